Background: an optimization exercise with open tools, aiming at small area, a short achievable clock period and few clock cycles per item. Do not read the settings as production practice. Only simulation tests tie the RTL to the original design; equivalence was not proved. The runs stand in the order in which they began. Some may have run side by side, so a run need not build on the results above it, and the first need not be the original design. The series may have gaps, and a smaller design here may also do less where the tests do not look. Power is estimated from default activity; no workload was simulated.

[design.v]
module fp_add (
    input  wire [31:0] a,
    input  wire [31:0] b,
    output reg  [31:0] y
);
    wire       a_nan = (a[30:23] == 8'hFF) && (a[22:0] != 0);
    wire       b_nan = (b[30:23] == 8'hFF) && (b[22:0] != 0);
    wire       a_inf = (a[30:23] == 8'hFF) && (a[22:0] == 0);
    wire       b_inf = (b[30:23] == 8'hFF) && (b[22:0] == 0);
    wire        a_ge = (a[30:0] >= b[30:0]);
    wire [31:0] x    = a_ge ? a : b;
    wire [31:0] z    = a_ge ? b : a;
    wire        sx   = x[31];
    wire        sub  = x[31] ^ z[31];
    wire [7:0]  ex   = (x[30:23] == 0) ? 8'd1 : x[30:23];
    wire [7:0]  ez   = (z[30:23] == 0) ? 8'd1 : z[30:23];
    wire [23:0] mx   = {x[30:23] != 0, x[22:0]};
    wire [23:0] mz   = {z[30:23] != 0, z[22:0]};
    wire [7:0]  d    = ex - ez;
    wire [26:0] mx_al = {mx, 3'b000};
    wire [49:0] mz_sh = {mz, 26'b0} >> d;
    wire [26:0] mz_al = (d >= 8'd26) ? {26'b0, |mz} : {mz_sh[49:24], |mz_sh[23:0]};
    wire [27:0] s = sub ? ({1'b0, mx_al} - {1'b0, mz_al}) : ({1'b0, mx_al} + {1'b0, mz_al});
    reg [4:0]  lz;
    reg [4:0]  sh;
    reg [26:0] n;
    reg        stk;
    reg [8:0]  e;
    reg [30:0] pack;
    reg        inc;
    integer    i;
    always @* begin
        lz = 5'd27;
        for (i = 0; i < 27; i = i + 1)
            if (s[i]) lz = 5'd26 - i[4:0];
        stk = 1'b0;
        sh  = 5'd0;
        if (s[27]) begin
            n   = s[27:1];
            stk = s[0];
            e   = {1'b0, ex} + 9'd1;
        end else begin
            if ({3'b0, lz} < ex - 8'd1) sh = lz;
            else                        sh = ex[4:0] - 5'd1;
            n  = s[26:0] << sh;
            e  = {1'b0, ex} - {4'b0, sh};
        end
        pack = {(n[26] ? e[7:0] : 8'd0), n[25:3]};
        inc  = n[2] & (n[1] | n[0] | stk | n[3]);
        if (a_nan || b_nan || (a_inf && b_inf && (a[31] != b[31])))
            y = 32'h7FC00000;
        else if (a_inf)
            y = a;
        else if (b_inf)
            y = b;
        else if (s == 0)
            y = {sub ? 1'b0 : sx, 31'b0};
        else if (e >= 9'd255)
            y = {sx, 8'hFF, 23'b0};
        else
            y = {sx, pack + {30'b0, inc}};
    end
endmodule
module fp_mul (
    input  wire [31:0] a,
    input  wire [31:0] b,
    output reg  [31:0] y
);
    wire       a_nan  = (a[30:23] == 8'hFF) && (a[22:0] != 0);
    wire       b_nan  = (b[30:23] == 8'hFF) && (b[22:0] != 0);
    wire       a_inf  = (a[30:23] == 8'hFF) && (a[22:0] == 0);
    wire       b_inf  = (b[30:23] == 8'hFF) && (b[22:0] == 0);
    wire       a_zero = (a[30:0] == 0);
    wire       b_zero = (b[30:0] == 0);
    wire       sy     = a[31] ^ b[31];
    wire [7:0]  ea = (a[30:23] == 0) ? 8'd1 : a[30:23];
    wire [7:0]  eb = (b[30:23] == 0) ? 8'd1 : b[30:23];
    wire [23:0] ma = {a[30:23] != 0, a[22:0]};
    wire [23:0] mb = {b[30:23] != 0, b[22:0]};
    wire [47:0] p = ma * mb;
    reg [5:0]         lz;
    reg [47:0]        pn;
    reg signed [10:0] e;
    reg [10:0]        rs;
    reg [47:0]        q;
    reg               lost;
    reg [30:0]        pack;
    reg               g;
    reg               stk;
    reg               inc;
    integer           i;
    always @* begin
        lz = 6'd48;
        for (i = 0; i < 48; i = i + 1)
            if (p[i]) lz = 6'd47 - i[5:0];
        pn = p << lz;
        e  = $signed({3'b0, ea}) + $signed({3'b0, eb}) - 11'sd126 - $signed({5'b0, lz});
        rs   = 11'd0;
        q    = pn;
        lost = 1'b0;
        if (e <= 0) begin
            rs = 11'd1 - e;
            if (rs >= 11'd48) begin
                q    = 48'b0;
                lost = |pn;
            end else begin
                q    = pn >> rs;
                lost = |(pn & ~({48{1'b1}} << rs));
            end
        end
        pack = {(e > 0 ? e[7:0] : 8'd0), q[46:24]};
        g    = q[23];
        stk  = (|q[22:0]) | lost;
        inc  = g & (stk | q[24]);
        if (a_nan || b_nan || (a_inf && b_zero) || (b_inf && a_zero))
            y = 32'h7FC00000;
        else if (a_inf || b_inf)
            y = {sy, 8'hFF, 23'b0};
        else if (a_zero || b_zero)
            y = {sy, 31'b0};
        else if (e >= 11'sd255)
            y = {sy, 8'hFF, 23'b0};
        else
            y = {sy, pack + {30'b0, inc}};
    end
endmodule
module fm_mixer (
    input  wire        clk,
    input  wire        rst,
    input  wire        in_valid,
    output wire        in_ready,
    input  wire [31:0] fl,
    input  wire [31:0] fr,
    input  wire [31:0] rl,
    input  wire [31:0] rr,
    input  wire [31:0] pilot,
    input  wire [31:0] s38,
    input  wire [31:0] c38,
    input  wire [31:0] s76,
    input  wire [31:0] g_mono,
    input  wire [31:0] g_pilot,
    input  wire [31:0] g_s38,
    input  wire [31:0] g_c38,
    input  wire [31:0] g_s76,
    output reg         out_valid,
    output reg  [31:0] out_result
);
    localparam [31:0] QUARTER = 32'h3E800000;   
    localparam [31:0] SIGN    = 32'h80000000;
    localparam [4:0]  LAST    = 5'd26;
    reg        busy;
    reg [4:0]  step;
    reg [31:0] r_fl, r_fr, r_rl, r_rr, r_p, r_s38, r_c38, r_s76;
    reg [31:0] r_gm, r_gp, r_g1, r_g2, r_g3;
    reg [31:0] t_a, t_b, t_c, t_m, t_d1, t_d2, t_d3, t_acc;
    reg  [31:0] add_a, add_b, mul_a, mul_b;
    wire [31:0] add_y, mul_y;
    fp_add u_add (.a(add_a), .b(add_b), .y(add_y));
    fp_mul u_mul (.a(mul_a), .b(mul_b), .y(mul_y));
    assign in_ready = !busy;
    always @* begin
        add_a = 32'b0;
        add_b = 32'b0;
        mul_a = 32'b0;
        mul_b = 32'b0;
        case (step)
            5'd0:  begin add_a = r_fl;  add_b = r_fr;        end   
            5'd1:  begin add_a = t_a;   add_b = r_rl;        end   
            5'd2:  begin add_a = t_b;   add_b = r_rr;        end   
            5'd3:  begin mul_a = t_b;   mul_b = QUARTER;     end   
            5'd4:  begin add_a = r_fl;  add_b = r_rl;        end   
            5'd5:  begin add_a = r_fr;  add_b = r_rr;        end   
            5'd6:  begin add_a = t_b;   add_b = t_c ^ SIGN;  end   
            5'd7:  begin mul_a = t_b;   mul_b = QUARTER;     end   
            5'd8:  begin add_a = r_fl;  add_b = r_rr;        end   
            5'd9:  begin add_a = r_rl;  add_b = r_fr;        end   
            5'd10: begin add_a = t_b;   add_b = t_c ^ SIGN;  end   
            5'd11: begin mul_a = t_b;   mul_b = QUARTER;     end   
            5'd12: begin add_a = r_rl;  add_b = r_rr;        end   
            5'd13: begin add_a = t_a;   add_b = t_c ^ SIGN;  end   
            5'd14: begin mul_a = t_b;   mul_b = QUARTER;     end   
            5'd15: begin mul_a = t_m;   mul_b = r_gm;        end   
            5'd16: begin mul_a = r_p;   mul_b = r_gp;        end   
            5'd17: begin add_a = t_b;   add_b = t_c;         end   
            5'd18: begin mul_a = r_s38; mul_b = t_d1;        end   
            5'd19: begin mul_a = t_b;   mul_b = r_g1;        end   
            5'd20: begin add_a = t_acc; add_b = t_b;         end   
            5'd21: begin mul_a = r_c38; mul_b = t_d2;        end   
            5'd22: begin mul_a = t_b;   mul_b = r_g2;        end   
            5'd23: begin add_a = t_acc; add_b = t_b;         end   
            5'd24: begin mul_a = r_s76; mul_b = t_d3;        end   
            5'd25: begin mul_a = t_b;   mul_b = r_g3;        end   
            5'd26: begin add_a = t_acc; add_b = t_b;         end   
            default: ;
        endcase
    end
    always @(posedge clk) begin
        if (rst) begin
            busy      <= 1'b0;
            step      <= 5'd0;
            out_valid <= 1'b0;
        end else begin
            out_valid <= 1'b0;
            if (!busy) begin
                if (in_valid) begin
                    busy <= 1'b1;
                    step <= 5'd0;
                end
            end else begin
                step <= step + 5'd1;
                if (step == LAST) begin
                    busy      <= 1'b0;
                    out_valid <= 1'b1;
                end
            end
        end
    end
    always @(posedge clk) begin
        if (!busy) begin
            if (in_valid) begin
                r_fl  <= fl;
                r_fr  <= fr;
                r_rl  <= rl;
                r_rr  <= rr;
                r_p   <= pilot;
                r_s38 <= s38;
                r_c38 <= c38;
                r_s76 <= s76;
                r_gm  <= g_mono;
                r_gp  <= g_pilot;
                r_g1  <= g_s38;
                r_g2  <= g_c38;
                r_g3  <= g_s76;
            end
        end else begin
            case (step)
                5'd0:  t_a   <= add_y;
                5'd1:  t_b   <= add_y;
                5'd2:  t_b   <= add_y;
                5'd3:  t_m   <= mul_y;
                5'd4:  t_b   <= add_y;
                5'd5:  t_c   <= add_y;
                5'd6:  t_b   <= add_y;
                5'd7:  t_d1  <= mul_y;
                5'd8:  t_b   <= add_y;
                5'd9:  t_c   <= add_y;
                5'd10: t_b   <= add_y;
                5'd11: t_d2  <= mul_y;
                5'd12: t_c   <= add_y;
                5'd13: t_b   <= add_y;
                5'd14: t_d3  <= mul_y;
                5'd15: t_b   <= mul_y;
                5'd16: t_c   <= mul_y;
                5'd17: t_acc <= add_y;
                5'd18: t_b   <= mul_y;
                5'd19: t_b   <= mul_y;
                5'd20: t_acc <= add_y;
                5'd21: t_b   <= mul_y;
                5'd22: t_b   <= mul_y;
                5'd23: t_acc <= add_y;
                5'd24: t_b   <= mul_y;
                5'd25: t_b   <= mul_y;
                5'd26: out_result <= add_y;
                default: ;
            endcase
        end
    end
endmodule
[config.mk]
export PLATFORM = sky130hd
export DESIGN_NAME = fm_mixer
export DESIGN_NICKNAME = fm_mixer
export VERILOG_FILES = /design/flow/design.v
export SDC_FILE = /design/flow/constraint.sdc
export NUM_CORES = 4
export LEC_CHECK = 0
export CAP_MARGIN = 20
export CORE_MARGIN = 2
export CORE_UTILIZATION = 40
export SLEW_MARGIN = 20
[run.sh]
#!/bin/bash
# synth_recipe.tcl (not shown) runs the flow's synth.tcl, then flattens the netlist and writes it again
# the make line also repeats each setting of config.mk as NAME=value (left out here)
make -C /OpenROAD-flow-scripts/flow DESIGN_CONFIG=/design/flow/config.mk WORK_HOME=/design/flow/orfs CLKGATE_MAP_FILE= SYNTH_SCRIPT=/design/flow/synth_recipe.tcl finish
[constraint.sdc]
create_clock -name core_clock -period 20.0 [get_ports {clk}]
set_input_delay 4.0000 -clock core_clock [delete_from_list [all_inputs] [get_ports {clk}]]
set_output_delay 4.0000 -clock core_clock [all_outputs]
set_load 0.01 [all_outputs]
==> out/metrics.csv, run 1 <==
metric;value;unit
synth warn;3;
mux contribution to synthesized area;2.76;%
outcome;timing/DRC/antenna clean;
vias in the first global route;63800;
post-layout util;47.1;%
Layout area overhead;17.0;%
largest family of logic cells by synthesized area;compound AO/OA/AOI/OAI gates;
skew final;0.0476;ns
Critical-path top delay cell;nor4_1;
Hold Fails Final Rpt;0;
initial DRC count;9433;
layout cell share with drive strength beyond 1;9.93;%
DR DRC count;0;
Slew Viols, Final;0;
Crit Path Max Fanout;32;
period utilisation layout;95.0;%
Post-synth EDFFs;704;
R2R depth;73;
max frequency;0.0526;GHz
area share of xor/xnor cells in the synthesized design;1.90;%
final setup fails;0;
Setup CP Type;flip-flop to flip-flop;
worst path buffer plus inverter count;9;
Synth Register Bits;711;
boundary pin count;453;
Routed WL per cell;31.5;um
die width;417;um
VDD IR max;0.000155;V
setup_tns;0;ns
routed vias;65600;
die area;0.174;sq mm
Critical Path Stages;73;
Vias/cell;6.52;
Initial Util;40.3;%
initial antenna violation count;21;
Worst slew margin;17.8;%
first-pass detailed-route iteration total;14;
PwrDens;124;mW/mm^2
share of the synthesized area in the top cell type;31.0;%
critical path required time;20.40;ns
Crit. End Element;flip-flop;
CP Data Arrival Time;19.40;ns
chip height;417;um
Final GP Congestion;1.05;
TritonCTS Buffers;74;
Most common cell on crit path;buf_4;
Leak Pwr;29.1;nW
final-stage net count;9000;
unrepaired setup endpoints after global routing;false;
Distinct cells, synth;127;
Top FF cell, synth;edfxtp_1;
total grt overflow;0;
Routed Antenna Nets;0;
Worst path top cell family by delay;compound AO/OA/AOI/OAI gates;
CTS tree;built;
first-pass GRT wire length;455000;um
clock-pin slew on the worst setup and hold paths;0.06;ns
Post-Route WL;317000;um
Synth Net Count;8508;
overall global routing resource usage;35.6;%
Gate Count Post-Synth;7295;
Final HPWL DP;253000;um
startpoint class of the critical path;flip-flop;
adder-cell share of the synthesized area;19.9;%
top cells by area, synth;edfxtp_1, fa_1, ha_1, nand2_1, inv_1;
Yosys top cell by area;edfxtp_1;
worst-margin pin slew;1.22;ns
Avg Cell Area, Syn;9.36;sq um
clk root buf;clkbuf_16;
Simple-Gate Fraction of Synth Area;17.6;%
max_cap viols;0;
Max Root-Sink Buffers;3;
hold crit path type;flip-flop to flip-flop;
Final min period;19.00;ns
hold-critical path depth;2;
CP max stage delay;0.64;ns
Compound-Gate Fraction of Synth Area;21.0;%
PortBufs;452;
Core Box Area;0.169;sq mm
asr flop ratio synth;0;%
largest net degree at the start of global routing;94;
worst-skew pair later-pin latency;0.67;ns
# rows;151;
Post-Syn Area;0.0683;sq mm
post-synthesis sequential area ratio;31.2;%
CTS Sinks;711;
H-tree depth reported by CTS;3;
-- cells by family after synthesis --
kind of cell	after synthesis
AOI/OAI and AO/OA	1980
xor gates and xnor gates	144
adders and majority gates	795
buffers and inverters	999
DFF	711
muxes	150
and+or+nand+nor	2516
-- cell usage after synthesis, types with 171 or more instances --
| master | n |
|---|---|
| clkbuf_1 | 349 |
| nand3_1 | 263 |
| inv_1 | 527 |
| o21ai_0 | 277 |
| ha_1 | 307 |
| a22oi_1 | 177 |
| fa_1 | 487 |
| and2_1 | 171 |
| a21oi_1 | 336 |
| nand2_1 | 972 |
| edfxtp_1 | 704 |
| nor2_1 | 439 |
-- layout make-up --
class,instances,area (sq um)
fill,16000,89600
tap,2218,2780
clock buffer,93,1930
sequential,711,21300
inverter,537,2020
multi-input combinational,5585,43500
clock inverter,39,514
timing repair buffer,878,7850
antenna,13,32.5
-- metal layers --
metal / global-route usage (%) / wire [um]
met1: 47.2 / 123000
met2: 56.0 / 142000
met3: 6.38 / 33100
met4: 17.8 / 18700
met5: 0 / 28
-- cell usage in the layout (no fill, tap or decap), types with 52 or more instances in the layout --
master / count
a211oi_1: 73
a21o_1: 74
a21oi_1: 332
a221oi_1: 65
a222oi_1: 71
a22o_1: 78
a22oi_1: 177
a31oi_1: 70
and2_1: 170
and3_1: 60
buf_4: 414
clkbuf_16: 74
clkdlybuf4s50_1: 452
edfxtp_1: 704
fa_1: 487
ha_1: 304
inv_1: 526
mux2i_1: 79
nand2_1: 972
nand2b_1: 52
nand3_1: 260
nand4_1: 59
nor2_1: 429
nor3_1: 164
nor4_1: 73
o211ai_1: 100
o21ai_0: 275
o22ai_1: 63
xnor2_1: 98
-- sequential cells by signal, summed over array words and instances (netlist names), 32 cells and up --
register,count
r_g1,32
r_g3,32
t_d3,32
r_gp,32
r_rr,32
r_fl,32
r_gm,32
t_acc,32
r_fr,32
t_d2,32
t_m,32
r_s38,32
r_c38,32
r_g2,32
t_c,32
r_s76,32
r_rl,32
t_a,32
t_b,32
t_d1,32
r_p,32
out_result,32
-- report_power, final --
| part | leakage, nW | internal [mW] | switching (mW) |
|---|---|---|---|
| clock | 1.18 | 0.801 | 0.623 |
| combinational | 21.2 | 2.23 | 4.03 |
| sequential | 6.66 | 2.08 | 0.122 |
| total | 29.1 | 5.11 | 4.77 |
-- stage by stage --
stage               hold WS, ns  instances  setup WS [ns]  total power [mW]  cell area, sq um
finish                    0.612      10100           1.00              9.88             79900
global route              0.650      10100         0.0431              10.3             79800
CTS                       0.614      10100          0.749              9.64             79700
detailed placement        0.599       9927          0.837              8.22             77300
global placement          0.566       9927          0.985              8.23             77200
floorplan                 0.548       7295           2.27              5.64             68300
-- worst paths after layout --
path,startpoint,end,slack [ns]
max,step[0],t_b[24],1.00
max reg2reg,step[0],t_b[24],1.00
min reg2reg,step[0],step[0],0.61
min,step[0],step[0],0.61
-- worst min-delay path: cells and delay by family (launching register included) --
kind | cells | cell delay, ns
multiplexers | 1 | 0.14
AND/OR/NAND/NOR | 1 | 0.08
flip-flops | 1 | 0.36
-- timing repair --
| item | in CTS | in global routing |
|---|---|---|
| hold buffers | 0 | 0 |
| setup endpoints to repair | 0 | 159 |
| setup buffers | 0 | 0 |
| resized for setup | 0 | 19 |
Testbench counts, summed over its fixed seeds: cycles 28,680, items 1,024.
==> run 2, diff against run 1 <==
==> design.v (replaced) <==
module fp_add #(
    parameter C1 = 0,
    parameter C2 = 1,
    parameter C3 = 0,
    parameter C4 = 0,
    parameter CD = 0,
    parameter CO = 1,
    parameter DIV4 = 0
) (
    input  wire        clk,
    input  wire [31:0] a,
    input  wire [31:0] b,
    output wire [31:0] y
);
    wire       a_nan = (a[30:23] == 8'hFF) && (a[22:0] != 0);
    wire       b_nan = (b[30:23] == 8'hFF) && (b[22:0] != 0);
    wire       a_inf = (a[30:23] == 8'hFF) && (a[22:0] == 0);
    wire       b_inf = (b[30:23] == 8'hFF) && (b[22:0] == 0);
    wire       s_nan = a_nan || b_nan || (a_inf && b_inf && (a[31] != b[31]));
    wire       s_inf = (a_inf || b_inf) && !s_nan;
    wire       s_isg = a_inf ? a[31] : b[31];
    wire [7:0]  ea   = (a[30:23] == 0) ? 8'd1 : a[30:23];
    wire [7:0]  eb   = (b[30:23] == 0) ? 8'd1 : b[30:23];
    wire [8:0]  dab  = {1'b0, ea} - {1'b0, eb};
    wire [8:0]  dba  = {1'b0, eb} - {1'b0, ea};
    wire        a_ge = (a[30:0] >= b[30:0]);
    wire        sx   = a_ge ? a[31] : b[31];
    wire        sub  = a[31] ^ b[31];
    wire [7:0]  ex   = a_ge ? ea : eb;
    wire [23:0] mx   = a_ge ? {a[30:23] != 0, a[22:0]} : {b[30:23] != 0, b[22:0]};
    wire [23:0] mz   = a_ge ? {b[30:23] != 0, b[22:0]} : {a[30:23] != 0, a[22:0]};
    wire [4:0]  dlab = ea[4:0] - eb[4:0];
    wire [4:0]  dlba = eb[4:0] - ea[4:0];
    wire [4:0]  dl   = a_ge ? dlab : dlba;
    wire        big  = a_ge ? (dab[7:5] != 3'b000) : (dba[7:5] != 3'b000);
    wire [25:0] mz2  = {mz, 2'b00};
    wire [25:0] zshl = mz2 >> dl;
    wire [25:0] zsh  = big ? 26'd0 : zshl;
    wire [25:0] lmsk = ~(26'h3FFFFFF << dl);    
    wire        zstk = big ? (mz != 24'd0) : |(mz2 & lmsk);
    wire        q1_sx, q1_sub;
    wire [7:0]  q1_ex;
    wire [23:0] q1_mx;
    wire [26:0] q1_mz;
    wire [2:0]  q1_spec;
    pipe_reg #(.EN(C1), .W(1+1+8+24+27+3)) r1 (
        .clk(clk),
        .d({sx, sub, ex, mx, zsh, zstk, s_nan, s_inf, s_isg}),
        .q({q1_sx, q1_sub, q1_ex, q1_mx, q1_mz, q1_spec}));
    wire [27:0] s = q1_sub ? ({1'b0, q1_mx, 3'b000} - {1'b0, q1_mz})
                           : ({1'b0, q1_mx, 3'b000} + {1'b0, q1_mz});
    wire        q2_sx, q2_sub;
    wire [7:0]  q2_ex;
    wire [27:0] q2_s;
    wire [2:0]  q2_spec;
    pipe_reg #(.EN(C2), .W(1+1+8+28+3)) r2 (
        .clk(clk),
        .d({q1_sx, q1_sub, q1_ex, s, q1_spec}),
        .q({q2_sx, q2_sub, q2_ex, q2_s, q2_spec}));
    wire [31:0] lim  = (q2_ex <= 8'd27) ? (32'h80000000 >> q2_ex) : 32'd0;
    wire [31:0] lzin = {q2_s, 4'b1000} | lim;
    wire [4:0]  nsh;
    wire        nz_unused;
    lzc #(.W(32), .L(5)) u_lzc (.v(lzin), .n(nsh), .z(nz_unused));
    wire        zero = (q2_s == 28'd0);
    wire        q3_sx, q3_sub, q3_zero;
    wire [7:0]  q3_ex;
    wire [4:0]  q3_nsh;
    wire [27:0] q3_s;
    wire [2:0]  q3_spec;
    pipe_reg #(.EN(C3), .W(1+1+1+8+5+28+3)) r3 (
        .clk(clk),
        .d({q2_sx, q2_sub, zero, q2_ex, nsh, q2_s, q2_spec}),
        .q({q3_sx, q3_sub, q3_zero, q3_ex, q3_nsh, q3_s, q3_spec}));
    wire [27:0] n28 = q3_s << q3_nsh;
    wire [8:0]  e   = {1'b0, q3_ex} + 9'd1 - {4'b0, q3_nsh};
    wire        q4_sx, q4_sub, q4_zero;
    wire [8:0]  q4_e;
    wire [27:0] q4_n;
    wire [2:0]  q4_spec;
    pipe_reg #(.EN(C4), .W(1+1+1+9+28+3)) r4 (
        .clk(clk),
        .d({q3_sx, q3_sub, q3_zero, e, n28, q3_spec}),
        .q({q4_sx, q4_sub, q4_zero, q4_e, q4_n, q4_spec}));
    wire [26:0] n    = q4_n[27:1];
    wire        stk  = q4_n[0];
    wire [30:0] pack = {(n[26] ? q4_e[7:0] : 8'd0), n[25:3]};
    wire [30:0] pinc = pack + 31'd1;
    wire        inc  = n[2] & (n[1] | n[0] | stk | n[3]);
    reg  [31:0] r;
    always @* begin
        if (q4_spec[2])
            r = 32'h7FC00000;
        else if (q4_spec[1])
            r = {q4_spec[0], 8'hFF, 23'b0};
        else if (q4_zero)
            r = {q4_sub ? 1'b0 : q4_sx, 31'b0};
        else if (q4_e >= 9'd255)
            r = {q4_sx, 8'hFF, 23'b0};
        else
            r = {q4_sx, inc ? pinc : pack};
    end
    wire [31:0] rd;
    generate
        if (DIV4) begin : g_div
            wire [31:0] rq;
            pipe_reg #(.EN(CD), .W(32)) rdv (.clk(clk), .d(r), .q(rq));
            fp_div4 u_div (.a(rq), .y(rd));
        end else begin : g_nodiv
            assign rd = r;
        end
    endgenerate
    pipe_reg #(.EN(CO), .W(32)) ro (.clk(clk), .d(rd), .q(y));
endmodule
module fp_div4 (
    input  wire [31:0] a,
    output reg  [31:0] y
);
    wire [23:0] m  = {a[30:23] != 0, a[22:0]};
    wire        s2 = (a[30:23] <= 8'd1);           
    wire [22:0] f  = s2 ? m[23:2] : m[23:1];
    wire        g  = s2 ? m[1] : m[0];
    wire        st = s2 & m[0];
    wire        inc = g & (st | f[0]);
    always @* begin
        if (a[30:23] == 8'hFF)
            y = a;
        else if (a[30:23] >= 8'd3)
            y = {a[31], a[30:23] - 8'd2, a[22:0]};
        else
            y = {a[31], {8'b0, f} + {30'b0, inc}};
    end
endmodule
module lzc #(
    parameter W = 32,
    parameter L = 5
) (
    input  wire [W-1:0] v,
    output wire [L-1:0] n,
    output wire         z
);
    generate
        if (W == 2) begin : g_leaf
            assign z = ~(v[1] | v[0]);
            assign n = ~v[1];
        end else begin : g_node
            wire [L-2:0] nh, nl;
            wire         zh, zl;
            lzc #(.W(W/2), .L(L-1)) u_h (.v(v[W-1:W/2]), .n(nh), .z(zh));
            lzc #(.W(W/2), .L(L-1)) u_l (.v(v[W/2-1:0]), .n(nl), .z(zl));
            assign z = zh & zl;
            assign n = zh ? {1'b1, nl} : {1'b0, nh};
        end
    endgenerate
endmodule
module pipe_reg #(
    parameter EN = 1,
    parameter W  = 32
) (
    input  wire         clk,
    input  wire [W-1:0] d,
    output wire [W-1:0] q
);
    generate
        if (EN) begin : g_r
            reg [W-1:0] r;
            always @(posedge clk) r <= d;
            assign q = r;
        end else begin : g_w
            assign q = d;
        end
    endgenerate
endmodule
module pipe_dly #(
    parameter N = 1,
    parameter W = 32
) (
    input  wire         clk,
    input  wire [W-1:0] d,
    output wire [W-1:0] q
);
    generate
        if (N == 0) begin : g_w
            assign q = d;
        end else if (N == 1) begin : g_r1
            reg [W-1:0] r;
            always @(posedge clk) r <= d;
            assign q = r;
        end else begin : g_r
            reg [N*W-1:0] r;
            always @(posedge clk) r <= {r[(N-1)*W-1:0], d};
            assign q = r[N*W-1:(N-1)*W];
        end
    endgenerate
endmodule
module fp_mul #(
    parameter C1 = 0,
    parameter C2 = 1,
    parameter CO = 1
) (
    input  wire        clk,
    input  wire [31:0] a,
    input  wire [31:0] b,
    output wire [31:0] y
);
    wire       a_nan  = (a[30:23] == 8'hFF) && (a[22:0] != 0);
    wire       b_nan  = (b[30:23] == 8'hFF) && (b[22:0] != 0);
    wire       a_inf  = (a[30:23] == 8'hFF) && (a[22:0] == 0);
    wire       b_inf  = (b[30:23] == 8'hFF) && (b[22:0] == 0);
    wire       a_zero = (a[30:0] == 0);
    wire       b_zero = (b[30:0] == 0);
    wire       s_nan  = a_nan || b_nan || (a_inf && b_zero) || (b_inf && a_zero);
    wire       s_inf  = (a_inf || b_inf) && !s_nan;
    wire       s_zero = (a_zero || b_zero) && !s_nan && !s_inf;
    wire       sy     = a[31] ^ b[31];
    wire [7:0]  ea = (a[30:23] == 0) ? 8'd1 : a[30:23];
    wire [7:0]  eb = (b[30:23] == 0) ? 8'd1 : b[30:23];
    wire [23:0] ma = {a[30:23] != 0, a[22:0]};
    wire [23:0] mb = {b[30:23] != 0, b[22:0]};
    wire [9:0]  e0 = {2'b0, ea} + {2'b0, eb} - 10'd126;
    wire [4:0]  lz_a, lz_b;
    wire        za_unused, zb_unused;
    lzc #(.W(32), .L(5)) u_lza (.v({ma, 8'hFF}), .n(lz_a), .z(za_unused));
    lzc #(.W(32), .L(5)) u_lzb (.v({mb, 8'hFF}), .n(lz_b), .z(zb_unused));
    wire [5:0]  lza = {1'b0, lz_a} + {1'b0, lz_b};
    wire [47:0] ts, tc;
    mul24_tree u_tree (.a(ma), .b(mb), .s(ts), .c(tc));
    wire        q1_sy;
    wire [2:0]  q1_spec;
    wire [9:0]  q1_e0;
    wire [5:0]  q1_lza;
    wire [47:0] q1_ts, q1_tc;
    pipe_reg #(.EN(C1), .W(1+3+10+6+96)) r1 (
        .clk(clk),
        .d({sy, s_nan, s_inf, s_zero, e0, lza, ts, tc}),
        .q({q1_sy, q1_spec, q1_e0, q1_lza, q1_ts, q1_tc}));
    wire [47:0] p = q1_ts + q1_tc;
    wire        e0pos = !q1_e0[9] && (q1_e0 != 10'd0);
    wire [9:0]  em1   = q1_e0 - 10'd1;
    wire [9:0]  d0    = q1_e0 - {4'b0, q1_lza};              
    wire [9:0]  d1    = q1_e0 + ~{4'b0, q1_lza};             
    wire        c_lim = d1[9];                               
    wire [4:0]  c     = !e0pos ? 5'd0 : (c_lim ? em1[4:0] : q1_lza[4:0]);
    wire        fok   = e0pos && !c_lim && (d1 != 10'd0);
    wire [9:0]  rsw   = 10'd1 - q1_e0;
    wire [4:0]  rs    = e0pos ? 5'd0 : ((rsw > 10'd25) ? 5'd25 : rsw[4:0]);
    wire [9:0]  ec0   = c_lim ? 10'd1 : d0;
    wire [9:0]  ec1   = c_lim ? 10'd0 : d1;
    wire        q2_sy, q2_pos, q2_fok;
    wire [2:0]  q2_spec;
    wire [4:0]  q2_c, q2_rs;
    wire [9:0]  q2_ec0, q2_ec1;
    wire [47:0] q2_p;
    pipe_reg #(.EN(C2), .W(1+1+1+3+5+5+10+10+48)) r2 (
        .clk(clk),
        .d({q1_sy, e0pos, fok, q1_spec, c, rs, ec0, ec1, p}),
        .q({q2_sy, q2_pos, q2_fok, q2_spec, q2_c, q2_rs, q2_ec0, q2_ec1, q2_p}));
    wire [47:0] pl   = q2_p << q2_c;
    wire        f    = q2_fok && !pl[47];
    wire [24:0] ql   = f ? pl[46:22] : pl[47:23];
    wire [22:0] lm0  = 23'h7FFFFF >> q2_c;
    wire        lst0 = |(q2_p[22:0] & lm0);
    wire        lst1 = |(q2_p[22:0] & {1'b0, lm0[22:1]});
    wire        lstk = f ? lst1 : lst0;
    wire [24:0] qr   = q2_p[47:23] >> q2_rs;
    wire [24:0] rmsk = ~(25'h1FFFFFF << q2_rs);
    wire        rstk = (|q2_p[22:0]) | (|(q2_p[47:23] & rmsk));
    wire [24:0] q    = q2_pos ? ql : qr;
    wire        stk  = q2_pos ? lstk : rstk;
    wire [9:0]  en   = f ? q2_ec1 : q2_ec0;
    wire        ovf  = q2_pos && (en >= 10'd255);
    wire [30:0] pack = {(q[24] ? en[7:0] : 8'd0), q[23:1]};
    wire [30:0] pinc = pack + 31'd1;
    wire        inc  = q[0] & (stk | q[1]);
    reg  [31:0] r;
    always @* begin
        if (q2_spec[2])
            r = 32'h7FC00000;
        else if (q2_spec[1] || ovf)
            r = {q2_sy, 8'hFF, 23'b0};
        else if (q2_spec[0])
            r = {q2_sy, 31'b0};
        else
            r = {q2_sy, inc ? pinc : pack};
    end
    pipe_reg #(.EN(CO), .W(32)) ro (.clk(clk), .d(r), .q(y));
endmodule
module mul24_tree (
    input  wire [23:0] a,
    input  wire [23:0] b,
    output wire [47:0] s,
    output wire [47:0] c
);
    wire [26:0] bx = {2'b00, b, 1'b0};
    wire [25:0] ax = {1'b0, a, 1'b0};
    wire [12:0] ng;
    wire [24:0] pp0;
    wire [24:0] pp1;
    wire [24:0] pp2;
    wire [24:0] pp3;
    wire [24:0] pp4;
    wire [24:0] pp5;
    wire [24:0] pp6;
    wire [24:0] pp7;
    wire [24:0] pp8;
    wire [24:0] pp9;
    wire [24:0] pp10;
    wire [24:0] pp11;
    wire [24:0] pp12;
    genvar gi;
    generate for (gi = 0; gi < 13; gi = gi + 1) begin : g_booth
        wire b0 = bx[2*gi];
        wire b1 = bx[2*gi+1];
        wire b2 = bx[2*gi+2];
        wire one = b1 ^ b0;
        wire two = (b2 & ~b1 & ~b0) | (~b2 & b1 & b0);
        assign ng[gi] = b2;
        wire [24:0] mag = ({25{one}} & ax[25:1]) | ({25{two}} & ax[24:0]);
        if (gi == 0) begin : g_p0
            assign pp0 = mag ^ {25{b2}};
        end
        if (gi == 1) begin : g_p1
            assign pp1 = mag ^ {25{b2}};
        end
        if (gi == 2) begin : g_p2
            assign pp2 = mag ^ {25{b2}};
        end
        if (gi == 3) begin : g_p3
            assign pp3 = mag ^ {25{b2}};
        end
        if (gi == 4) begin : g_p4
            assign pp4 = mag ^ {25{b2}};
        end
        if (gi == 5) begin : g_p5
            assign pp5 = mag ^ {25{b2}};
        end
        if (gi == 6) begin : g_p6
            assign pp6 = mag ^ {25{b2}};
        end
        if (gi == 7) begin : g_p7
            assign pp7 = mag ^ {25{b2}};
        end
        if (gi == 8) begin : g_p8
            assign pp8 = mag ^ {25{b2}};
        end
        if (gi == 9) begin : g_p9
            assign pp9 = mag ^ {25{b2}};
        end
        if (gi == 10) begin : g_p10
            assign pp10 = mag ^ {25{b2}};
        end
        if (gi == 11) begin : g_p11
            assign pp11 = mag ^ {25{b2}};
        end
        if (gi == 12) begin : g_p12
            assign pp12 = mag ^ {25{b2}};
        end
    end endgenerate
    wire t1;
    wire t2;
    wire t3;
    wire t4;
    wire t5;
    wire t6;
    wire t7;
    wire t8;
    wire t9;
    wire t10;
    wire t11;
    wire t12;
    wire t13;
    wire t14;
    wire t15;
    wire t16;
    wire t17;
    wire t18;
    wire t19;
    wire t20;
    wire t21;
    wire t22;
    wire t23;
    wire t24;
    wire t25;
    wire t26;
    wire t27;
    wire t28;
    wire t29;
    wire t30;
    wire t31;
    wire t32;
    wire t33;
    wire t34;
    wire t35;
    wire t36;
    wire t37;
    wire t38;
    wire t39;
    wire t40;
    wire t41;
    wire t42;
    wire t43;
    wire t44;
    wire t45;
    wire t46;
    wire t47;
    wire t48;
    wire t49;
    wire t50;
    wire t51;
    wire t52;
    wire t53;
    wire t54;
    wire t55;
    wire t56;
    wire t57;
    wire t58;
    wire t59;
    wire t60;
    wire t61;
    wire t62;
    wire t63;
    wire t64;
    wire t65;
    wire t66;
    wire t67;
    wire t68;
    wire t69;
    wire t70;
    wire t71;
    wire t72;
    wire t73;
    wire t74;
    wire t75;
    wire t76;
    wire t77;
    wire t78;
    wire t79;
    wire t80;
    wire t81;
    wire t82;
    wire t83;
    wire t84;
    wire t85;
    wire t86;
    wire t87;
    wire t88;
    wire t89;
    wire t90;
    wire t91;
    wire t92;
    wire t93;
    wire t94;
    wire t95;
    wire t96;
    wire t97;
    wire t98;
    wire t99;
    wire t100;
    wire t101;
    wire t102;
    wire t103;
    wire t104;
    wire t105;
    wire t106;
    wire t107;
    wire t108;
    wire t109;
    wire t110;
    wire t111;
    wire t112;
    wire t113;
    wire t114;
    wire t115;
    wire t116;
    wire t117;
    wire t118;
    wire t119;
    wire t120;
    wire t121;
    wire t122;
    wire t123;
    wire t124;
    wire t125;
    wire t126;
    wire t127;
    wire t128;
    wire t129;
    wire t130;
    wire t131;
    wire t132;
    wire t133;
    wire t134;
    wire t135;
    wire t136;
    wire t137;
    wire t138;
    wire t139;
    wire t140;
    wire t141;
    wire t142;
    wire t143;
    wire t144;
    wire t145;
    wire t146;
    wire t147;
    wire t148;
    wire t149;
    wire t150;
    wire t151;
    wire t152;
    wire t153;
    wire t154;
    wire t155;
    wire t156;
    wire t157;
    wire t158;
    wire t159;
    wire t160;
    wire t161;
    wire t162;
    wire t163;
    wire t164;
    wire t165;
    wire t166;
    wire t167;
    wire t168;
    wire t169;
    wire t170;
    wire t171;
    wire t172;
    wire t173;
    wire t174;
    wire t175;
    wire t176;
    wire t177;
    wire t178;
    wire t179;
    wire t180;
    wire t181;
    wire t182;
    wire t183;
    wire t184;
    wire t185;
    wire t186;
    wire t187;
    wire t188;
    wire t189;
    wire t190;
    wire t191;
    wire t192;
    wire t193;
    wire t194;
    wire t195;
    wire t196;
    wire t197;
    wire t198;
    wire t199;
    wire t200;
    wire t201;
    wire t202;
    wire t203;
    wire t204;
    wire t205;
    wire t206;
    wire t207;
    wire t208;
    wire t209;
    wire t210;
    wire t211;
    wire t212;
    wire t213;
    wire t214;
    wire t215;
    wire t216;
    wire t217;
    wire t218;
    wire t219;
    wire t220;
    wire t221;
    wire t222;
    wire t223;
    wire t224;
    wire t225;
    wire t226;
    wire t227;
    wire t228;
    wire t229;
    wire t230;
    wire t231;
    wire t232;
    wire t233;
    wire t234;
    wire t235;
    wire t236;
    wire t237;
    wire t238;
    wire t239;
    wire t240;
    wire t241;
    wire t242;
    wire t243;
    wire t244;
    wire t245;
    wire t246;
    wire t247;
    wire t248;
    wire t249;
    wire t250;
    wire t251;
    wire t252;
    wire t253;
    wire t254;
    wire t255;
    wire t256;
    wire t257;
    wire t258;
    wire t259;
    wire t260;
    wire t261;
    wire t262;
    wire t263;
    wire t264;
    wire t265;
    wire t266;
    wire t267;
    wire t268;
    wire t269;
    wire t270;
    wire t271;
    wire t272;
    wire t273;
    wire t274;
    wire t275;
    wire t276;
    wire t277;
    wire t278;
    wire t279;
    wire t280;
    wire t281;
    wire t282;
    wire t283;
    wire t284;
    wire t285;
    wire t286;
    wire t287;
    wire t288;
    wire t289;
    wire t290;
    wire t291;
    wire t292;
    wire t293;
    wire t294;
    wire t295;
    wire t296;
    wire t297;
    wire t298;
    wire t299;
    wire t300;
    wire t301;
    wire t302;
    wire t303;
    wire t304;
    wire t305;
    wire t306;
    wire t307;
    wire t308;
    wire t309;
    wire t310;
    wire t311;
    wire t312;
    wire t313;
    wire t314;
    wire t315;
    wire t316;
    wire t317;
    wire t318;
    wire t319;
    wire t320;
    wire t321;
    wire t322;
    wire t323;
    wire t324;
    wire t325;
    wire t326;
    wire t327;
    wire t328;
    wire t329;
    wire t330;
    wire t331;
    wire t332;
    wire t333;
    wire t334;
    wire t335;
    wire t336;
    wire t337;
    wire t338;
    wire t339;
    wire t340;
    wire t341;
    wire t342;
    wire t343;
    wire t344;
    wire t345;
    wire t346;
    wire t347;
    wire t348;
    wire t349;
    wire t350;
    wire t351;
    wire t352;
    wire t353;
    wire t354;
    wire t355;
    wire t356;
    wire t357;
    wire t358;
    wire t359;
    wire t360;
    wire t361;
    wire t362;
    wire t363;
    wire t364;
    wire t365;
    wire t366;
    wire t367;
    wire t368;
    wire t369;
    wire t370;
    wire t371;
    wire t372;
    wire t373;
    wire t374;
    wire t375;
    wire t376;
    wire t377;
    wire t378;
    wire t379;
    wire t380;
    wire t381;
    wire t382;
    wire t383;
    wire t384;
    wire t385;
    wire t386;
    wire t387;
    wire t388;
    wire t389;
    wire t390;
    wire t391;
    wire t392;
    wire t393;
    wire t394;
    wire t395;
    wire t396;
    wire t397;
    wire t398;
    wire t399;
    wire t400;
    wire t401;
    wire t402;
    wire t403;
    wire t404;
    wire t405;
    wire t406;
    wire t407;
    wire t408;
    wire t409;
    wire t410;
    wire t411;
    wire t412;
    wire t413;
    wire t414;
    wire t415;
    wire t416;
    wire t417;
    wire t418;
    wire t419;
    wire t420;
    wire t421;
    wire t422;
    wire t423;
    wire t424;
    wire t425;
    wire t426;
    wire t427;
    wire t428;
    wire t429;
    wire t430;
    wire t431;
    wire t432;
    wire t433;
    wire t434;
    wire t435;
    wire t436;
    wire t437;
    wire t438;
    wire t439;
    wire t440;
    wire t441;
    wire t442;
    wire t443;
    wire t444;
    wire t445;
    wire t446;
    wire t447;
    wire t448;
    wire t449;
    wire t450;
    wire t451;
    wire t452;
    wire t453;
    wire t454;
    wire t455;
    wire t456;
    wire t457;
    wire t458;
    wire t459;
    wire t460;
    wire t461;
    wire t462;
    wire t463;
    wire t464;
    wire t465;
    wire t466;
    wire t467;
    wire t468;
    wire t469;
    wire t470;
    wire t471;
    wire t472;
    wire t473;
    wire t474;
    wire t475;
    wire t476;
    wire t477;
    wire t478;
    wire t479;
    wire t480;
    wire t481;
    wire t482;
    wire t483;
    wire t484;
    wire t485;
    wire t486;
    wire t487;
    wire t488;
    wire t489;
    wire t490;
    wire t491;
    wire t492;
    wire t493;
    wire t494;
    wire t495;
    wire t496;
    wire t497;
    wire t498;
    wire t499;
    wire t500;
    wire t501;
    wire t502;
    wire t503;
    wire t504;
    wire t505;
    wire t506;
    wire t507;
    wire t508;
    wire t509;
    wire t510;
    wire t511;
    wire t512;
    wire t513;
    wire t514;
    wire t515;
    wire t516;
    wire t517;
    wire t518;
    wire t519;
    wire t520;
    wire t521;
    wire t522;
    wire t523;
    wire t524;
    wire t525;
    wire t526;
    wire t527;
    wire t528;
    wire t529;
    wire t530;
    wire t531;
    wire t532;
    wire t533;
    wire t534;
    wire t535;
    wire t536;
    wire t537;
    wire t538;
    wire t539;
    wire t540;
    wire t541;
    wire t542;
    wire t543;
    wire t544;
    wire t545;
    wire t546;
    wire t547;
    wire t548;
    wire t549;
    wire t550;
    wire t551;
    wire t552;
    wire t553;
    wire t554;
    wire t555;
    wire t556;
    wire t557;
    wire t558;
    wire t559;
    wire t560;
    wire t561;
    wire t562;
    wire t563;
    wire t564;
    wire t565;
    wire t566;
    wire t567;
    wire t568;
    wire t569;
    wire t570;
    wire t571;
    wire t572;
    wire t573;
    wire t574;
    wire t575;
    wire t576;
    wire t577;
    wire t578;
    wire t579;
    wire t580;
    wire t581;
    wire t582;
    wire t583;
    wire t584;
    wire t585;
    wire t586;
    wire t587;
    wire t588;
    wire t589;
    wire t590;
    wire t591;
    wire t592;
    assign t1 = pp0[16] ^ pp1[14];
    assign t2 = pp0[16] & pp1[14];
    assign t3 = pp0[17] ^ pp1[15];
    assign t4 = pp0[17] & pp1[15];
    assign t5 = pp0[18] ^ pp1[16] ^ pp2[14];
    assign t6 = (pp0[18] & pp1[16]) | (pp0[18] & pp2[14]) | (pp1[16] & pp2[14]);
    assign t7 = pp3[12] ^ pp4[10];
    assign t8 = pp3[12] & pp4[10];
    assign t9 = pp0[19] ^ pp1[17] ^ pp2[15];
    assign t10 = (pp0[19] & pp1[17]) | (pp0[19] & pp2[15]) | (pp1[17] & pp2[15]);
    assign t11 = pp3[13] ^ pp4[11];
    assign t12 = pp3[13] & pp4[11];
    assign t13 = pp0[20] ^ pp1[18] ^ pp2[16];
    assign t14 = (pp0[20] & pp1[18]) | (pp0[20] & pp2[16]) | (pp1[18] & pp2[16]);
    assign t15 = pp3[14] ^ pp4[12] ^ pp5[10];
    assign t16 = (pp3[14] & pp4[12]) | (pp3[14] & pp5[10]) | (pp4[12] & pp5[10]);
    assign t17 = pp6[8] ^ pp7[6];
    assign t18 = pp6[8] & pp7[6];
    assign t19 = pp0[21] ^ pp1[19] ^ pp2[17];
    assign t20 = (pp0[21] & pp1[19]) | (pp0[21] & pp2[17]) | (pp1[19] & pp2[17]);
    assign t21 = pp3[15] ^ pp4[13] ^ pp5[11];
    assign t22 = (pp3[15] & pp4[13]) | (pp3[15] & pp5[11]) | (pp4[13] & pp5[11]);
    assign t23 = pp6[9] ^ pp7[7];
    assign t24 = pp6[9] & pp7[7];
    assign t25 = pp0[22] ^ pp1[20] ^ pp2[18];
    assign t26 = (pp0[22] & pp1[20]) | (pp0[22] & pp2[18]) | (pp1[20] & pp2[18]);
    assign t27 = pp3[16] ^ pp4[14] ^ pp5[12];
    assign t28 = (pp3[16] & pp4[14]) | (pp3[16] & pp5[12]) | (pp4[14] & pp5[12]);
    assign t29 = pp6[10] ^ pp7[8] ^ pp8[6];
    assign t30 = (pp6[10] & pp7[8]) | (pp6[10] & pp8[6]) | (pp7[8] & pp8[6]);
    assign t31 = pp9[4] ^ pp10[2];
    assign t32 = pp9[4] & pp10[2];
    assign t33 = pp0[23] ^ pp1[21] ^ pp2[19];
    assign t34 = (pp0[23] & pp1[21]) | (pp0[23] & pp2[19]) | (pp1[21] & pp2[19]);
    assign t35 = pp3[17] ^ pp4[15] ^ pp5[13];
    assign t36 = (pp3[17] & pp4[15]) | (pp3[17] & pp5[13]) | (pp4[15] & pp5[13]);
    assign t37 = pp6[11] ^ pp7[9] ^ pp8[7];
    assign t38 = (pp6[11] & pp7[9]) | (pp6[11] & pp8[7]) | (pp7[9] & pp8[7]);
    assign t39 = pp9[5] ^ pp10[3];
    assign t40 = pp9[5] & pp10[3];
    assign t41 = pp0[24] ^ pp1[22] ^ pp2[20];
    assign t42 = (pp0[24] & pp1[22]) | (pp0[24] & pp2[20]) | (pp1[22] & pp2[20]);
    assign t43 = pp3[18] ^ pp4[16] ^ pp5[14];
    assign t44 = (pp3[18] & pp4[16]) | (pp3[18] & pp5[14]) | (pp4[16] & pp5[14]);
    assign t45 = pp6[12] ^ pp7[10] ^ pp8[8];
    assign t46 = (pp6[12] & pp7[10]) | (pp6[12] & pp8[8]) | (pp7[10] & pp8[8]);
    assign t47 = pp9[6] ^ pp10[4] ^ pp11[2];
    assign t48 = (pp9[6] & pp10[4]) | (pp9[6] & pp11[2]) | (pp10[4] & pp11[2]);
    assign t49 = ng[0] ^ pp1[23] ^ pp2[21];
    assign t50 = (ng[0] & pp1[23]) | (ng[0] & pp2[21]) | (pp1[23] & pp2[21]);
    assign t51 = pp3[19] ^ pp4[17] ^ pp5[15];
    assign t52 = (pp3[19] & pp4[17]) | (pp3[19] & pp5[15]) | (pp4[17] & pp5[15]);
    assign t53 = pp6[13] ^ pp7[11] ^ pp8[9];
    assign t54 = (pp6[13] & pp7[11]) | (pp6[13] & pp8[9]) | (pp7[11] & pp8[9]);
    assign t55 = pp9[7] ^ pp10[5] ^ pp11[3];
    assign t56 = (pp9[7] & pp10[5]) | (pp9[7] & pp11[3]) | (pp10[5] & pp11[3]);
    assign t57 = ng[0] ^ pp1[24] ^ pp2[22];
    assign t58 = (ng[0] & pp1[24]) | (ng[0] & pp2[22]) | (pp1[24] & pp2[22]);
    assign t59 = pp3[20] ^ pp4[18] ^ pp5[16];
    assign t60 = (pp3[20] & pp4[18]) | (pp3[20] & pp5[16]) | (pp4[18] & pp5[16]);
    assign t61 = pp6[14] ^ pp7[12] ^ pp8[10];
    assign t62 = (pp6[14] & pp7[12]) | (pp6[14] & pp8[10]) | (pp7[12] & pp8[10]);
    assign t63 = pp9[8] ^ pp10[6] ^ pp11[4];
    assign t64 = (pp9[8] & pp10[6]) | (pp9[8] & pp11[4]) | (pp10[6] & pp11[4]);
    assign t65 = ~ng[0] ^ ~ng[1] ^ pp2[23];
    assign t66 = (~ng[0] & ~ng[1]) | (~ng[0] & pp2[23]) | (~ng[1] & pp2[23]);
    assign t67 = pp3[21] ^ pp4[19] ^ pp5[17];
    assign t68 = (pp3[21] & pp4[19]) | (pp3[21] & pp5[17]) | (pp4[19] & pp5[17]);
    assign t69 = pp6[15] ^ pp7[13] ^ pp8[11];
    assign t70 = (pp6[15] & pp7[13]) | (pp6[15] & pp8[11]) | (pp7[13] & pp8[11]);
    assign t71 = pp9[9] ^ pp10[7] ^ pp11[5];
    assign t72 = (pp9[9] & pp10[7]) | (pp9[9] & pp11[5]) | (pp10[7] & pp11[5]);
    assign t73 = pp2[24] ^ pp3[22] ^ pp4[20];
    assign t74 = (pp2[24] & pp3[22]) | (pp2[24] & pp4[20]) | (pp3[22] & pp4[20]);
    assign t75 = pp5[18] ^ pp6[16] ^ pp7[14];
    assign t76 = (pp5[18] & pp6[16]) | (pp5[18] & pp7[14]) | (pp6[16] & pp7[14]);
    assign t77 = pp8[12] ^ pp9[10] ^ pp10[8];
    assign t78 = (pp8[12] & pp9[10]) | (pp8[12] & pp10[8]) | (pp9[10] & pp10[8]);
    assign t79 = pp11[6] ^ pp12[4];
    assign t80 = pp11[6] & pp12[4];
    assign t81 = ~ng[2] ^ pp3[23] ^ pp4[21];
    assign t82 = (~ng[2] & pp3[23]) | (~ng[2] & pp4[21]) | (pp3[23] & pp4[21]);
    assign t83 = pp5[19] ^ pp6[17] ^ pp7[15];
    assign t84 = (pp5[19] & pp6[17]) | (pp5[19] & pp7[15]) | (pp6[17] & pp7[15]);
    assign t85 = pp8[13] ^ pp9[11] ^ pp10[9];
    assign t86 = (pp8[13] & pp9[11]) | (pp8[13] & pp10[9]) | (pp9[11] & pp10[9]);
    assign t87 = pp3[24] ^ pp4[22] ^ pp5[20];
    assign t88 = (pp3[24] & pp4[22]) | (pp3[24] & pp5[20]) | (pp4[22] & pp5[20]);
    assign t89 = pp6[18] ^ pp7[16] ^ pp8[14];
    assign t90 = (pp6[18] & pp7[16]) | (pp6[18] & pp8[14]) | (pp7[16] & pp8[14]);
    assign t91 = pp9[12] ^ pp10[10];
    assign t92 = pp9[12] & pp10[10];
    assign t93 = ~ng[3] ^ pp4[23] ^ pp5[21];
    assign t94 = (~ng[3] & pp4[23]) | (~ng[3] & pp5[21]) | (pp4[23] & pp5[21]);
    assign t95 = pp6[19] ^ pp7[17] ^ pp8[15];
    assign t96 = (pp6[19] & pp7[17]) | (pp6[19] & pp8[15]) | (pp7[17] & pp8[15]);
    assign t97 = pp4[24] ^ pp5[22] ^ pp6[20];
    assign t98 = (pp4[24] & pp5[22]) | (pp4[24] & pp6[20]) | (pp5[22] & pp6[20]);
    assign t99 = pp7[18] ^ pp8[16];
    assign t100 = pp7[18] & pp8[16];
    assign t101 = ~ng[4] ^ pp5[23] ^ pp6[21];
    assign t102 = (~ng[4] & pp5[23]) | (~ng[4] & pp6[21]) | (pp5[23] & pp6[21]);
    assign t103 = pp5[24] ^ pp6[22];
    assign t104 = pp5[24] & pp6[22];
    assign t105 = pp0[10] ^ pp1[8];
    assign t106 = pp0[10] & pp1[8];
    assign t107 = pp0[11] ^ pp1[9];
    assign t108 = pp0[11] & pp1[9];
    assign t109 = pp0[12] ^ pp1[10] ^ pp2[8];
    assign t110 = (pp0[12] & pp1[10]) | (pp0[12] & pp2[8]) | (pp1[10] & pp2[8]);
    assign t111 = pp3[6] ^ pp4[4];
    assign t112 = pp3[6] & pp4[4];
    assign t113 = pp0[13] ^ pp1[11] ^ pp2[9];
    assign t114 = (pp0[13] & pp1[11]) | (pp0[13] & pp2[9]) | (pp1[11] & pp2[9]);
    assign t115 = pp3[7] ^ pp4[5];
    assign t116 = pp3[7] & pp4[5];
    assign t117 = pp0[14] ^ pp1[12] ^ pp2[10];
    assign t118 = (pp0[14] & pp1[12]) | (pp0[14] & pp2[10]) | (pp1[12] & pp2[10]);
    assign t119 = pp3[8] ^ pp4[6] ^ pp5[4];
    assign t120 = (pp3[8] & pp4[6]) | (pp3[8] & pp5[4]) | (pp4[6] & pp5[4]);
    assign t121 = pp6[2] ^ pp7[0];
    assign t122 = pp6[2] & pp7[0];
    assign t123 = pp0[15] ^ pp1[13] ^ pp2[11];
    assign t124 = (pp0[15] & pp1[13]) | (pp0[15] & pp2[11]) | (pp1[13] & pp2[11]);
    assign t125 = pp3[9] ^ pp4[7] ^ pp5[5];
    assign t126 = (pp3[9] & pp4[7]) | (pp3[9] & pp5[5]) | (pp4[7] & pp5[5]);
    assign t127 = pp6[3] ^ pp7[1];
    assign t128 = pp6[3] & pp7[1];
    assign t129 = pp2[12] ^ pp3[10] ^ pp4[8];
    assign t130 = (pp2[12] & pp3[10]) | (pp2[12] & pp4[8]) | (pp3[10] & pp4[8]);
    assign t131 = pp5[6] ^ pp6[4] ^ pp7[2];
    assign t132 = (pp5[6] & pp6[4]) | (pp5[6] & pp7[2]) | (pp6[4] & pp7[2]);
    assign t133 = pp8[0] ^ ng[8] ^ t1;
    assign t134 = (pp8[0] & ng[8]) | (pp8[0] & t1) | (ng[8] & t1);
    assign t135 = pp2[13] ^ pp3[11] ^ pp4[9];
    assign t136 = (pp2[13] & pp3[11]) | (pp2[13] & pp4[9]) | (pp3[11] & pp4[9]);
    assign t137 = pp5[7] ^ pp6[5] ^ pp7[3];
    assign t138 = (pp5[7] & pp6[5]) | (pp5[7] & pp7[3]) | (pp6[5] & pp7[3]);
    assign t139 = pp8[1] ^ t2 ^ t3;
    assign t140 = (pp8[1] & t2) | (pp8[1] & t3) | (t2 & t3);
    assign t141 = pp5[8] ^ pp6[6] ^ pp7[4];
    assign t142 = (pp5[8] & pp6[6]) | (pp5[8] & pp7[4]) | (pp6[6] & pp7[4]);
    assign t143 = pp8[2] ^ pp9[0] ^ ng[9];
    assign t144 = (pp8[2] & pp9[0]) | (pp8[2] & ng[9]) | (pp9[0] & ng[9]);
    assign t145 = t4 ^ t5 ^ t7;
    assign t146 = (t4 & t5) | (t4 & t7) | (t5 & t7);
    assign t147 = pp5[9] ^ pp6[7] ^ pp7[5];
    assign t148 = (pp5[9] & pp6[7]) | (pp5[9] & pp7[5]) | (pp6[7] & pp7[5]);
    assign t149 = pp8[3] ^ pp9[1] ^ t6;
    assign t150 = (pp8[3] & pp9[1]) | (pp8[3] & t6) | (pp9[1] & t6);
    assign t151 = t8 ^ t9 ^ t11;
    assign t152 = (t8 & t9) | (t8 & t11) | (t9 & t11);
    assign t153 = pp8[4] ^ pp9[2] ^ pp10[0];
    assign t154 = (pp8[4] & pp9[2]) | (pp8[4] & pp10[0]) | (pp9[2] & pp10[0]);
    assign t155 = ng[10] ^ t10 ^ t12;
    assign t156 = (ng[10] & t10) | (ng[10] & t12) | (t10 & t12);
    assign t157 = t13 ^ t15 ^ t17;
    assign t158 = (t13 & t15) | (t13 & t17) | (t15 & t17);
    assign t159 = pp8[5] ^ pp9[3] ^ pp10[1];
    assign t160 = (pp8[5] & pp9[3]) | (pp8[5] & pp10[1]) | (pp9[3] & pp10[1]);
    assign t161 = t14 ^ t16 ^ t18;
    assign t162 = (t14 & t16) | (t14 & t18) | (t16 & t18);
    assign t163 = t19 ^ t21 ^ t23;
    assign t164 = (t19 & t21) | (t19 & t23) | (t21 & t23);
    assign t165 = pp11[0] ^ ng[11] ^ t20;
    assign t166 = (pp11[0] & ng[11]) | (pp11[0] & t20) | (ng[11] & t20);
    assign t167 = t22 ^ t24 ^ t25;
    assign t168 = (t22 & t24) | (t22 & t25) | (t24 & t25);
    assign t169 = t27 ^ t29 ^ t31;
    assign t170 = (t27 & t29) | (t27 & t31) | (t29 & t31);
    assign t171 = pp11[1] ^ t26 ^ t28;
    assign t172 = (pp11[1] & t26) | (pp11[1] & t28) | (t26 & t28);
    assign t173 = t30 ^ t32 ^ t33;
    assign t174 = (t30 & t32) | (t30 & t33) | (t32 & t33);
    assign t175 = t35 ^ t37 ^ t39;
    assign t176 = (t35 & t37) | (t35 & t39) | (t37 & t39);
    assign t177 = pp12[0] ^ t34 ^ t36;
    assign t178 = (pp12[0] & t34) | (pp12[0] & t36) | (t34 & t36);
    assign t179 = t38 ^ t40 ^ t41;
    assign t180 = (t38 & t40) | (t38 & t41) | (t40 & t41);
    assign t181 = t43 ^ t45 ^ t47;
    assign t182 = (t43 & t45) | (t43 & t47) | (t45 & t47);
    assign t183 = pp12[1] ^ t42 ^ t44;
    assign t184 = (pp12[1] & t42) | (pp12[1] & t44) | (t42 & t44);
    assign t185 = t46 ^ t48 ^ t49;
    assign t186 = (t46 & t48) | (t46 & t49) | (t48 & t49);
    assign t187 = t51 ^ t53 ^ t55;
    assign t188 = (t51 & t53) | (t51 & t55) | (t53 & t55);
    assign t189 = pp12[2] ^ t50 ^ t52;
    assign t190 = (pp12[2] & t50) | (pp12[2] & t52) | (t50 & t52);
    assign t191 = t54 ^ t56 ^ t57;
    assign t192 = (t54 & t56) | (t54 & t57) | (t56 & t57);
    assign t193 = t59 ^ t61 ^ t63;
    assign t194 = (t59 & t61) | (t59 & t63) | (t61 & t63);
    assign t195 = pp12[3] ^ t58 ^ t60;
    assign t196 = (pp12[3] & t58) | (pp12[3] & t60) | (t58 & t60);
    assign t197 = t62 ^ t64 ^ t65;
    assign t198 = (t62 & t64) | (t62 & t65) | (t64 & t65);
    assign t199 = t67 ^ t69 ^ t71;
    assign t200 = (t67 & t69) | (t67 & t71) | (t69 & t71);
    assign t201 = 1'b1 ^ t66 ^ t68;
    assign t202 = (1'b1 & t66) | (1'b1 & t68) | (t66 & t68);
    assign t203 = t70 ^ t72 ^ t73;
    assign t204 = (t70 & t72) | (t70 & t73) | (t72 & t73);
    assign t205 = t75 ^ t77 ^ t79;
    assign t206 = (t75 & t77) | (t75 & t79) | (t77 & t79);
    assign t207 = pp11[7] ^ pp12[5] ^ t74;
    assign t208 = (pp11[7] & pp12[5]) | (pp11[7] & t74) | (pp12[5] & t74);
    assign t209 = t76 ^ t78 ^ t80;
    assign t210 = (t76 & t78) | (t76 & t80) | (t78 & t80);
    assign t211 = t81 ^ t83 ^ t85;
    assign t212 = (t81 & t83) | (t81 & t85) | (t83 & t85);
    assign t213 = pp11[8] ^ pp12[6] ^ 1'b1;
    assign t214 = (pp11[8] & pp12[6]) | (pp11[8] & 1'b1) | (pp12[6] & 1'b1);
    assign t215 = t82 ^ t84 ^ t86;
    assign t216 = (t82 & t84) | (t82 & t86) | (t84 & t86);
    assign t217 = t87 ^ t89 ^ t91;
    assign t218 = (t87 & t89) | (t87 & t91) | (t89 & t91);
    assign t219 = pp9[13] ^ pp10[11] ^ pp11[9];
    assign t220 = (pp9[13] & pp10[11]) | (pp9[13] & pp11[9]) | (pp10[11] & pp11[9]);
    assign t221 = pp12[7] ^ t88 ^ t90;
    assign t222 = (pp12[7] & t88) | (pp12[7] & t90) | (t88 & t90);
    assign t223 = t92 ^ t93 ^ t95;
    assign t224 = (t92 & t93) | (t92 & t95) | (t93 & t95);
    assign t225 = pp9[14] ^ pp10[12] ^ pp11[10];
    assign t226 = (pp9[14] & pp10[12]) | (pp9[14] & pp11[10]) | (pp10[12] & pp11[10]);
    assign t227 = pp12[8] ^ 1'b1 ^ t94;
    assign t228 = (pp12[8] & 1'b1) | (pp12[8] & t94) | (1'b1 & t94);
    assign t229 = t96 ^ t97 ^ t99;
    assign t230 = (t96 & t97) | (t96 & t99) | (t97 & t99);
    assign t231 = pp7[19] ^ pp8[17] ^ pp9[15];
    assign t232 = (pp7[19] & pp8[17]) | (pp7[19] & pp9[15]) | (pp8[17] & pp9[15]);
    assign t233 = pp10[13] ^ pp11[11] ^ pp12[9];
    assign t234 = (pp10[13] & pp11[11]) | (pp10[13] & pp12[9]) | (pp11[11] & pp12[9]);
    assign t235 = t98 ^ t100 ^ t101;
    assign t236 = (t98 & t100) | (t98 & t101) | (t100 & t101);
    assign t237 = pp7[20] ^ pp8[18] ^ pp9[16];
    assign t238 = (pp7[20] & pp8[18]) | (pp7[20] & pp9[16]) | (pp8[18] & pp9[16]);
    assign t239 = pp10[14] ^ pp11[12] ^ pp12[10];
    assign t240 = (pp10[14] & pp11[12]) | (pp10[14] & pp12[10]) | (pp11[12] & pp12[10]);
    assign t241 = 1'b1 ^ t102 ^ t103;
    assign t242 = (1'b1 & t102) | (1'b1 & t103) | (t102 & t103);
    assign t243 = ~ng[5] ^ pp6[23] ^ pp7[21];
    assign t244 = (~ng[5] & pp6[23]) | (~ng[5] & pp7[21]) | (pp6[23] & pp7[21]);
    assign t245 = pp8[19] ^ pp9[17] ^ pp10[15];
    assign t246 = (pp8[19] & pp9[17]) | (pp8[19] & pp10[15]) | (pp9[17] & pp10[15]);
    assign t247 = pp11[13] ^ pp12[11] ^ t104;
    assign t248 = (pp11[13] & pp12[11]) | (pp11[13] & t104) | (pp12[11] & t104);
    assign t249 = pp6[24] ^ pp7[22] ^ pp8[20];
    assign t250 = (pp6[24] & pp7[22]) | (pp6[24] & pp8[20]) | (pp7[22] & pp8[20]);
    assign t251 = pp9[18] ^ pp10[16] ^ pp11[14];
    assign t252 = (pp9[18] & pp10[16]) | (pp9[18] & pp11[14]) | (pp10[16] & pp11[14]);
    assign t253 = pp12[12] ^ 1'b1;
    assign t254 = pp12[12] & 1'b1;
    assign t255 = ~ng[6] ^ pp7[23] ^ pp8[21];
    assign t256 = (~ng[6] & pp7[23]) | (~ng[6] & pp8[21]) | (pp7[23] & pp8[21]);
    assign t257 = pp9[19] ^ pp10[17] ^ pp11[15];
    assign t258 = (pp9[19] & pp10[17]) | (pp9[19] & pp11[15]) | (pp10[17] & pp11[15]);
    assign t259 = pp7[24] ^ pp8[22] ^ pp9[20];
    assign t260 = (pp7[24] & pp8[22]) | (pp7[24] & pp9[20]) | (pp8[22] & pp9[20]);
    assign t261 = pp10[18] ^ pp11[16];
    assign t262 = pp10[18] & pp11[16];
    assign t263 = ~ng[7] ^ pp8[23] ^ pp9[21];
    assign t264 = (~ng[7] & pp8[23]) | (~ng[7] & pp9[21]) | (pp8[23] & pp9[21]);
    assign t265 = pp8[24] ^ pp9[22];
    assign t266 = pp8[24] & pp9[22];
    assign t267 = pp0[6] ^ pp1[4];
    assign t268 = pp0[6] & pp1[4];
    assign t269 = pp0[7] ^ pp1[5];
    assign t270 = pp0[7] & pp1[5];
    assign t271 = pp0[8] ^ pp1[6] ^ pp2[4];
    assign t272 = (pp0[8] & pp1[6]) | (pp0[8] & pp2[4]) | (pp1[6] & pp2[4]);
    assign t273 = pp3[2] ^ pp4[0];
    assign t274 = pp3[2] & pp4[0];
    assign t275 = pp0[9] ^ pp1[7] ^ pp2[5];
    assign t276 = (pp0[9] & pp1[7]) | (pp0[9] & pp2[5]) | (pp1[7] & pp2[5]);
    assign t277 = pp3[3] ^ pp4[1];
    assign t278 = pp3[3] & pp4[1];
    assign t279 = pp2[6] ^ pp3[4] ^ pp4[2];
    assign t280 = (pp2[6] & pp3[4]) | (pp2[6] & pp4[2]) | (pp3[4] & pp4[2]);
    assign t281 = pp5[0] ^ ng[5] ^ t105;
    assign t282 = (pp5[0] & ng[5]) | (pp5[0] & t105) | (ng[5] & t105);
    assign t283 = pp2[7] ^ pp3[5] ^ pp4[3];
    assign t284 = (pp2[7] & pp3[5]) | (pp2[7] & pp4[3]) | (pp3[5] & pp4[3]);
    assign t285 = pp5[1] ^ t106 ^ t107;
    assign t286 = (pp5[1] & t106) | (pp5[1] & t107) | (t106 & t107);
    assign t287 = pp5[2] ^ pp6[0] ^ ng[6];
    assign t288 = (pp5[2] & pp6[0]) | (pp5[2] & ng[6]) | (pp6[0] & ng[6]);
    assign t289 = t108 ^ t109 ^ t111;
    assign t290 = (t108 & t109) | (t108 & t111) | (t109 & t111);
    assign t291 = pp5[3] ^ pp6[1] ^ t110;
    assign t292 = (pp5[3] & pp6[1]) | (pp5[3] & t110) | (pp6[1] & t110);
    assign t293 = t112 ^ t113 ^ t115;
    assign t294 = (t112 & t113) | (t112 & t115) | (t113 & t115);
    assign t295 = ng[7] ^ t114 ^ t116;
    assign t296 = (ng[7] & t114) | (ng[7] & t116) | (t114 & t116);
    assign t297 = t117 ^ t119 ^ t121;
    assign t298 = (t117 & t119) | (t117 & t121) | (t119 & t121);
    assign t299 = t118 ^ t120 ^ t122;
    assign t300 = (t118 & t120) | (t118 & t122) | (t120 & t122);
    assign t301 = t123 ^ t125 ^ t127;
    assign t302 = (t123 & t125) | (t123 & t127) | (t125 & t127);
    assign t303 = t124 ^ t126 ^ t128;
    assign t304 = (t124 & t126) | (t124 & t128) | (t126 & t128);
    assign t305 = t129 ^ t131 ^ t133;
    assign t306 = (t129 & t131) | (t129 & t133) | (t131 & t133);
    assign t307 = t130 ^ t132 ^ t134;
    assign t308 = (t130 & t132) | (t130 & t134) | (t132 & t134);
    assign t309 = t135 ^ t137 ^ t139;
    assign t310 = (t135 & t137) | (t135 & t139) | (t137 & t139);
    assign t311 = t136 ^ t138 ^ t140;
    assign t312 = (t136 & t138) | (t136 & t140) | (t138 & t140);
    assign t313 = t141 ^ t143 ^ t145;
    assign t314 = (t141 & t143) | (t141 & t145) | (t143 & t145);
    assign t315 = t142 ^ t144 ^ t146;
    assign t316 = (t142 & t144) | (t142 & t146) | (t144 & t146);
    assign t317 = t147 ^ t149 ^ t151;
    assign t318 = (t147 & t149) | (t147 & t151) | (t149 & t151);
    assign t319 = t148 ^ t150 ^ t152;
    assign t320 = (t148 & t150) | (t148 & t152) | (t150 & t152);
    assign t321 = t153 ^ t155 ^ t157;
    assign t322 = (t153 & t155) | (t153 & t157) | (t155 & t157);
    assign t323 = t154 ^ t156 ^ t158;
    assign t324 = (t154 & t156) | (t154 & t158) | (t156 & t158);
    assign t325 = t159 ^ t161 ^ t163;
    assign t326 = (t159 & t161) | (t159 & t163) | (t161 & t163);
    assign t327 = t160 ^ t162 ^ t164;
    assign t328 = (t160 & t162) | (t160 & t164) | (t162 & t164);
    assign t329 = t165 ^ t167 ^ t169;
    assign t330 = (t165 & t167) | (t165 & t169) | (t167 & t169);
    assign t331 = t166 ^ t168 ^ t170;
    assign t332 = (t166 & t168) | (t166 & t170) | (t168 & t170);
    assign t333 = t171 ^ t173 ^ t175;
    assign t334 = (t171 & t173) | (t171 & t175) | (t173 & t175);
    assign t335 = t172 ^ t174 ^ t176;
    assign t336 = (t172 & t174) | (t172 & t176) | (t174 & t176);
    assign t337 = t177 ^ t179 ^ t181;
    assign t338 = (t177 & t179) | (t177 & t181) | (t179 & t181);
    assign t339 = t178 ^ t180 ^ t182;
    assign t340 = (t178 & t180) | (t178 & t182) | (t180 & t182);
    assign t341 = t183 ^ t185 ^ t187;
    assign t342 = (t183 & t185) | (t183 & t187) | (t185 & t187);
    assign t343 = t184 ^ t186 ^ t188;
    assign t344 = (t184 & t186) | (t184 & t188) | (t186 & t188);
    assign t345 = t189 ^ t191 ^ t193;
    assign t346 = (t189 & t191) | (t189 & t193) | (t191 & t193);
    assign t347 = t190 ^ t192 ^ t194;
    assign t348 = (t190 & t192) | (t190 & t194) | (t192 & t194);
    assign t349 = t195 ^ t197 ^ t199;
    assign t350 = (t195 & t197) | (t195 & t199) | (t197 & t199);
    assign t351 = t196 ^ t198 ^ t200;
    assign t352 = (t196 & t198) | (t196 & t200) | (t198 & t200);
    assign t353 = t201 ^ t203 ^ t205;
    assign t354 = (t201 & t203) | (t201 & t205) | (t203 & t205);
    assign t355 = t202 ^ t204 ^ t206;
    assign t356 = (t202 & t204) | (t202 & t206) | (t204 & t206);
    assign t357 = t207 ^ t209 ^ t211;
    assign t358 = (t207 & t209) | (t207 & t211) | (t209 & t211);
    assign t359 = t208 ^ t210 ^ t212;
    assign t360 = (t208 & t210) | (t208 & t212) | (t210 & t212);
    assign t361 = t213 ^ t215 ^ t217;
    assign t362 = (t213 & t215) | (t213 & t217) | (t215 & t217);
    assign t363 = t214 ^ t216 ^ t218;
    assign t364 = (t214 & t216) | (t214 & t218) | (t216 & t218);
    assign t365 = t219 ^ t221 ^ t223;
    assign t366 = (t219 & t221) | (t219 & t223) | (t221 & t223);
    assign t367 = t220 ^ t222 ^ t224;
    assign t368 = (t220 & t222) | (t220 & t224) | (t222 & t224);
    assign t369 = t225 ^ t227 ^ t229;
    assign t370 = (t225 & t227) | (t225 & t229) | (t227 & t229);
    assign t371 = t226 ^ t228 ^ t230;
    assign t372 = (t226 & t228) | (t226 & t230) | (t228 & t230);
    assign t373 = t231 ^ t233 ^ t235;
    assign t374 = (t231 & t233) | (t231 & t235) | (t233 & t235);
    assign t375 = t232 ^ t234 ^ t236;
    assign t376 = (t232 & t234) | (t232 & t236) | (t234 & t236);
    assign t377 = t237 ^ t239 ^ t241;
    assign t378 = (t237 & t239) | (t237 & t241) | (t239 & t241);
    assign t379 = t238 ^ t240 ^ t242;
    assign t380 = (t238 & t240) | (t238 & t242) | (t240 & t242);
    assign t381 = t243 ^ t245 ^ t247;
    assign t382 = (t243 & t245) | (t243 & t247) | (t245 & t247);
    assign t383 = t244 ^ t246 ^ t248;
    assign t384 = (t244 & t246) | (t244 & t248) | (t246 & t248);
    assign t385 = t249 ^ t251 ^ t253;
    assign t386 = (t249 & t251) | (t249 & t253) | (t251 & t253);
    assign t387 = pp12[13] ^ t250 ^ t252;
    assign t388 = (pp12[13] & t250) | (pp12[13] & t252) | (t250 & t252);
    assign t389 = t254 ^ t255 ^ t257;
    assign t390 = (t254 & t255) | (t254 & t257) | (t255 & t257);
    assign t391 = pp12[14] ^ 1'b1 ^ t256;
    assign t392 = (pp12[14] & 1'b1) | (pp12[14] & t256) | (1'b1 & t256);
    assign t393 = t258 ^ t259 ^ t261;
    assign t394 = (t258 & t259) | (t258 & t261) | (t259 & t261);
    assign t395 = pp10[19] ^ pp11[17] ^ pp12[15];
    assign t396 = (pp10[19] & pp11[17]) | (pp10[19] & pp12[15]) | (pp11[17] & pp12[15]);
    assign t397 = t260 ^ t262 ^ t263;
    assign t398 = (t260 & t262) | (t260 & t263) | (t262 & t263);
    assign t399 = pp10[20] ^ pp11[18] ^ pp12[16];
    assign t400 = (pp10[20] & pp11[18]) | (pp10[20] & pp12[16]) | (pp11[18] & pp12[16]);
    assign t401 = 1'b1 ^ t264 ^ t265;
    assign t402 = (1'b1 & t264) | (1'b1 & t265) | (t264 & t265);
    assign t403 = ~ng[8] ^ pp9[23] ^ pp10[21];
    assign t404 = (~ng[8] & pp9[23]) | (~ng[8] & pp10[21]) | (pp9[23] & pp10[21]);
    assign t405 = pp11[19] ^ pp12[17] ^ t266;
    assign t406 = (pp11[19] & pp12[17]) | (pp11[19] & t266) | (pp12[17] & t266);
    assign t407 = pp9[24] ^ pp10[22] ^ pp11[20];
    assign t408 = (pp9[24] & pp10[22]) | (pp9[24] & pp11[20]) | (pp10[22] & pp11[20]);
    assign t409 = pp12[18] ^ 1'b1;
    assign t410 = pp12[18] & 1'b1;
    assign t411 = ~ng[9] ^ pp10[23] ^ pp11[21];
    assign t412 = (~ng[9] & pp10[23]) | (~ng[9] & pp11[21]) | (pp10[23] & pp11[21]);
    assign t413 = pp10[24] ^ pp11[22];
    assign t414 = pp10[24] & pp11[22];
    assign t415 = pp0[4] ^ pp1[2];
    assign t416 = pp0[4] & pp1[2];
    assign t417 = pp0[5] ^ pp1[3];
    assign t418 = pp0[5] & pp1[3];
    assign t419 = pp2[2] ^ pp3[0] ^ ng[3];
    assign t420 = (pp2[2] & pp3[0]) | (pp2[2] & ng[3]) | (pp3[0] & ng[3]);
    assign t421 = pp2[3] ^ pp3[1] ^ t268;
    assign t422 = (pp2[3] & pp3[1]) | (pp2[3] & t268) | (pp3[1] & t268);
    assign t423 = ng[4] ^ t270 ^ t271;
    assign t424 = (ng[4] & t270) | (ng[4] & t271) | (t270 & t271);
    assign t425 = t272 ^ t274 ^ t275;
    assign t426 = (t272 & t274) | (t272 & t275) | (t274 & t275);
    assign t427 = t276 ^ t278 ^ t279;
    assign t428 = (t276 & t278) | (t276 & t279) | (t278 & t279);
    assign t429 = t280 ^ t282 ^ t283;
    assign t430 = (t280 & t282) | (t280 & t283) | (t282 & t283);
    assign t431 = t284 ^ t286 ^ t287;
    assign t432 = (t284 & t286) | (t284 & t287) | (t286 & t287);
    assign t433 = t288 ^ t290 ^ t291;
    assign t434 = (t288 & t290) | (t288 & t291) | (t290 & t291);
    assign t435 = t292 ^ t294 ^ t295;
    assign t436 = (t292 & t294) | (t292 & t295) | (t294 & t295);
    assign t437 = t296 ^ t298 ^ t299;
    assign t438 = (t296 & t298) | (t296 & t299) | (t298 & t299);
    assign t439 = t300 ^ t302 ^ t303;
    assign t440 = (t300 & t302) | (t300 & t303) | (t302 & t303);
    assign t441 = t304 ^ t306 ^ t307;
    assign t442 = (t304 & t306) | (t304 & t307) | (t306 & t307);
    assign t443 = t308 ^ t310 ^ t311;
    assign t444 = (t308 & t310) | (t308 & t311) | (t310 & t311);
    assign t445 = t312 ^ t314 ^ t315;
    assign t446 = (t312 & t314) | (t312 & t315) | (t314 & t315);
    assign t447 = t316 ^ t318 ^ t319;
    assign t448 = (t316 & t318) | (t316 & t319) | (t318 & t319);
    assign t449 = t320 ^ t322 ^ t323;
    assign t450 = (t320 & t322) | (t320 & t323) | (t322 & t323);
    assign t451 = t324 ^ t326 ^ t327;
    assign t452 = (t324 & t326) | (t324 & t327) | (t326 & t327);
    assign t453 = t328 ^ t330 ^ t331;
    assign t454 = (t328 & t330) | (t328 & t331) | (t330 & t331);
    assign t455 = t332 ^ t334 ^ t335;
    assign t456 = (t332 & t334) | (t332 & t335) | (t334 & t335);
    assign t457 = t336 ^ t338 ^ t339;
    assign t458 = (t336 & t338) | (t336 & t339) | (t338 & t339);
    assign t459 = t340 ^ t342 ^ t343;
    assign t460 = (t340 & t342) | (t340 & t343) | (t342 & t343);
    assign t461 = t344 ^ t346 ^ t347;
    assign t462 = (t344 & t346) | (t344 & t347) | (t346 & t347);
    assign t463 = t348 ^ t350 ^ t351;
    assign t464 = (t348 & t350) | (t348 & t351) | (t350 & t351);
    assign t465 = t352 ^ t354 ^ t355;
    assign t466 = (t352 & t354) | (t352 & t355) | (t354 & t355);
    assign t467 = t356 ^ t358 ^ t359;
    assign t468 = (t356 & t358) | (t356 & t359) | (t358 & t359);
    assign t469 = t360 ^ t362 ^ t363;
    assign t470 = (t360 & t362) | (t360 & t363) | (t362 & t363);
    assign t471 = t364 ^ t366 ^ t367;
    assign t472 = (t364 & t366) | (t364 & t367) | (t366 & t367);
    assign t473 = t368 ^ t370 ^ t371;
    assign t474 = (t368 & t370) | (t368 & t371) | (t370 & t371);
    assign t475 = t372 ^ t374 ^ t375;
    assign t476 = (t372 & t374) | (t372 & t375) | (t374 & t375);
    assign t477 = t376 ^ t378 ^ t379;
    assign t478 = (t376 & t378) | (t376 & t379) | (t378 & t379);
    assign t479 = t380 ^ t382 ^ t383;
    assign t480 = (t380 & t382) | (t380 & t383) | (t382 & t383);
    assign t481 = t384 ^ t386 ^ t387;
    assign t482 = (t384 & t386) | (t384 & t387) | (t386 & t387);
    assign t483 = t388 ^ t390 ^ t391;
    assign t484 = (t388 & t390) | (t388 & t391) | (t390 & t391);
    assign t485 = t392 ^ t394 ^ t395;
    assign t486 = (t392 & t394) | (t392 & t395) | (t394 & t395);
    assign t487 = t396 ^ t398 ^ t399;
    assign t488 = (t396 & t398) | (t396 & t399) | (t398 & t399);
    assign t489 = t400 ^ t402 ^ t403;
    assign t490 = (t400 & t402) | (t400 & t403) | (t402 & t403);
    assign t491 = t404 ^ t406 ^ t407;
    assign t492 = (t404 & t406) | (t404 & t407) | (t406 & t407);
    assign t493 = pp12[19] ^ t408 ^ t410;
    assign t494 = (pp12[19] & t408) | (pp12[19] & t410) | (t408 & t410);
    assign t495 = pp12[20] ^ 1'b1 ^ t412;
    assign t496 = (pp12[20] & 1'b1) | (pp12[20] & t412) | (1'b1 & t412);
    assign t497 = ~ng[10] ^ pp11[23] ^ pp12[21];
    assign t498 = (~ng[10] & pp11[23]) | (~ng[10] & pp12[21]) | (pp11[23] & pp12[21]);
    assign t499 = pp11[24] ^ pp12[22];
    assign t500 = pp11[24] & pp12[22];
    assign t501 = pp0[2] ^ pp1[0];
    assign t502 = pp0[2] & pp1[0];
    assign t503 = pp0[3] ^ pp1[1];
    assign t504 = pp0[3] & pp1[1];
    assign t505 = pp2[0] ^ ng[2] ^ t415;
    assign t506 = (pp2[0] & ng[2]) | (pp2[0] & t415) | (ng[2] & t415);
    assign t507 = pp2[1] ^ t416 ^ t417;
    assign t508 = (pp2[1] & t416) | (pp2[1] & t417) | (t416 & t417);
    assign t509 = t267 ^ t418 ^ t419;
    assign t510 = (t267 & t418) | (t267 & t419) | (t418 & t419);
    assign t511 = t269 ^ t420 ^ t421;
    assign t512 = (t269 & t420) | (t269 & t421) | (t420 & t421);
    assign t513 = t273 ^ t422 ^ t423;
    assign t514 = (t273 & t422) | (t273 & t423) | (t422 & t423);
    assign t515 = t277 ^ t424 ^ t425;
    assign t516 = (t277 & t424) | (t277 & t425) | (t424 & t425);
    assign t517 = t281 ^ t426 ^ t427;
    assign t518 = (t281 & t426) | (t281 & t427) | (t426 & t427);
    assign t519 = t285 ^ t428 ^ t429;
    assign t520 = (t285 & t428) | (t285 & t429) | (t428 & t429);
    assign t521 = t289 ^ t430 ^ t431;
    assign t522 = (t289 & t430) | (t289 & t431) | (t430 & t431);
    assign t523 = t293 ^ t432 ^ t433;
    assign t524 = (t293 & t432) | (t293 & t433) | (t432 & t433);
    assign t525 = t297 ^ t434 ^ t435;
    assign t526 = (t297 & t434) | (t297 & t435) | (t434 & t435);
    assign t527 = t301 ^ t436 ^ t437;
    assign t528 = (t301 & t436) | (t301 & t437) | (t436 & t437);
    assign t529 = t305 ^ t438 ^ t439;
    assign t530 = (t305 & t438) | (t305 & t439) | (t438 & t439);
    assign t531 = t309 ^ t440 ^ t441;
    assign t532 = (t309 & t440) | (t309 & t441) | (t440 & t441);
    assign t533 = t313 ^ t442 ^ t443;
    assign t534 = (t313 & t442) | (t313 & t443) | (t442 & t443);
    assign t535 = t317 ^ t444 ^ t445;
    assign t536 = (t317 & t444) | (t317 & t445) | (t444 & t445);
    assign t537 = t321 ^ t446 ^ t447;
    assign t538 = (t321 & t446) | (t321 & t447) | (t446 & t447);
    assign t539 = t325 ^ t448 ^ t449;
    assign t540 = (t325 & t448) | (t325 & t449) | (t448 & t449);
    assign t541 = t329 ^ t450 ^ t451;
    assign t542 = (t329 & t450) | (t329 & t451) | (t450 & t451);
    assign t543 = t333 ^ t452 ^ t453;
    assign t544 = (t333 & t452) | (t333 & t453) | (t452 & t453);
    assign t545 = t337 ^ t454 ^ t455;
    assign t546 = (t337 & t454) | (t337 & t455) | (t454 & t455);
    assign t547 = t341 ^ t456 ^ t457;
    assign t548 = (t341 & t456) | (t341 & t457) | (t456 & t457);
    assign t549 = t345 ^ t458 ^ t459;
    assign t550 = (t345 & t458) | (t345 & t459) | (t458 & t459);
    assign t551 = t349 ^ t460 ^ t461;
    assign t552 = (t349 & t460) | (t349 & t461) | (t460 & t461);
    assign t553 = t353 ^ t462 ^ t463;
    assign t554 = (t353 & t462) | (t353 & t463) | (t462 & t463);
    assign t555 = t357 ^ t464 ^ t465;
    assign t556 = (t357 & t464) | (t357 & t465) | (t464 & t465);
    assign t557 = t361 ^ t466 ^ t467;
    assign t558 = (t361 & t466) | (t361 & t467) | (t466 & t467);
    assign t559 = t365 ^ t468 ^ t469;
    assign t560 = (t365 & t468) | (t365 & t469) | (t468 & t469);
    assign t561 = t369 ^ t470 ^ t471;
    assign t562 = (t369 & t470) | (t369 & t471) | (t470 & t471);
    assign t563 = t373 ^ t472 ^ t473;
    assign t564 = (t373 & t472) | (t373 & t473) | (t472 & t473);
    assign t565 = t377 ^ t474 ^ t475;
    assign t566 = (t377 & t474) | (t377 & t475) | (t474 & t475);
    assign t567 = t381 ^ t476 ^ t477;
    assign t568 = (t381 & t476) | (t381 & t477) | (t476 & t477);
    assign t569 = t385 ^ t478 ^ t479;
    assign t570 = (t385 & t478) | (t385 & t479) | (t478 & t479);
    assign t571 = t389 ^ t480 ^ t481;
    assign t572 = (t389 & t480) | (t389 & t481) | (t480 & t481);
    assign t573 = t393 ^ t482 ^ t483;
    assign t574 = (t393 & t482) | (t393 & t483) | (t482 & t483);
    assign t575 = t397 ^ t484 ^ t485;
    assign t576 = (t397 & t484) | (t397 & t485) | (t484 & t485);
    assign t577 = t401 ^ t486 ^ t487;
    assign t578 = (t401 & t486) | (t401 & t487) | (t486 & t487);
    assign t579 = t405 ^ t488 ^ t489;
    assign t580 = (t405 & t488) | (t405 & t489) | (t488 & t489);
    assign t581 = t409 ^ t490 ^ t491;
    assign t582 = (t409 & t490) | (t409 & t491) | (t490 & t491);
    assign t583 = t411 ^ t492 ^ t493;
    assign t584 = (t411 & t492) | (t411 & t493) | (t492 & t493);
    assign t585 = t413 ^ t494 ^ t495;
    assign t586 = (t413 & t494) | (t413 & t495) | (t494 & t495);
    assign t587 = t414 ^ t496 ^ t497;
    assign t588 = (t414 & t496) | (t414 & t497) | (t496 & t497);
    assign t589 = 1'b1 ^ t498 ^ t499;
    assign t590 = (1'b1 & t498) | (1'b1 & t499) | (t498 & t499);
    assign t591 = ~ng[11] ^ pp12[23] ^ t500;
    assign t592 = (~ng[11] & pp12[23]) | (~ng[11] & t500) | (pp12[23] & t500);
    assign s[0] = pp0[0];
    assign c[0] = ng[0];
    assign s[1] = pp0[1];
    assign c[1] = 1'b0;
    assign s[2] = ng[1];
    assign c[2] = t501;
    assign s[3] = t502;
    assign c[3] = t503;
    assign s[4] = t504;
    assign c[4] = t505;
    assign s[5] = t506;
    assign c[5] = t507;
    assign s[6] = t508;
    assign c[6] = t509;
    assign s[7] = t510;
    assign c[7] = t511;
    assign s[8] = t512;
    assign c[8] = t513;
    assign s[9] = t514;
    assign c[9] = t515;
    assign s[10] = t516;
    assign c[10] = t517;
    assign s[11] = t518;
    assign c[11] = t519;
    assign s[12] = t520;
    assign c[12] = t521;
    assign s[13] = t522;
    assign c[13] = t523;
    assign s[14] = t524;
    assign c[14] = t525;
    assign s[15] = t526;
    assign c[15] = t527;
    assign s[16] = t528;
    assign c[16] = t529;
    assign s[17] = t530;
    assign c[17] = t531;
    assign s[18] = t532;
    assign c[18] = t533;
    assign s[19] = t534;
    assign c[19] = t535;
    assign s[20] = t536;
    assign c[20] = t537;
    assign s[21] = t538;
    assign c[21] = t539;
    assign s[22] = t540;
    assign c[22] = t541;
    assign s[23] = t542;
    assign c[23] = t543;
    assign s[24] = t544;
    assign c[24] = t545;
    assign s[25] = t546;
    assign c[25] = t547;
    assign s[26] = t548;
    assign c[26] = t549;
    assign s[27] = t550;
    assign c[27] = t551;
    assign s[28] = t552;
    assign c[28] = t553;
    assign s[29] = t554;
    assign c[29] = t555;
    assign s[30] = t556;
    assign c[30] = t557;
    assign s[31] = t558;
    assign c[31] = t559;
    assign s[32] = t560;
    assign c[32] = t561;
    assign s[33] = t562;
    assign c[33] = t563;
    assign s[34] = t564;
    assign c[34] = t565;
    assign s[35] = t566;
    assign c[35] = t567;
    assign s[36] = t568;
    assign c[36] = t569;
    assign s[37] = t570;
    assign c[37] = t571;
    assign s[38] = t572;
    assign c[38] = t573;
    assign s[39] = t574;
    assign c[39] = t575;
    assign s[40] = t576;
    assign c[40] = t577;
    assign s[41] = t578;
    assign c[41] = t579;
    assign s[42] = t580;
    assign c[42] = t581;
    assign s[43] = t582;
    assign c[43] = t583;
    assign s[44] = t584;
    assign c[44] = t585;
    assign s[45] = t586;
    assign c[45] = t587;
    assign s[46] = t588;
    assign c[46] = t589;
    assign s[47] = t590;
    assign c[47] = t591;
endmodule
module fm_mixer (
    input  wire        clk,
    input  wire        rst,
    input  wire        in_valid,
    output wire        in_ready,
    input  wire [31:0] fl,
    input  wire [31:0] fr,
    input  wire [31:0] rl,
    input  wire [31:0] rr,
    input  wire [31:0] pilot,
    input  wire [31:0] s38,
    input  wire [31:0] c38,
    input  wire [31:0] s76,
    input  wire [31:0] g_mono,
    input  wire [31:0] g_pilot,
    input  wire [31:0] g_s38,
    input  wire [31:0] g_c38,
    input  wire [31:0] g_s76,
    output reg         out_valid,
    output reg  [31:0] out_result
);
    localparam [31:0] QUARTER = 32'h3E800000;   
    localparam [31:0] SIGN    = 32'h80000000;
    localparam [3:0]  LAST    = 4'd14;
    reg        busy;
    reg [3:0]  step;
    reg [31:0] r_fl, r_fr, r_rl, r_rr, r_p, r_s38, r_c38, r_s76;
    reg [31:0] r_gm, r_gp, r_g1, r_g2, r_g3;
    reg [31:0] ra0, ra1, ra2, rm0, rm1, rm2, rm3;
    reg  [31:0] add_a, add_b, mul_a, mul_b;
    wire [31:0] add_y, mul_y;
    fp_add #(.C1(0), .C2(0), .C3(0), .C4(0), .CD(0), .CO(0)) u_add (.clk(clk), .a(add_a), .b(add_b), .y(add_y));
    fp_mul #(.C1(0), .C2(0), .CO(0)) u_mul (.clk(clk), .a(mul_a), .b(mul_b), .y(mul_y));
    wire last = busy && (step == LAST);
    wire take = in_valid && (!busy || last);
    assign in_ready = !busy || last;
    always @* begin
        add_a = 32'b0;
        add_b = 32'b0;
        mul_a = 32'b0;
        mul_b = 32'b0;
        case (step)
            4'd0:  begin add_a = r_fl;  add_b = r_rr;        mul_a = r_p;   mul_b = r_gp;    end   
            4'd1:  begin add_a = r_rl;  add_b = r_fr;                                        end   
            4'd2:  begin add_a = ra0;   add_b = ra1 ^ SIGN;                                  end   
            4'd3:  begin add_a = r_fl;  add_b = r_rl;        mul_a = ra2;   mul_b = QUARTER; end   
            4'd4:  begin add_a = r_fr;  add_b = r_rr;        mul_a = r_c38; mul_b = rm1;     end   
            4'd5:  begin add_a = ra0;   add_b = ra1 ^ SIGN;  mul_a = rm1;   mul_b = r_g2;    end   
            4'd6:  begin add_a = r_fl;  add_b = r_fr;        mul_a = ra2;   mul_b = QUARTER; end   
            4'd7:  begin add_a = ra0;   add_b = r_rl;        mul_a = r_s38; mul_b = rm2;     end   
            4'd8:  begin add_a = ra1;   add_b = r_rr;        mul_a = rm2;   mul_b = r_g1;    end   
            4'd9:  begin add_a = r_rl;  add_b = r_rr;        mul_a = ra1;   mul_b = QUARTER; end   
            4'd10: begin add_a = ra0;   add_b = ra2 ^ SIGN;  mul_a = rm3;   mul_b = r_gm;    end   
            4'd11: begin add_a = rm3;   add_b = rm0;         mul_a = ra2;   mul_b = QUARTER; end   
            4'd12: begin add_a = ra0;   add_b = rm2;         mul_a = r_s76; mul_b = rm3;     end   
            4'd13: begin add_a = ra0;   add_b = rm1;         mul_a = rm3;   mul_b = r_g3;    end   
            4'd14: begin add_a = ra0;   add_b = rm3;                                         end   
            default: ;
        endcase
    end
    always @(posedge clk) begin
        if (rst) begin
            busy      <= 1'b0;
            step      <= 4'd0;
            out_valid <= 1'b0;
        end else begin
            out_valid <= last;
            if (take) begin
                busy <= 1'b1;
                step <= 4'd0;
            end else if (last) begin
                busy <= 1'b0;
            end else if (busy) begin
                step <= step + 4'd1;
            end
        end
    end
    always @(posedge clk) begin
        if (take) begin
            r_fl  <= fl;
            r_fr  <= fr;
            r_rl  <= rl;
            r_rr  <= rr;
            r_p   <= pilot;
            r_s38 <= s38;
            r_c38 <= c38;
            r_s76 <= s76;
            r_gm  <= g_mono;
            r_gp  <= g_pilot;
            r_g1  <= g_s38;
            r_g2  <= g_c38;
            r_g3  <= g_s76;
        end
        if (busy) begin
            case (step)
                4'd0:  begin ra0 <= add_y; rm0 <= mul_y; end
                4'd1:  begin ra1 <= add_y;               end
                4'd2:  begin ra2 <= add_y;               end
                4'd3:  begin ra0 <= add_y; rm1 <= mul_y; end
                4'd4:  begin ra1 <= add_y; rm1 <= mul_y; end
                4'd5:  begin ra2 <= add_y; rm1 <= mul_y; end
                4'd6:  begin ra0 <= add_y; rm2 <= mul_y; end
                4'd7:  begin ra1 <= add_y; rm2 <= mul_y; end
                4'd8:  begin ra1 <= add_y; rm2 <= mul_y; end
                4'd9:  begin ra2 <= add_y; rm3 <= mul_y; end
                4'd10: begin ra2 <= add_y; rm3 <= mul_y; end
                4'd11: begin ra0 <= add_y; rm3 <= mul_y; end
                4'd12: begin ra0 <= add_y; rm3 <= mul_y; end
                4'd13: begin ra0 <= add_y; rm3 <= mul_y; end
                4'd14: out_result <= add_y;
                default: ;
            endcase
        end
    end
endmodule
==> run 2 against run 1 <==
Effect of this change:
- utilization down 1.7 points
- synthesized cell count rose by 11%
- area after synthesis up 1.3%
- non-clock buffer count down 166
- count of clock-buffer cells in the layout is 25 lower
- cell area shrank 2.2%
- sequential share of layout area fell by 0.64 points
- wire length increased by 18%
- final cell count increased by 3.9%
- critical path depth shrank 12
==> out/metrics.csv, run 2 <==
metric;value;unit
outcome;timing/DRC/antenna clean;
chip height;420;um
Synth Register Bits;678;
max frequency;0.0551;GHz
worst-margin pin slew;1.25;ns
PortBufs;452;
Avg Cell Area, Syn;8.51;sq um
post-synthesis sequential area ratio;29.3;%
CP Data Arrival Time;18.54;ns
layout cell share with drive strength beyond 1;7.75;%
top cells by area, synth;edfxtp_1, fa_1, o21ai_0, a21oi_1, ha_1;
initial DRC count;13300;
CP max stage delay;0.90;ns
setup_tns;0;ns
commonest cells in the netlist;edfxtp_1, o21ai_0, a21oi_1;
critical path required time;20.40;ns
Routed Antenna Nets;0;
die area;0.176;sq mm
FILL cells;16700;
asr flop ratio synth;0;%
vias in the first global route;69000;
Crit. End Element;flip-flop;
Crit Path Max Fanout;78;
Routed WL per cell;35.7;um
die width;420;um
pre-CTS WS;2.59;ns
Final min period;18.14;ns
leading cell type in the layout, fill and taps excluded;edfxtp_1;
Vias/cell;7.16;
Core Box Area;0.172;sq mm
startpoint class of the critical path;flip-flop;
overall global routing resource usage;41.0;%
Max Root-Sink Buffers;3;
synth warn;3;
period utilisation layout;90.7;%
Post-synth EDFFs;672;
H-tree depth reported by CTS;3;
Worst slew margin;16.1;%
Initial Util;40.3;%
Gate Count Post-Synth;8128;
post-CTS setup buffers;0;
Synth Net Count;9026;
initial antenna violation count;23;
Post-Syn Area;0.0692;sq mm
max_cap viols;0;
worst hold start;step[0];
first-pass detailed-route iteration total;11;
TritonCTS Buffers;66;
total grt overflow;0;
clock-pin slew on the worst setup and hold paths;0.08;ns
CTS resizes;0;
top-count cell post-synth;edfxtp_1;
boundary pin count;453;
Most common cell on crit path;a21oi_1;
CTS tree;built;
Layout area overhead;12.9;%
setup ws final;1.86;ns
routed vias;75000;
Post-DP Area;0.0756;sq mm
post-layout util;45.5;%
DR DRC count;0;
Distinct cells, synth;128;
commonest cells after routing, fill and taps aside;edfxtp_1, o21ai_0, a21oi_1;
skew final;0.0639;ns
Hold Fails Final Rpt;0;
largest net degree at the start of global routing;190;
Final GP Congestion;1.09;
unrepaired setup endpoints after global routing;false;
Post-Route WL;373000;um
Slew Viols, Final;0;
worst-skew pair later-pin latency;0.71;ns
Setup CP Type;flip-flop to flip-flop;
hold crit path type;flip-flop to flip-flop;
Critical path origin;step[2];
CTS Sinks;678;
Final HPWL DP;278000;um
Critical-path top delay cell;a211oi_1;
# rows;152;
Critical R2R Launch;step[2];
first-pass GRT wire length;524000;um
Top FF cell, synth;edfxtp_1;
Hold Buf Count CTS;0;
final setup fails;0;
share of the synthesized area in the top cell type;29.2;%
Design Area, Final;0.0781;sq mm
Yosys top cell by area;edfxtp_1;
clk root buf;clkbuf_16;
final-stage net count;8988;
[run 2: final timing paths]
path / depth (start not counted) / slack (ns) / endpoint
min reg2reg: 2 / 0.64 / step[0]
max reg2reg: 61 / 1.86 / ra1[20]
min: 2 / 0.64 / step[0]
max: 61 / 1.86 / ra1[20]
[run 2: kinds of logic after synthesis]
group | share of synthesized area [%]
multiplexers | 2.73
flip-flops | 29.3
AND/OR/NAND/NOR | 15.3
AO/OA/AOI/OAI | 32.1
adder cells (fa/ha/maj) | 11.5
buffers and inverters | 7.06
XOR/XNOR | 1.90
[run 2: cell type report]
type | count | area [sq um] | share of cell area, %
Sequential cell | 678 | 20300 | 26.0
Timing Repair Buffer | 712 | 6490 | 8.32
Antenna cell | 15 | 37.5 | 0.0481
Multi-Input combinational cell | 6221 | 44400 | 56.9
Tap cell | 2310 | 2890 | 3.70
Clock buffer | 68 | 1660 | 2.12
Clock inverter | 53 | 756 | 0.968
Inverter | 411 | 1550 | 1.98
[run 2: layer usage]
| layer | up-vias | global-route usage [%] | share of wire, % |
|---|---|---|---|
| li1 | 31200 | - | - |
| met1 | 36500 | 53.4 | 38 |
| met2 | 5988 | 60.6 | 42 |
| met3 | 1250 | 10.3 | 12 |
| met4 | 8 | 25.9 | 8.1 |
| met5 | - | 0.222 | 0.026 |
[run 2: worst max-delay path, delay by kind of cell (launching register included)]
| kind | cells | cell delay [ns] |
|---|---|---|
| xor gates and xnor gates | 1 | 0.10 |
| DFF | 1 | 0.88 |
| and+or+nand+nor | 16 | 4.28 |
| adders and majority gates | 5 | 1.43 |
| AOI/OAI and AO/OA | 28 | 7.86 |
| buffers and inverters | 8 | 2.20 |
| muxes | 3 | 0.90 |
[run 2: per-stage QoR]
stage / hold WS [ns] / std cells
global placement: 0.629 / 10300
global route: 0.662 / 10500
detailed placement: 0.616 / 10300
finish: 0.637 / 10500
CTS: 0.629 / 10500
floorplan: 0.551 / 8128
Testbench counts for the RTL of run 2, summed over its fixed seeds: cycles 15,376, items 1,024.
Power of run 2 is left out: the tool's default activity adds up to more than one toggle a clock period on the data nets, which glitch-free logic cannot reach.

[separate check: timing with driven ports]
No port has a modelled driver above. Below, the same layouts with a new extraction and two added sets of constraints. Step 1 (the two cells are an assumption about what drives the block):
set clk [get_ports {clk}]
set_driving_cell -lib_cell sky130_fd_sc_hd__clkbuf_16 $clk
set_driving_cell -lib_cell sky130_fd_sc_hd__buf_2 [delete_from_list [all_inputs] $clk]
Step 2 times the ports against the registers' clock, not the clock port: input delays grow and output delays shrink by t, the midpoint of the rising clock arrivals with the driver on. a / b / c = ideal / step 1 / step 2; a / b = the first two.
run | t (ns) | slack for setup (ns) | worst setup path after step 2 | slew at the worst register clock pin (ns) | worst slew at a driven data input, ns
run 1 | 0.716 | 1.002 / 1.002 / 1.002 | register to register | 0.07 / 0.07 | 0.15
run 2 | 0.735 | 1.863 / 1.863 / 1.863 | register to register | 0.08 / 0.08 | 0.17
After both steps setup and hold are still met in every run listed.
